Source: an optimization exercise on an open RTL-to-GDS flow (aim: small area, a short achievable clock period and few clock cycles). Production flows keep margins and buffers that such runs may drop. In this exercise RTL edits were held to simulation tests only and were not proved equivalent to the original. Runs are listed by start time; runs that overlapped did not see each other's results, and the first one shown may already differ from the original design. Not every run is shown, and edits may drop behaviour that the tests do not exercise. Power is estimated from default activity; no workload was simulated.

--- design/flow/config.mk ---
export PLATFORM = sky130hd
export DESIGN_NAME = median_cut_quantizer
export DESIGN_NICKNAME = median_cut_quantizer
export VERILOG_FILES = /design/flow/design.v
export SDC_FILE = /design/flow/constraint.sdc
export NUM_CORES = 4
export LEC_CHECK = 0
export CAP_MARGIN = 20
export CORE_MARGIN = 2
export CORE_UTILIZATION = 30
export PLACE_DENSITY = 0.5
export SLEW_MARGIN = 20
--- design/flow/constraint.sdc ---
create_clock -name core_clock -period 10.0 [get_ports {clk}]
set_input_delay 2.0000 -clock core_clock [delete_from_list [all_inputs] [get_ports {clk}]]
set_output_delay 2.0000 -clock core_clock [all_outputs]
set_load 0.01 [all_outputs]
--- design/flow/design.v ---
module median_cut_quantizer (
    input  wire        clk,
    input  wire        rst,
    input  wire        in_valid,
    input  wire [7:0]  in_data,
    input  wire        in_last,
    output wire        in_ready,
    output wire        out_valid,
    input  wire        out_ready,
    output wire [3:0]  out_qlen,
    output wire [63:0] out_pal
);
    localparam CW   = 12;    
    localparam SW   = 20;    
    localparam S_CLEAR = 3'd0;
    localparam S_LOAD  = 3'd1;
    localparam S_SCAN1 = 3'd2;
    localparam S_PREP  = 3'd3;
    localparam S_SCAN2 = 3'd4;
    localparam S_DIV   = 3'd5;
    localparam S_OUT   = 3'd6;
    reg [2:0]    state;
    reg [CW-1:0] hist [0:255];
    reg [CW-1:0] n;             
    reg [7:0]    v;             
    reg [3:0]    ndist;         
    reg [7:0]    vmin, vmax;
    reg [7:0]    dpal [0:6];    
    reg [CW-1:0] hmin, hmax;    
    reg [CW-1:0] cap_min, cap_max;
    reg [CW-1:0] leaf_sz [0:7];
    reg [SW-1:0] leaf_sum [0:7];
    reg [CW-1:0] bin_rem;       
    reg [CW-1:0] leaf_rem;      
    reg [3:0]    li;            
    reg [7:0]    bval;          
    reg [7:0]    pal [0:7];
    reg [3:0]    qlen;
    reg [4:0]    div_bit;
    reg [SW-1:0] div_q;
    reg [CW:0]   div_r;
    integer i;
    wire [7:0]    rd_addr = (state == S_LOAD) ? in_data : v;
    wire [CW-1:0] rd_cnt  = hist[rd_addr];
    wire [CW-1:0] eff_cnt = (v == vmin) ? cap_min :
                            (v == vmax) ? cap_max : rd_cnt;
    assign in_ready  = (state == S_LOAD);
    assign out_valid = (state == S_OUT);
    assign out_qlen  = qlen;
    genvar g;
    generate
        for (g = 0; g < 8; g = g + 1) begin : g_pal
            assign out_pal[8*g+7:8*g] = pal[g];
        end
    endgenerate
    wire [CW-1:0] trim = n >> 3;
    wire [CW-1:0] cmin = (hmin > trim) ? trim : hmin;
    wire [CW-1:0] cmax = (hmax > trim) ? trim : hmax;
    wire [CW-1:0] m    = n - hmin - hmax + cmin + cmax;
    wire [CW-1:0] a0 = m >> 1;       wire [CW-1:0] a1 = m - a0;
    wire [CW-1:0] b0 = a0 >> 1;      wire [CW-1:0] b1 = a0 - b0;
    wire [CW-1:0] b2 = a1 >> 1;      wire [CW-1:0] b3 = a1 - b2;
    wire [CW-1:0] take     = (bin_rem < leaf_rem) ? bin_rem : leaf_rem;
    wire [SW-1:0] take_sum = bval * take;
    wire [SW-1:0] dividend = leaf_sum[li[2:0]];
    wire [CW-1:0] divisor  = leaf_sz[li[2:0]];
    wire [CW+1:0] r_shift  = {div_r, dividend[div_bit]};
    wire          r_ge     = r_shift >= {2'b00, divisor};
    wire [CW+1:0] r_next   = r_ge ? (r_shift - {2'b00, divisor}) : r_shift;
    wire [CW+1:0] r_twice  = {div_r, 1'b0};
    wire [SW-1:0] q_round  = (r_twice > {2'b00, divisor}) ? div_q + 1'b1 :
                             (r_twice == {2'b00, divisor} && div_q[0]) ? div_q + 1'b1 :
                             div_q;
    always @(posedge clk) begin
        if (rst) begin
            state <= S_CLEAR;
        end else begin
            case (state)
            S_CLEAR: begin
                for (i = 0; i < 256; i = i + 1) hist[i] <= {CW{1'b0}};
                n     <= {CW{1'b0}};
                state <= S_LOAD;
            end
            S_LOAD: begin
                if (in_valid) begin
                    hist[in_data] <= rd_cnt + 1'b1;
                    n <= n + 1'b1;
                    if (in_last) begin
                        state <= S_SCAN1;
                        v     <= 8'd0;
                        ndist <= 4'd0;
                    end
                end
            end
            S_SCAN1: begin
                if (rd_cnt != 0) begin
                    if (ndist == 0) begin
                        vmin <= v;
                        hmin <= rd_cnt;
                    end
                    vmax <= v;
                    hmax <= rd_cnt;
                    if (ndist < 7) dpal[ndist[2:0]] <= v;
                    if (ndist < 8) ndist <= ndist + 1'b1;
                end
                v <= v + 1'b1;
                if (v == 8'd255) state <= S_PREP;
            end
            S_PREP: begin
                if (ndist < 8) begin
                    for (i = 0; i < 8; i = i + 1)
                        pal[i] <= (i < ndist) ? dpal[i] : 8'd0;
                    qlen  <= ndist;
                    state <= S_OUT;
                end else begin
                    cap_min <= cmin;
                    cap_max <= cmax;
                    leaf_sz[0] <= b0 >> 1;  leaf_sz[1] <= b0 - (b0 >> 1);
                    leaf_sz[2] <= b1 >> 1;  leaf_sz[3] <= b1 - (b1 >> 1);
                    leaf_sz[4] <= b2 >> 1;  leaf_sz[5] <= b2 - (b2 >> 1);
                    leaf_sz[6] <= b3 >> 1;  leaf_sz[7] <= b3 - (b3 >> 1);
                    for (i = 0; i < 8; i = i + 1) leaf_sum[i] <= {SW{1'b0}};
                    v        <= 8'd0;
                    bin_rem  <= {CW{1'b0}};
                    li       <= 4'd0;
                    leaf_rem <= b0 >> 1;
                    state    <= S_SCAN2;
                end
            end
            S_SCAN2: begin
                if (li == 4'd8) begin
                    li      <= 4'd0;
                    div_bit <= SW - 1;
                    div_q   <= {SW{1'b0}};
                    div_r   <= {(CW+1){1'b0}};
                    state   <= S_DIV;
                end else if (bin_rem == 0) begin
                    bin_rem <= eff_cnt;
                    bval    <= v;
                    v       <= v + 1'b1;
                end else begin
                    leaf_sum[li[2:0]] <= leaf_sum[li[2:0]] + take_sum;
                    bin_rem <= bin_rem - take;
                    if (take == leaf_rem) begin
                        li <= li + 1'b1;
                        leaf_rem <= (li == 4'd7) ? {CW{1'b0}} : leaf_sz[li[2:0] + 1'b1];
                    end else begin
                        leaf_rem <= leaf_rem - take;
                    end
                end
            end
            S_DIV: begin
                if (div_bit != 5'h1f) begin
                    div_r   <= r_next[CW:0];
                    div_q   <= {div_q[SW-2:0], r_ge};
                    div_bit <= div_bit - 1'b1;
                end else begin
                    pal[li[2:0]] <= q_round[7:0];
                    div_bit <= SW - 1;
                    div_q   <= {SW{1'b0}};
                    div_r   <= {(CW+1){1'b0}};
                    if (li == 4'd7) begin
                        qlen  <= 4'd8;
                        state <= S_OUT;
                    end else begin
                        li <= li + 1'b1;
                    end
                end
            end
            S_OUT: begin
                if (out_ready) state <= S_CLEAR;
            end
            default: state <= S_CLEAR;
            endcase
        end
    end
endmodule
--- design/flow/run.sh ---
#!/bin/bash
# synth_recipe.tcl (not shown) runs the flow's synth.tcl, then flattens the netlist and writes it again
# the make line also repeats each setting of config.mk as NAME=value (left out here)
make -C /OpenROAD-flow-scripts/flow DESIGN_CONFIG=/design/flow/config.mk WORK_HOME=/design/flow/orfs CLKGATE_MAP_FILE= SYNTH_SCRIPT=/design/flow/synth_recipe.tcl finish
==> impl_results.rst, run 1 <==
.. list-table::
   :header-rows: 1

   * - Metric
     - Value
   * - Required time of the worst setup path
     - 10700 ps
   * - Critical path class
     - reg2reg
   * - Avg Cell Area, Syn
     - 13.5 um2
   * - Clock H-tree levels
     - 5
   * - Number of cells in the design after placement
     - 19219
   * - Global-route wire length before repair
     - 729000 um
   * - DRC
     - 0
   * - Number of antenna violations at the first check in global routing
     - 26
   * - Initial core utilization
     - 0.301
   * - Die boundary height
     - 754 um
   * - HPWL Detailed
     - 310000 um
   * - Leading cell types in the layout, fill and taps excluded
     - sky130_fd_sc_hd__edfxtp_1, sky130_fd_sc_hd__nor2_1, sky130_fd_sc_hd__nand2_1
   * - Routed length on met1
     - 216000 um
   * - Number of warnings reported in the yosys synthesis log
     - 2
   * - Floorplan die area
     - 568000 um2
   * - Unrepaired setup endpoints after global routing
     - false
   * - Final hold viol count
     - 0
   * - Width of the chip
     - 754 um
   * - Final design utilization
     - 0.338
   * - Number of different library cells in the post-synthesis netlist
     - 78
   * - Post-Place Worst Slack
     - 510 ps
   * - TNS Setup
     - 0 ps
   * - Minimum setup slack in the final design
     - 710 ps
   * - FF+latch count, synth
     - 3608
   * - Crit path time final
     - 9290 ps
   * - Share of cells above drive strength 1
     - 0.140
   * - Cts bufs inserted
     - 386
   * - Final cycle utilization of the critical path
     - 0.929
   * - Crit path largest cell delay
     - 490 ps
   * - Leftover overflow at the end of global routing
     - 0
   * - Met2 layer wire length in the routed design
     - 240000 um
   * - Root Buffer Master
     - sky130_fd_sc_hd__clkbuf_16
   * - Commonest non-fill, non-tap cell in the layout
     - sky130_fd_sc_hd__edfxtp_1
   * - Number of setup violations in the final report
     - 0
   * - Number of max-cap violations
     - 0
   * - Clock tree from TritonCTS
     - done
   * - Relative slew slack
     - 0.208
   * - Critical path fanouts, max
     - 14
   * - Worst path most repeated cell
     - sky130_fd_sc_hd__ha_1
   * - Layout net count
     - 12439
   * - Pin count of the biggest net entering global routing
     - 177
   * - DR top layer
     - met5
   * - Part of the Yosys area used for sequential elements
     - 0.642
   * - Proportion of synthesized flip-flops having asynchronous set or reset
     - 0
   * - Clock-pin slew reported for the worst setup and hold paths after clock tree synthesis
     - 60 ps
   * - Antenna viol nets, final
     - 0
   * - WP data arrival
     - 9990 ps
   * - Status
     - no timing/DRC/antenna violations
   * - TritonCTS Sinks
     - 3608
   * - Filler cell count in the final layout
     - 54645
   * - First-pass detailed-route iteration total
     - 7
   * - Maximum clock rate
     - 108 MHz
   * - Worst Setup End Kind
     - flop
   * - Count of hold-fix buffers inserted at cts
     - 0
   * - Routed length per placed instance
     - 25.1 um
   * - Min-Delay Path Class
     - reg2reg
   * - Total wirelength of the detailed-routed design
     - 501000 um
   * - Worst Tran Pin Value
     - 1180 ps
   * - Std-Cell Rows
     - 275
   * - Final std cells w/o fill
     - 19932
   * - Number of buffers added on ports
     - 82
   * - Number of flops mapped to enable cells by yosys
     - 3602
   * - Startpoint kind of the worst setup timing path
     - flop
   * - Total number of vias
     - 101168
   * - CP max-delay cell
     - sky130_fd_sc_hd__fa_1
   * - All-layer global routing usage
     - 0.171
   * - Routability congestion estimate
     - 0.822
   * - Synthesized cell area
     - 169000 um2
   * - Clock latency on the worst-skew pair
     - 1020 ps
   * - Number of global-route vias before repair
     - 101775
   * - Cells after synthesis
     - 12484
   * - Worst clock skew
     - 102 ps
   * - Dominant register cell in the synthesized netlist
     - sky130_fd_sc_hd__edfxtp_1
   * - Layout-stage area growth over the synthesis result
     - 12.5%
   * - Average via count per standard cell
     - 5.08
   * - Worst-case clock buffer depth
     - 4
   * - Max Slew Vio Count
     - 0
   * - Routed wire length on met3
     - 29700 um
   * - Count of routing violations after the opening detailed-route iteration
     - 10208
   * - Core Box Area
     - 560000 um2
   * - I/O Pins
     - 83
synthesized netlist by cell type (all sizes together), types with 5 or more instances:
library cell / instances / share of area
a211oi: 177 / 0.0079
a21boi: 5 / 0.00022
a21o: 73 / 0.0033
a21oi: 197 / 0.0059
a221oi: 6 / 0.00031
a222oi: 23 / 0.0014
a22o: 7 / 0.00036
a22oi: 25 / 0.0011
a311oi: 65 / 0.0034
a31oi: 83 / 0.0031
and2: 185 / 0.0069
and3: 282 / 0.010
buf: 461 / 0.015
clkbuf: 694 / 0.015
dfxtp: 6 / 0.00071
edfxtp: 3602 / 0.64
fa: 121 / 0.014
ha: 173 / 0.013
inv: 322 / 0.0072
mux2: 14 / 0.00094
mux2i: 320 / 0.019
mux4: 811 / 0.11
nand2: 956 / 0.021
nand2b: 35 / 0.0013
nand3: 107 / 0.0032
nand4: 17 / 0.00063
nor2: 3147 / 0.070
nor2b: 33 / 0.0012
nor3: 36 / 0.0011
nor3b: 6 / 0.00027
nor4: 17 / 0.00063
o2111ai: 5 / 0.00026
o21a: 8 / 0.00036
o21ai: 172 / 0.0051
o21bai: 11 / 0.00049
o22ai: 16 / 0.00059
or2: 9 / 0.00033
or3: 18 / 0.00067
xnor2: 102 / 0.0053
xor2: 79 / 0.0042
repair_timing:
item / in CTS / in global routing
endpoints found under the setup margin: 0 / 1
setup buffers: 0 / 4
resized for setup: 0 / 5
state kept, by name (all words and copies together), names as in the netlist, 12 cells and up, named ones only:
name      cells
dpal         64
cap_min      12
leaf_rem     12
div_r        13
hist       3072
hmax         12
leaf_sz      88
leaf_sum    160
cap_max      12
hmin         12
n            12
bin_rem      12
pal          64
stage by stage:
step	hold slack (ps)	area, um2
final	523	190000
after floorplan	515	169000
after global routing	571	190000
after global placement	532	177000
after detailed placement	530	177000
after CTS	542	189000
worst max-delay path: cells and delay by family, from the launching register on:
| family | cells | cell delay, ps |
|---|---|---|
| adder cells (fa/ha/maj) | 7 | 2700 |
| buffers and inverters | 6 | 880 |
| AO/OA/AOI/OAI | 16 | 3260 |
| AND/OR/NAND/NOR | 8 | 1260 |
| XOR/XNOR | 2 | 430 |
| flip-flops | 1 | 470 |
metal layers:
metal | vias up | GRT usage
li1 | 44548 | -
met1 | 52753 | 0.236
met2 | 3250 | 0.284
met3 | 615 | 0.0234
met4 | 2 | 0.0464
met5 | - | 0
final timing paths:
kind / cells past startpoint / start / endpoint / slack, ps
max reg2reg: 39 / n[7]$_SDFFCE_PN0P_ / leaf_sz[7][11]$_DFFE_PP_ / 710
min: 2 / dpal[7][1]$_DFFE_PP_ / pal[7][1]$_DFFE_PP_ / 520
max: 39 / n[7]$_SDFFCE_PN0P_ / leaf_sz[7][11]$_DFFE_PP_ / 710
min reg2reg: 2 / dpal[7][1]$_DFFE_PP_ / pal[7][1]$_DFFE_PP_ / 520
cell type report:
type                            instances  area (um2)  area share
Sequential cell                      3608      108000       0.571
Multi-Input combinational cell       7414       54400       0.287
Clock buffer                          497       10300      0.0543
Tap cell                             7479        9360      0.0494
Timing Repair Buffer                  399        4150      0.0219
Clock inverter                        200        1800     0.00949
Inverter                              323        1210     0.00641
Antenna cell                           12        30.0    0.000158
cell families (layout without fill, tap and decap cells):
group,Yosys count,count (layout),synth area share
AOI/OAI and AO/OA,911,911,0.0357
xor gates and xnor gates,181,181,0.00954
adders and majority gates,295,295,0.0273
buffers and inverters,1478,1419,0.0378
DFF,3608,3608,0.642
muxes,1145,1145,0.128
other,2,30,0.0000446
and+or+nand+nor,4864,4864,0.119
Testbench counts, summed over its fixed seeds: cycles 105,718.
Power of run 1 is left out: the tool's default activity adds up to more than one toggle a clock period on the data nets, which glitch-free logic cannot reach.
==> run 2: changes to the inputs <==
==> design/flow/design.v (replaced) <==
module median_cut_quantizer (
    input  wire        clk,
    input  wire        rst,
    input  wire        in_valid,
    input  wire [7:0]  in_data,
    input  wire        in_last,
    output wire        in_ready,
    output wire        out_valid,
    input  wire        out_ready,
    output wire [3:0]  out_qlen,
    output wire [63:0] out_pal
);
    localparam CW = 12;    
    localparam SW = 20;    
    localparam S_LOAD  = 3'd0;
    localparam S_DRAIN = 3'd1;
    localparam S_FIN   = 3'd2;
    localparam S_TRIM  = 3'd3;
    localparam S_WAIT  = 3'd4;
    localparam S_SCAN  = 3'd5;
    reg [2:0]    state;
    reg          in_ready_r;
    reg          clr;                
    reg          i_v, i_last;
    reg [7:0]    i_d;                
    reg          a_v, a_last;        
    reg [7:0]    a_d;
    reg [31:0]   grp;                
    reg          b_v, b_last;        
    reg [7:0]    b_a;
    reg [CW-1:0] b_cnt;              
    wire [CW-1:0] b_new = b_cnt + 1'b1;
    reg          c_v;                
    reg [7:0]    c_a;
    reg [CW-1:0] c_new;
    reg [CW-1:0] n;
    reg [3:0]    ndist;              
    reg [7:0]    L [0:6];            
    reg [7:0]    vmax;
    reg [CW-1:0] hmin, hmax;
    reg [CW-1:0] m;                  
    reg [CW-1:0] cap_min, cap_max;
    reg          rd_more;            
    reg          q_v;                
    reg [5:0]    q_g;
    reg [CW-1:0] q_c [0:3];
    reg          g_v;                
    reg [5:0]    g_g;
    reg [CW-1:0] g_c [0:3];
    reg [CW-1:0] g_T;                
    reg [13:0]   g_W;                
    reg          r_slow;             
    reg [1:0]    sj;                 
    reg [CW-1:0] r_x;                
    reg [2:0]    li;                 
    reg [CW-1:0] lr;                 
    reg          e_v, e_done;
    reg [7:0]    e_val;
    reg [CW-1:0] e_take;
    reg [13:0]   e_w;
    reg          f_v, f_done;
    reg [15:0]   f_plo, f_phi;       
    reg [13:0]   f_w;
    wire [SW-1:0] f_prod = f_plo + {f_phi, 4'd0} + f_w;
    reg [SW-1:0] acc;
    reg          qs_v;               
    reg [SW-1:0] qsum;
    reg [1:0]    pend;               
    reg          djob;               
    reg [CW-1:0] m_div;
    reg [3:0]    d_i;
    reg [2:0]    d_step;             
    reg          d_act;
    reg [CW-1:0] dd;                 
    reg [13:0]   dd3;                
    reg [11:0]   dr;                 
    reg [7:0]    dq;
    reg          o_v;
    reg [3:0]    o_len;
    reg [7:0]    pal [0:7];
    integer i;
    assign in_ready  = in_ready_r;
    assign out_valid = o_v;
    assign out_qlen  = o_len;
    genvar g;
    generate
        for (g = 0; g < 8; g = g + 1) begin : g_pal
            assign out_pal[8*g+7:8*g] = pal[g];
        end
    endgenerate
    reg  [7:0] lo [0:255];
    wire [7:0] wd = clr ? 8'd0 : b_new[7:0];
    wire [15:0] dec_hi, dec_lo;
    genvar w;
    generate
        for (w = 0; w < 16; w = w + 1) begin : g_dec
            assign dec_hi[w] = clr || (b_v && b_a[7:4] == w);
            assign dec_lo[w] = clr || (b_a[3:0] == w);
        end
        for (w = 0; w < 256; w = w + 1) begin : g_bin
            always @(posedge clk)
                if (dec_hi[w >> 4] && dec_lo[w & 15]) lo[w] <= wd;
        end
    endgenerate
    reg [31:0] rd_grp;
    always @* begin
        for (i = 0; i < 4; i = i + 1)
            rd_grp[8*i +: 8] = lo[{i_d[7:2], i[1:0]}];
    end
    reg [14:0] cv;
    reg [7:0]  ctag [0:14];
    reg [3:0]  chi  [0:14];
    reg [3:0]  ap;                   
    reg [14:0] b_match;              
    wire       b_carry = (b_cnt[7:0] == 8'hff);
    wire [14:0] ap_hot;
    wire [14:0] g_match;             
    wire [14:0] a_match_cam;         
    generate
        for (w = 0; w < 15; w = w + 1) begin : g_cam
            assign ap_hot[w]      = (ap == w);
            assign g_match[w]     = cv[w] && (ctag[w][7:2] == a_d[7:2]);
            assign a_match_cam[w] = g_match[w] && (ctag[w][1:0] == a_d[1:0]);
        end
    endgenerate
    wire [14:0] b_match_post = (b_carry && b_match == 15'd0) ? ap_hot : b_match;
    reg  [3:0] rd_hi;
    reg  [3:0] g_hi [0:3];
    always @* begin
        rd_hi = 4'd0;
        for (i = 0; i < 4; i = i + 1) g_hi[i] = 4'd0;
        for (i = 0; i < 15; i = i + 1) begin
            if (a_match_cam[i]) rd_hi = rd_hi | chi[i];
            if (g_match[i]) g_hi[ctag[i][1:0]] = g_hi[ctag[i][1:0]] | chi[i];
        end
    end
    wire [7:0]    rd_lo  = grp[8*a_d[1:0] +: 8];
    wire [CW-1:0] rd_cnt = {rd_hi, rd_lo};
    always @(posedge clk) begin
        if (clr) begin
            cv <= 15'd0;
            ap <= 4'd0;
        end else if (b_v && b_carry) begin
            for (i = 0; i < 15; i = i + 1)
                if (b_match_post[i]) begin
                    cv[i]   <= 1'b1;
                    ctag[i] <= b_a;
                    chi[i]  <= b_new[11:8];
                end
            if (b_match == 15'd0) ap <= ap + 1'b1;
        end
    end
    wire          fwd_b   = b_v && (b_a == a_d);
    wire          fwd_c   = c_v && (c_a == a_d);
    wire [CW-1:0] a_cnt   = fwd_b ? b_new : fwd_c ? c_new : rd_cnt;
    wire [14:0]   a_match = fwd_b ? b_match_post : a_match_cam;
    wire [CW-1:0] g_cnt [0:3];
    generate
        for (w = 0; w < 4; w = w + 1) begin : g_trim
            assign g_cnt[w] = ({a_d[7:2], 2'd0} + w == L[0]) ? cap_min :
                              ({a_d[7:2], 2'd0} + w == vmax) ? cap_max :
                              {g_hi[w], grp[8*w +: 8]};
        end
    endgenerate
    reg  [7:0] L_ins [0:6];
    reg  [6:0] gt;
    always @* begin
        for (i = 0; i < 7; i = i + 1)
            gt[i] = (ndist <= i) || (L[i] > b_a);
        for (i = 0; i < 7; i = i + 1) begin
            if (!gt[i])                  L_ins[i] = L[i];
            else if (i == 0)             L_ins[i] = b_a;
            else if (gt[i-1])            L_ins[i] = L[i-1];
            else                         L_ins[i] = b_a;
        end
    end
    wire [CW-1:0] trim = n >> 3;
    wire [CW-1:0] cmin = (hmin > trim) ? trim : hmin;
    wire [CW-1:0] cmax = (hmax > trim) ? trim : hmax;
    function [CW-1:0] leaf_size;
        input [CW-1:0] mm;
        input [2:0]    idx;
        reg   [CW:0]   s;
        begin
            s = mm + {idx[0], idx[1], idx[2]};
            leaf_size = s[CW:3];
        end
    endfunction
    wire          slow_now = r_slow || (g_T > lr);
    wire          fast_eq  = (g_T == lr);
    wire [1:0]    sj_now   = r_slow ? sj : 2'd0;
    wire [CW-1:0] xc       = r_x;
    wire          xs_fit   = (xc < lr);
    wire          xs_end   = (xc <= lr);        
    wire [CW-1:0] lr_next  = leaf_size(m, li + 1'b1);
    wire          step_done = slow_now ? !xs_fit : fast_eq;
    wire          sc_go     = g_v && (pend == 2'd0 || !step_done);
    wire          consume   = sc_go && (slow_now ? (xs_end && sj_now == 2'd3) : 1'b1);
    wire          scanning  = (state == S_SCAN);
    wire          g_load    = !g_v || consume;
    wire          q_load    = !q_v || g_load;
    wire          a_load    = !scanning || !a_v || q_load;
    wire [13:0]   dt     = {dr, dq[7:6]};
    wire [14:0]   ds1    = {1'b0, dt} - {3'b000, dd};
    wire [14:0]   ds2    = {1'b0, dt} - {2'b00, dd, 1'b0};
    wire [14:0]   ds3    = {1'b0, dt} - {1'b0, dd3};
    wire          ge1    = !ds1[14];
    wire          ge2    = !ds2[14];
    wire          ge3    = !ds3[14];
    wire [13:0]   dr_n   = ge3 ? ds3[13:0] : ge2 ? ds2[13:0] : ge1 ? ds1[13:0] : dt;
    wire [1:0]    dqb    = ge3 ? 2'd3 : ge2 ? 2'd2 : ge1 ? 2'd1 : 2'd0;
    wire [12:0]   dr2    = {dr, 1'b0};
    wire          rnd_up = (dr2 > {1'b0, dd}) || ((dr2 == {1'b0, dd}) && dq[0]);
    wire [7:0]    dq_rnd = dq + rnd_up;
    wire [CW-1:0] dsz    = leaf_size(m_div, d_i[2:0]);
    wire          sc_done   = scanning && sc_go && step_done;
    wire          d_pop     = djob && !d_act && qs_v && (d_i != 0 || !o_v);
    always @(posedge clk) begin
        if (rst) begin
            state      <= S_LOAD;
            in_ready_r <= 1'b1;
            clr        <= 1'b1;
            i_v        <= 1'b0;
            a_v        <= 1'b0;
            b_v        <= 1'b0;
            c_v        <= 1'b0;
            n          <= {CW{1'b0}};
            ndist      <= 4'd0;
            g_v        <= 1'b0;
            q_v        <= 1'b0;
            e_v        <= 1'b0;
            f_v        <= 1'b0;
            djob       <= 1'b0;
            d_act      <= 1'b0;
            o_v        <= 1'b0;
        end else begin
            clr <= 1'b0;
            e_v <= 1'b0;
            if (!scanning) begin
                i_v <= in_valid && in_ready_r;
                if (in_valid && in_ready_r) begin
                    i_d    <= in_data;
                    i_last <= in_last;
                    if (in_last) in_ready_r <= 1'b0;
                end
            end
            if (a_load) begin
                a_v    <= scanning ? rd_more : i_v;
                a_d    <= i_d;
                a_last <= i_last;
                grp    <= rd_grp;
                if (scanning && rd_more) begin
                    i_d <= {i_d[7:2] + 1'b1, 2'b00};
                    if (i_d[7:2] == vmax[7:2]) rd_more <= 1'b0;
                end
            end
            b_v <= a_v && !scanning;
            if (a_v) begin
                b_a     <= a_d;
                b_last  <= a_last;
                b_cnt   <= a_cnt;
                b_match <= a_match;
            end
            c_v   <= b_v;
            c_a   <= b_a;
            c_new <= b_new;
            if (b_v) begin
                n <= n + 1'b1;
                if (ndist == 0 || b_a <= L[0]) hmin <= b_new;
                if (ndist == 0 || b_a >= vmax) begin
                    hmax <= b_new;
                    vmax <= b_a;
                end
                if (b_cnt == 0) begin
                    if (ndist != 4'd8) ndist <= ndist + 1'b1;
                    for (i = 0; i < 7; i = i + 1) L[i] <= L_ins[i];
                end
            end
            case (state)
            S_LOAD: begin
                if (in_valid && in_ready_r && in_last) state <= S_DRAIN;
            end
            S_DRAIN: begin
                if (b_v && b_last) state <= S_FIN;
            end
            S_FIN: begin
                cap_min <= cmin;
                cap_max <= cmax;
                if (ndist == 4'd8) begin
                    state <= S_TRIM;
                end else if (!djob && !o_v) begin
                    for (i = 0; i < 7; i = i + 1)
                        pal[i] <= (i < ndist) ? L[i] : 8'd0;
                    pal[7]     <= 8'd0;
                    o_len      <= ndist;
                    o_v        <= 1'b1;
                    clr        <= 1'b1;
                    n          <= {CW{1'b0}};
                    ndist      <= 4'd0;
                    in_ready_r <= 1'b1;
                    state      <= S_LOAD;
                end
            end
            S_TRIM: begin
                m     <= n - hmin - hmax + cap_min + cap_max;
                state <= S_WAIT;
            end
            S_WAIT: begin
                if (!djob) begin
                    djob     <= 1'b1;
                    m_div    <= m;
                    d_i      <= 4'd0;
                    d_act    <= 1'b0;
                    pend     <= 2'd0;
                    qs_v     <= 1'b0;
                    i_d      <= {L[0][7:2], 2'b00};
                    rd_more  <= 1'b1;
                    a_v      <= 1'b0;
                    q_v      <= 1'b0;
                    g_v      <= 1'b0;
                    r_slow   <= 1'b0;
                    li       <= 3'd0;
                    lr       <= leaf_size(m, 3'd0);
                    acc      <= {SW{1'b0}};
                    state    <= S_SCAN;
                end
            end
            S_SCAN: begin
                if (sc_go) begin
                    e_v <= 1'b1;
                    if (!slow_now) begin
                        e_val  <= {g_g, 2'd0};
                        e_take <= g_T;
                        e_w    <= g_W;
                        e_done <= fast_eq;
                        if (fast_eq) begin
                            li <= li + 1'b1;
                            lr <= lr_next;
                        end else begin
                            lr <= lr - g_T;
                        end
                    end else begin
                        e_val  <= {g_g, sj_now};
                        e_take <= xs_fit ? xc : lr;
                        e_w    <= 14'd0;
                        e_done <= !xs_fit;
                        r_slow <= 1'b1;
                        if (xs_end) begin
                            r_x     <= g_c[sj_now + 1'b1];
                            sj      <= sj_now + 1'b1;
                            if (sj_now == 2'd3) r_slow <= 1'b0;
                        end else begin
                            r_x     <= xc - lr;
                            sj      <= sj_now;
                        end
                        if (xs_fit) begin
                            lr <= lr - xc;
                        end else begin
                            li <= li + 1'b1;
                            lr <= lr_next;
                        end
                    end
                    if (li == 3'd7 && step_done) begin
                        clr        <= 1'b1;
                        n          <= {CW{1'b0}};
                        ndist      <= 4'd0;
                        in_ready_r <= 1'b1;
                        i_v        <= 1'b0;
                        a_v        <= 1'b0;
                        state      <= S_LOAD;
                    end
                end
                if (g_load) begin
                    g_v <= q_v;
                    r_x <= q_c[0];
                    g_g <= q_g;
                    for (i = 0; i < 4; i = i + 1) g_c[i] <= q_c[i];
                    g_T <= q_c[0] + q_c[1] + q_c[2] + q_c[3];
                    g_W <= q_c[1] + {q_c[2], 1'b0} + {q_c[3], 1'b0} + q_c[3];
                end
                if (q_load) begin
                    q_v <= a_v;
                    q_g <= a_d[7:2];
                    for (i = 0; i < 4; i = i + 1) q_c[i] <= g_cnt[i];
                end
            end
            default: state <= S_LOAD;
            endcase
            f_v <= e_v;
            if (e_v) begin
                f_plo  <= e_take * e_val[3:0];
                f_phi  <= e_take * e_val[7:4];
                f_w    <= e_w;
                f_done <= e_done;
            end
            if (f_v) begin
                if (f_done) begin
                    qsum  <= acc + f_prod;
                    qs_v  <= 1'b1;
                    acc   <= {SW{1'b0}};
                end else begin
                    acc <= acc + f_prod;
                end
            end
            if (djob) begin
                if (!d_act) begin
                    if (d_pop) begin
                        qs_v   <= 1'b0;
                        d_act  <= 1'b1;
                        d_step <= 3'd1;
                        dd     <= dsz;
                        dd3    <= {2'b00, dsz} + {1'b0, dsz, 1'b0};
                        dr     <= qsum[19:8];
                        dq     <= qsum[7:0];
                    end
                end else if (d_step != 3'd5) begin
                    dr     <= dr_n[11:0];
                    dq     <= {dq[5:0], dqb};
                    d_step <= d_step + 1'b1;
                end else begin
                    pal[d_i[2:0]] <= dq_rnd;
                    d_act <= 1'b0;
                    d_i   <= d_i + 1'b1;
                    if (d_i == 4'd7) begin
                        djob  <= 1'b0;
                        o_len <= 4'd8;
                        o_v   <= 1'b1;
                    end
                end
            end
            if (state != S_WAIT) pend <= pend + sc_done - d_pop;
            if (o_v && out_ready) o_v <= 1'b0;
        end
    end
endmodule
==> design/flow/flow/run.sh (new file) <==
#!/bin/bash
# The standard layout (standard.sh: standard synthesis, then ORFS
# floorplan to finish), with timing repair asked to leave 6.5 ns of setup
# slack at the design's 10 ns clock, i.e. to reach a ~3.5 ns period where
# it can. Everything else is the standard flow.
set -euo pipefail
bash standard.sh SETUP_SLACK_MARGIN=6.5 finish > flow_standard.log 2>&1
==> design/flow/standard.sh (new file) <==
#!/bin/bash
# synth_recipe.tcl (not shown) runs the flow's synth.tcl, then flattens the netlist and writes it again
# the make line also repeats each setting of config.mk as NAME=value (left out here)
make -C /OpenROAD-flow-scripts/flow DESIGN_CONFIG=/design/flow/config.mk WORK_HOME=/design/flow/orfs CLKGATE_MAP_FILE= SYNTH_SCRIPT=/design/flow/synth_recipe.tcl "${@:-finish}"
removed: design/flow/run.sh
==> run 2 against run 1 <==
  * Highest routed layer unchanged
  * Non-clock buffer count is 439 higher
  * Design area is 20% lower
  * Sequential share of layout area is 0.28 points higher
  * Global-route usage is 6.3 points higher
  * Clock skew is 18 ps lower
  * Die area is 26% lower
  * Sequential cell count is 681 lower
==> impl_results.rst, run 2 <==
.. list-table::
   :header-rows: 1

   * - Metric
     - Value
   * - Max Slew Vio Count
     - 0
   * - Top-count cell post-synth
     - sky130_fd_sc_hd__edfxtp_1
   * - Synthesized cell area
     - 125000 um2
   * - Clock-pin slew reported for the worst setup and hold paths after clock tree synthesis
     - 60 ps
   * - Number of buffers added on ports
     - 82
   * - Number of gates on the worst path with buffers counted
     - 19
   * - Reported net switching power
     - 6.48 mW
   * - Met2 global-route usage
     - 0.372
   * - Crit path largest cell delay
     - 380 ps
   * - Total power per unit cell area
     - 180 nW/um2
   * - Peak-usage layer in the global routing report
     - met2
   * - I/O Pins
     - 83
   * - Std-Cell Rows
     - 236
   * - Root Buffer Master
     - sky130_fd_sc_hd__clkbuf_16
   * - Internal power
     - 20.9 mW
   * - CP max-delay cell
     - sky130_fd_sc_hd__edfxtp_1
   * - Final total power
     - 27.3 mW
   * - Number of warnings reported in the yosys synthesis log
     - 9
   * - Commonest non-fill, non-tap cell in the layout
     - sky130_fd_sc_hd__edfxtp_1
   * - Core Box Area
     - 413000 um2
   * - Average via count per standard cell
     - 5.75
   * - Width of the chip
     - 649 um
   * - Critical path class
     - reg2reg
   * - Cells on worst reg2reg path
     - 19
   * - Clock latency on the worst-skew pair
     - 930 ps
   * - Worst Tran Pin Value
     - 1360 ps
   * - DRC
     - 0
   * - Routed length per placed instance
     - 34.8 um
   * - Synth area leader
     - sky130_fd_sc_hd__edfxtp_1
   * - Share of cells above drive strength 1
     - 0.228
   * - Startpoint kind of the worst setup timing path
     - flop
   * - Worst clock skew
     - 84.0 ps
   * - Part of the Yosys area used for sequential elements
     - 0.701
   * - Max IR drop VDD
     - 0.130 mV
   * - Initial core utilization
     - 0.302
   * - Final hold viol count
     - 0
   * - End of the worst register-to-register path
     - pend[1]$_SDFFCE_PP0P_
   * - Unrepaired setup endpoints after global routing
     - true
   * - WP data arrival
     - 4560 ps
   * - First-pass detailed-route iteration total
     - 7
   * - Share of total power in the clock network
     - 0.415
   * - Status
     - no timing/DRC/antenna violations
   * - Global-route track usage on met3
     - 0.0510
   * - End point of the critical path
     - pend[1]$_SDFFCE_PP0P_
   * - Maximum clock rate
     - 253 MHz
   * - Setup slack of the worst register-to-register path
     - 6050 ps
   * - CP cell instances
     - inv_1 -> ha_2 -> fa_2 -> nor2b_4 -> o21a_1 -> o21ai_2 -> a21oi_2 -> a221o_1 -> a21o_1 -> a221oi_4 -> a21o_4 -> clkinvlp_4 -> nand4_1 -> ha_1 -> inv_1 -> ha_1 -> xor2_1 -> xnor2_1 -> nor2_1
   * - GR Layer Usage met1
     - 0.305
   * - Filler cell count in the final layout
     - 38796
   * - Clock H-tree levels
     - 5
   * - Avg Cell Area, Syn
     - 14.9 um2
   * - Portion of synthesized cell area occupied by the leading cell type
     - 0.693
   * - Share of total power consumed by net switching
     - 0.237
   * - All-layer global routing usage
     - 0.234
   * - Largest registers
     - lo: 2048 flops, ctag: 120 flops, pal: 64 flops
   * - Cts bufs inserted
     - 311
   * - Clock tree from TritonCTS
     - done
   * - Number of different library cells in the post-synthesis netlist
     - 87
   * - Final cycle utilization of the critical path
     - 0.395
   * - Layout net count
     - 9591
   * - Sequential share of power
     - 0.522
   * - TritonCTS Sinks
     - 2927
   * - Most area-consuming cells after synthesis
     - sky130_fd_sc_hd__edfxtp_1, sky130_fd_sc_hd__ha_1, sky130_fd_sc_hd__a22oi_1
   * - Total wirelength of the detailed-routed design
     - 516000 um
   * - Worst Setup End Kind
     - flop
   * - Layout-stage area growth over the synthesis result
     - 22.1%
   * - Antenna viol nets, final
     - 0
   * - Worst reg2reg path startpoint
     - r_x[0]$_DFFE_PP_
   * - Global-route wire length before repair
     - 692000 um
   * - Number of flops mapped to enable cells by yosys
     - 2876
   * - Required time of the worst setup path
     - 10600 ps
   * - Worst setup path start
     - r_x[0]$_DFFE_PP_
   * - Critical path fanouts, max
     - 3
   * - Leading cell types in the layout, fill and taps excluded
     - sky130_fd_sc_hd__edfxtp_1, sky130_fd_sc_hd__buf_4, sky130_fd_sc_hd__a22oi_1
   * - FF+latch count, synth
     - 2927
   * - Cell class contributing the biggest share of worst-path delay
     - compound AO/OA/AOI/OAI gates
   * - Relative slew slack
     - 0.0929
   * - Die boundary height
     - 649 um
   * - Count of routing violations after the opening detailed-route iteration
     - 13303
   * - Max reg flops
     - 2048
   * - Cells after synthesis
     - 8362
   * - Floorplan die area
     - 421000 um2
   * - HPWL Detailed
     - 327000 um
   * - Number of max-cap violations
     - 0
   * - Count of hold-fix buffers inserted at cts
     - 0
   * - Crit path time final
     - 3950 ps
   * - Dominant register cell in the synthesized netlist
     - sky130_fd_sc_hd__edfxtp_1
   * - Worst-case clock buffer depth
     - 4
   * - Routability congestion estimate
     - 0.912
   * - Total number of vias
     - 85344
   * - Buffer and inverter count on the worst path
     - 3
   * - Total leakage power
     - 52.6 nW
   * - Leftover overflow at the end of global routing
     - 0
   * - Proportion of synthesized flip-flops having asynchronous set or reset
     - 0
   * - Combinational cell fraction of total power
     - 0.063
   * - Pin count of the biggest net entering global routing
     - 183
   * - Number of global-route vias before repair
     - 81750
   * - Top cells by instance count after synthesis
     - sky130_fd_sc_hd__edfxtp_1, sky130_fd_sc_hd__nor2_1, sky130_fd_sc_hd__a22oi_1, sky130_fd_sc_hd__inv_1, sky130_fd_sc_hd__nand2_1
   * - Number of setup violations in the final report
     - 0
   * - Top reg by flops
     - lo
   * - Min-Delay Path Class
     - reg2reg
   * - TNS Setup
     - 0 ps
   * - Number of antenna violations at the first check in global routing
     - 22
-- run 2: changes by cell type in the layout (fill, tap and decap cells not counted), sizes merged, moves of 148 or more --
cell    change
a22oi     +390
nand4     +183
a211oi    -148
and3      -241
a221oi    +318
nor2     -2558
mux2i     -255
mux4      -802
a22o      +299
edfxtp    -726
buf       +491
nand2     -613
-- run 2: power groups by stage --
stage | clock [mW] | combinational (mW) | sequential, mW
4_1_cts | 11.4 | 1.57 | 14.3
5_1_grt | 11.9 | 1.73 | 14.3
2_1_floorplan | 0 | 0.651 | 14.4
3_3_place_gp | 0 | 1.42 | 14.5
6_report | 11.3 | 1.71 | 14.3
3_5_place_dp | 0 | 1.44 | 14.5
-- run 2: worst min-delay path by stage --
stage | start | endpoint | cells past startpoint
final | e_w[9]$_SDFFCE_PN0P_ | f_w[9]$_DFFE_PP_ | 0
after global routing | e_w[9]$_SDFFCE_PN0P_ | f_w[9]$_DFFE_PP_ | 0
after CTS | e_w[9]$_SDFFCE_PN0P_ | f_w[9]$_DFFE_PP_ | 0
after detailed placement | e_w[9]$_SDFFCE_PN0P_ | f_w[9]$_DFFE_PP_ | 0
after global placement | e_w[9]$_SDFFCE_PN0P_ | f_w[9]$_DFFE_PP_ | 0
after floorplan | i_last$_DFFE_PP_ | a_last$_DFFE_PP_ | 0
-- run 2: layout make-up --
| cell class | instances | area [um2] | area share |
|---|---|---|---|
| Multi-Input combinational cell | 4680 | 38900 | 0.256 |
| Inverter | 373 | 1410 | 0.00925 |
| Tap cell | 5474 | 6850 | 0.0450 |
| Timing Repair Buffer | 838 | 8000 | 0.0525 |
| Antenna cell | 6 | 15.0 | 0.0000986 |
| Clock inverter | 152 | 1350 | 0.00888 |
| Clock buffer | 388 | 8310 | 0.0546 |
| Sequential cell | 2927 | 87400 | 0.574 |
-- run 2: through the flow --
step / util / instance area (um2) / setup WS, ps / std cells / hold slack (ps)
floorplan: - / 125000 / 5160 / 8367 / 400
global placement: 0.326 / 135000 / 4930 / 13846 / 409
detailed placement: 0.327 / 135000 / 5190 / 13854 / 405
CTS: 0.360 / 149000 / 6080 / 14667 / 419
global route: 0.368 / 152000 / 5860 / 14834 / 426
finish: 0.368 / 152000 / 6050 / 14838 / 420
-- run 2: what timing repair did --
item / CTS / global route
gates resized for setup: 701 / 425
setup buffers: 250 / 144
cloned: 23 / 19
pin swaps: 148 / 211
endpoints found under the setup margin: 1890 / 983
-- run 2: worst register-to-register path, delay by kind of cell (launching register included) --
family                   cells  cell delay, ps
AO/OA/AOI/OAI                7            1600
XOR/XNOR                     2             350
adder cells (fa/ha/maj)      4             820
flip-flops                   1             380
buffers and inverters        3             290
AND/OR/NAND/NOR              3             270
-- run 2: cell families after synthesis --
family / Yosys count / synth area share
other: 1 / 0.0000301
muxes: 145 / 0.0133
AOI/OAI and AO/OA: 1954 / 0.115
and+or+nand+nor: 1803 / 0.0702
xor gates and xnor gates: 315 / 0.0224
DFF: 2927 / 0.701
adders and majority gates: 447 / 0.0541
buffers and inverters: 770 / 0.0237
-- run 2: routing by layer --
layer,vias to the layer above,part of all wire
met2,5614,0.46
met1,43961,0.38
met4,10,0.058
li1,34521,-
met5,-,0.00015
met3,1238,0.11
Testbench counts for the RTL of run 2, summed over its fixed seeds: cycles 50,537.
==> run 3: changes to the inputs <==
--- a/design/flow/design.v
+++ b/design/flow/design.v
@@ -18,6 +18,8 @@
     localparam S_TRIM  = 3'd3;
     localparam S_WAIT  = 3'd4;
     localparam S_SCAN  = 3'd5;
+    localparam S_TRIM2 = 3'd6;
+    localparam S_TRIM3 = 3'd7;
     reg [2:0]    state;
     reg          in_ready_r;
     reg          clr;                
@@ -39,7 +41,6 @@
     reg [7:0]    vmax;
     reg [CW-1:0] hmin, hmax;
     reg [CW-1:0] m;                  
-    reg [CW-1:0] cap_min, cap_max;
     reg          rd_more;            
     reg          q_v;                
     reg [5:0]    q_g;
@@ -54,20 +55,16 @@
     reg [CW-1:0] r_x;                
     reg [2:0]    li;                 
     reg [CW-1:0] lr;                 
+    reg [7:0]    base;               
     reg          e_v, e_done;
-    reg [7:0]    e_val;
-    reg [CW-1:0] e_take;
-    reg [13:0]   e_w;
-    reg          f_v, f_done;
-    reg [15:0]   f_plo, f_phi;       
-    reg [13:0]   f_w;
-    wire [SW-1:0] f_prod = f_plo + {f_phi, 4'd0} + f_w;
+    reg [14:0]   e_add;
+    reg [7:0]    e_base;
     reg [SW-1:0] acc;
     reg          qs_v;               
     reg [SW-1:0] qsum;
-    reg [1:0]    pend;               
+    reg [7:0]    qbase;
+    reg          pend;               
     reg          djob;               
-    reg [CW-1:0] m_div;
     reg [3:0]    d_i;
     reg [2:0]    d_step;             
     reg          d_act;
@@ -75,6 +72,7 @@
     reg [13:0]   dd3;                
     reg [11:0]   dr;                 
     reg [7:0]    dq;
+    reg [7:0]    d_base;
     reg          o_v;
     reg [3:0]    o_len;
     reg [7:0]    pal [0:7];
@@ -107,7 +105,7 @@
         for (i = 0; i < 4; i = i + 1)
             rd_grp[8*i +: 8] = lo[{i_d[7:2], i[1:0]}];
     end
-    reg [14:0] cv;
+    wire [14:0] cv;                  
     reg [7:0]  ctag [0:14];
     reg [3:0]  chi  [0:14];
     reg [3:0]  ap;                   
@@ -119,6 +117,7 @@
     generate
         for (w = 0; w < 15; w = w + 1) begin : g_cam
             assign ap_hot[w]      = (ap == w);
+            assign cv[w]          = (ap > w);
             assign g_match[w]     = cv[w] && (ctag[w][7:2] == a_d[7:2]);
             assign a_match_cam[w] = g_match[w] && (ctag[w][1:0] == a_d[1:0]);
         end
@@ -138,12 +137,10 @@
     wire [CW-1:0] rd_cnt = {rd_hi, rd_lo};
     always @(posedge clk) begin
         if (clr) begin
-            cv <= 15'd0;
             ap <= 4'd0;
         end else if (b_v && b_carry) begin
             for (i = 0; i < 15; i = i + 1)
                 if (b_match_post[i]) begin
-                    cv[i]   <= 1'b1;
                     ctag[i] <= b_a;
                     chi[i]  <= b_new[11:8];
                 end
@@ -157,8 +154,8 @@
     wire [CW-1:0] g_cnt [0:3];
     generate
         for (w = 0; w < 4; w = w + 1) begin : g_trim
-            assign g_cnt[w] = ({a_d[7:2], 2'd0} + w == L[0]) ? cap_min :
-                              ({a_d[7:2], 2'd0} + w == vmax) ? cap_max :
+            assign g_cnt[w] = ({a_d[7:2], 2'd0} + w == L[0]) ? cmin :
+                              ({a_d[7:2], 2'd0} + w == vmax) ? cmax :
                               {g_hi[w], grp[8*w +: 8]};
         end
     endgenerate
@@ -194,12 +191,14 @@
     wire          xs_end   = (xc <= lr);        
     wire [CW-1:0] lr_next  = leaf_size(m, li + 1'b1);
     wire          step_done = slow_now ? !xs_fit : fast_eq;
-    wire          sc_go     = g_v && (pend == 2'd0 || !step_done);
-    wire          consume   = sc_go && (slow_now ? (xs_end && sj_now == 2'd3) : 1'b1);
     wire          scanning  = (state == S_SCAN);
+    wire          rdscan    = scanning || (state == S_TRIM) || (state == S_TRIM2) ||
+                              (state == S_TRIM3) || (state == S_WAIT);
+    wire          sc_go     = scanning && g_v && (!pend || !step_done);
+    wire          consume   = sc_go && (slow_now ? (xs_end && sj_now == 2'd3) : 1'b1);
     wire          g_load    = !g_v || consume;
     wire          q_load    = !q_v || g_load;
-    wire          a_load    = !scanning || !a_v || q_load;
+    wire          a_load    = !rdscan || !a_v || q_load;
     wire [13:0]   dt     = {dr, dq[7:6]};
     wire [14:0]   ds1    = {1'b0, dt} - {3'b000, dd};
     wire [14:0]   ds2    = {1'b0, dt} - {2'b00, dd, 1'b0};
@@ -210,10 +209,12 @@
     wire [13:0]   dr_n   = ge3 ? ds3[13:0] : ge2 ? ds2[13:0] : ge1 ? ds1[13:0] : dt;
     wire [1:0]    dqb    = ge3 ? 2'd3 : ge2 ? 2'd2 : ge1 ? 2'd1 : 2'd0;
     wire [12:0]   dr2    = {dr, 1'b0};
-    wire          rnd_up = (dr2 > {1'b0, dd}) || ((dr2 == {1'b0, dd}) && dq[0]);
-    wire [7:0]    dq_rnd = dq + rnd_up;
-    wire [CW-1:0] dsz    = leaf_size(m_div, d_i[2:0]);
-    wire          sc_done   = scanning && sc_go && step_done;
+    wire          rnd_up = (dr2 > {1'b0, dd}) || ((dr2 == {1'b0, dd}) && (dq[0] ^ d_base[0]));
+    wire [7:0]    dq_b0  = dq + d_base;
+    wire [7:0]    dq_b1  = dq + d_base + 1'b1;
+    wire [7:0]    dq_rnd = rnd_up ? dq_b1 : dq_b0;
+    wire [CW-1:0] dsz    = leaf_size(m, d_i[2:0]);
+    wire          sc_done   = sc_go && step_done;
     wire          d_pop     = djob && !d_act && qs_v && (d_i != 0 || !o_v);
     always @(posedge clk) begin
         if (rst) begin
@@ -229,14 +230,16 @@
             g_v        <= 1'b0;
             q_v        <= 1'b0;
             e_v        <= 1'b0;
-            f_v        <= 1'b0;
             djob       <= 1'b0;
             d_act      <= 1'b0;
             o_v        <= 1'b0;
         end else begin
             clr <= 1'b0;
-            e_v <= 1'b0;
-            if (!scanning) begin
+            e_v    <= sc_go;
+            e_add  <= !slow_now ? {lr - g_T, 2'b00} + g_W : (xs_fit ? lr - xc : 15'd0);
+            e_base <= base;
+            e_done <= step_done;
+            if (!rdscan) begin
                 i_v <= in_valid && in_ready_r;
                 if (in_valid && in_ready_r) begin
                     i_d    <= in_data;
@@ -245,22 +248,20 @@
                 end
             end
             if (a_load) begin
-                a_v    <= scanning ? rd_more : i_v;
+                a_v    <= rdscan ? rd_more : i_v;
                 a_d    <= i_d;
                 a_last <= i_last;
                 grp    <= rd_grp;
-                if (scanning && rd_more) begin
+                if (rdscan && rd_more) begin
                     i_d <= {i_d[7:2] + 1'b1, 2'b00};
                     if (i_d[7:2] == vmax[7:2]) rd_more <= 1'b0;
                 end
             end
-            b_v <= a_v && !scanning;
-            if (a_v) begin
-                b_a     <= a_d;
-                b_last  <= a_last;
-                b_cnt   <= a_cnt;
-                b_match <= a_match;
-            end
+            b_v     <= a_v && !rdscan;
+            b_a     <= a_d;
+            b_last  <= a_last;
+            b_cnt   <= a_cnt;
+            b_match <= a_match;
             c_v   <= b_v;
             c_a   <= b_a;
             c_new <= b_new;
@@ -284,10 +285,19 @@
                 if (b_v && b_last) state <= S_FIN;
             end
             S_FIN: begin
-                cap_min <= cmin;
-                cap_max <= cmax;
+                if (!djob) begin
+                    m   <= n - hmin;
+                    acc <= {{(SW-CW){1'b0}}, cmin};
+                end
                 if (ndist == 4'd8) begin
-                    state <= S_TRIM;
+                    if (!djob) begin
+                        i_d     <= {L[0][7:2], 2'b00};
+                        rd_more <= 1'b1;
+                        a_v     <= 1'b0;
+                        q_v     <= 1'b0;
+                        g_v     <= 1'b0;
+                        state   <= S_TRIM;
+                    end
                 end else if (!djob && !o_v) begin
                     for (i = 0; i < 7; i = i + 1)
                         pal[i] <= (i < ndist) ? L[i] : 8'd0;
@@ -302,51 +312,47 @@
                 end
             end
             S_TRIM: begin
-                m     <= n - hmin - hmax + cap_min + cap_max;
+                m     <= m - hmax;
+                state <= S_TRIM2;
+            end
+            S_TRIM2: begin
+                m     <= m + acc[CW-1:0];
+                acc   <= {{(SW-CW){1'b0}}, cmax};
+                state <= S_TRIM3;
+            end
+            S_TRIM3: begin
+                m     <= m + acc[CW-1:0];
                 state <= S_WAIT;
             end
             S_WAIT: begin
                 if (!djob) begin
                     djob     <= 1'b1;
-                    m_div    <= m;
                     d_i      <= 4'd0;
                     d_act    <= 1'b0;
-                    pend     <= 2'd0;
+                    pend     <= 1'b0;
                     qs_v     <= 1'b0;
-                    i_d      <= {L[0][7:2], 2'b00};
-                    rd_more  <= 1'b1;
-                    a_v      <= 1'b0;
-                    q_v      <= 1'b0;
-                    g_v      <= 1'b0;
                     r_slow   <= 1'b0;
                     li       <= 3'd0;
                     lr       <= leaf_size(m, 3'd0);
                     acc      <= {SW{1'b0}};
+                    base     <= {L[0][7:2], 2'b00};
                     state    <= S_SCAN;
                 end
             end
             S_SCAN: begin
                 if (sc_go) begin
-                    e_v <= 1'b1;
                     if (!slow_now) begin
-                        e_val  <= {g_g, 2'd0};
-                        e_take <= g_T;
-                        e_w    <= g_W;
-                        e_done <= fast_eq;
                         if (fast_eq) begin
-                            li <= li + 1'b1;
-                            lr <= lr_next;
+                            li   <= li + 1'b1;
+                            lr   <= lr_next;
+                            base <= {g_g + 1'b1, 2'b00};
                         end else begin
                             lr <= lr - g_T;
                         end
                     end else begin
-                        e_val  <= {g_g, sj_now};
-                        e_take <= xs_fit ? xc : lr;
-                        e_w    <= 14'd0;
-                        e_done <= !xs_fit;
                         r_slow <= 1'b1;
                         if (xs_end) begin
-                            r_x     <= g_c[sj_now + 1'b1];
+                            r_x     <= (sj_now == 2'd0) ? g_c[1] : (sj_now == 2'd1) ? g_c[2] : g_c[3];
                             sj      <= sj_now + 1'b1;
                             if (sj_now == 2'd3) r_slow <= 1'b0;
                         end else begin
@@ -356,8 +362,9 @@
                         if (xs_fit) begin
                             lr <= lr - xc;
                         end else begin
-                            li <= li + 1'b1;
-                            lr <= lr_next;
+                            li   <= li + 1'b1;
+                            lr   <= lr_next;
+                            base <= {g_g, sj_now} + xs_end;
                         end
                     end
                     if (li == 3'd7 && step_done) begin
@@ -370,11 +377,15 @@
                         state      <= S_LOAD;
                     end
                 end
+            end
+            default: state <= S_LOAD;
+            endcase
+            if (rdscan) begin
                 if (g_load) begin
                     g_v <= q_v;
                     r_x <= q_c[0];
                     g_g <= q_g;
-                    for (i = 0; i < 4; i = i + 1) g_c[i] <= q_c[i];
+                    for (i = 1; i < 4; i = i + 1) g_c[i] <= q_c[i];
                     g_T <= q_c[0] + q_c[1] + q_c[2] + q_c[3];
                     g_W <= q_c[1] + {q_c[2], 1'b0} + {q_c[3], 1'b0} + q_c[3];
                 end
@@ -384,22 +395,14 @@
                     for (i = 0; i < 4; i = i + 1) q_c[i] <= g_cnt[i];
                 end
             end
-            default: state <= S_LOAD;
-            endcase
-            f_v <= e_v;
             if (e_v) begin
-                f_plo  <= e_take * e_val[3:0];
-                f_phi  <= e_take * e_val[7:4];
-                f_w    <= e_w;
-                f_done <= e_done;
-            end
-            if (f_v) begin
-                if (f_done) begin
-                    qsum  <= acc + f_prod;
+                if (e_done) begin
+                    qsum  <= acc + e_add;
+                    qbase <= e_base;
                     qs_v  <= 1'b1;
                     acc   <= {SW{1'b0}};
                 end else begin
-                    acc <= acc + f_prod;
+                    acc <= acc + e_add;
                 end
             end
             if (djob) begin
@@ -412,6 +415,7 @@
                         dd3    <= {2'b00, dsz} + {1'b0, dsz, 1'b0};
                         dr     <= qsum[19:8];
                         dq     <= qsum[7:0];
+                        d_base <= qbase;
                     end
                 end else if (d_step != 3'd5) begin
                     dr     <= dr_n[11:0];
@@ -428,7 +432,7 @@
                     end
                 end
             end
-            if (state != S_WAIT) pend <= pend + sc_done - d_pop;
+            if (state != S_WAIT) pend <= sc_done || (pend && !d_pop);
             if (o_v && out_ready) o_v <= 1'b0;
         end
     end
--- a/design/flow/config.mk
+++ b/design/flow/config.mk
@@ -7,6 +7,7 @@
 export LEC_CHECK = 0
 export CAP_MARGIN = 20
 export CORE_MARGIN = 2
-export CORE_UTILIZATION = 30
-export PLACE_DENSITY = 0.5
+export CORE_UTILIZATION = 45
+export CTS_BUF_LIST = sky130_fd_sc_hd__clkbuf_8
+export PLACE_DENSITY = 0.6
 export SLEW_MARGIN = 20
==> run 3 against run 2 <==
  * Via count decreased by 0.80%
  * Sequential power about the same
  * Critical endpoint is now out_pal[46]
  * Sequential cell count decreased by 99
  * Highest routed layer unchanged
==> impl_results.rst, run 3 <==
.. list-table::
   :header-rows: 1

   * - Metric
     - Value
   * - WP data arrival
     - 1610 ps
   * - Clock H-tree levels
     - 5
   * - Leading cell types in the layout, fill and taps excluded
     - sky130_fd_sc_hd__edfxtp_1, sky130_fd_sc_hd__a22oi_1, sky130_fd_sc_hd__nand2_1
   * - Largest registers
     - lo: 2048 flops, ctag: 120 flops, pal: 64 flops
   * - Area of the multi-input gates
     - 36400 um2
   * - Total number of vias
     - 84657
   * - Post-Place Worst Slack
     - 4820 ps
   * - Number of global-route vias before repair
     - 81310
   * - Critical path class
     - reg2out
   * - Number of flops mapped to enable cells by yosys
     - 2793
   * - Count of hold-fix buffers inserted at cts
     - 0
   * - Global-route wire length before repair
     - 649000 um
   * - CP max-delay cell
     - sky130_fd_sc_hd__edfxtp_1
   * - Number of different library cells in the post-synthesis netlist
     - 94
   * - First-pass detailed-route iteration total
     - 6
   * - Layout net count
     - 9387
   * - Number of buffers added on ports
     - 82
   * - Die boundary height
     - 520 um
   * - Cts bufs inserted
     - 450
   * - Routed length per placed instance
     - 37.0 um
   * - Total power per unit cell area
     - 188 nW/um2
   * - Total wirelength of the detailed-routed design
     - 479000 um
   * - Pin count of the biggest net entering global routing
     - 191
   * - TritonCTS Sinks
     - 2828
   * - Avg Cell Area, Syn
     - 14.4 um2
   * - TNS Setup
     - 0 ps
   * - Average via count per standard cell
     - 6.54
   * - Initial core utilization
     - 0.452
   * - Clock latency on the worst-skew pair
     - 1140 ps
   * - Share of cells above drive strength 1
     - 0.193
   * - All-layer global routing usage
     - 0.345
   * - Number of max-cap violations
     - 0
   * - FF+latch count, synth
     - 2828
   * - Core Box Area
     - 265000 um2
   * - Top-count cell post-synth
     - sky130_fd_sc_hd__edfxtp_1
   * - Min-Delay Path Class
     - reg2reg
   * - Worst Setup End Kind
     - output port
   * - Crit path time final
     - 3610 ps
   * - Cell class contributing the biggest share of worst-path delay
     - flip-flops
   * - Floorplan die area
     - 271000 um2
   * - Std-Cell Rows
     - 189
   * - Startpoint kind of the worst setup timing path
     - flop
   * - CP cell instances
     - buf_6
   * - Unrepaired setup endpoints after global routing
     - true
   * - Most area-consuming cells after synthesis
     - sky130_fd_sc_hd__edfxtp_1, sky130_fd_sc_hd__a22oi_1, sky130_fd_sc_hd__ha_1
   * - DRC
     - 0
   * - Dominant register cell in the synthesized netlist
     - sky130_fd_sc_hd__edfxtp_1
   * - Part of the Yosys area used for sequential elements
     - 0.705
   * - Clock-pin slew reported for the worst setup and hold paths after clock tree synthesis
     - 70 ps
   * - Status
     - no timing/DRC/antenna violations
   * - HPWL Detailed
     - 306000 um
   * - Crit path largest cell delay
     - 430 ps
   * - Total leakage power
     - 49.8 nW
   * - Width of the chip
     - 520 um
   * - Minimum setup slack in the final design
     - 6390 ps
   * - Synthesized cell area
     - 120000 um2
   * - Relative slew slack
     - 0.130
   * - Root Buffer Master
     - sky130_fd_sc_hd__clkbuf_8
   * - Final cycle utilization of the critical path
     - 0.361
   * - Worst clock skew
     - 147 ps
   * - Max Slew Vio Count
     - 0
   * - Filler cell count in the final layout
     - 21957
   * - Count of routing violations after the opening detailed-route iteration
     - 13085
   * - Number of antenna violations at the first check in global routing
     - 17
   * - Max IR drop VDD
     - 0.165 mV
   * - Worst Tran Pin Value
     - 1300 ps
   * - Synth area leader
     - sky130_fd_sc_hd__edfxtp_1
   * - Layout-stage area growth over the synthesis result
     - 16.9%
   * - Critical path fanouts, max
     - 1
   * - Worst-case clock buffer depth
     - 4
   * - Portion of synthesized cell area occupied by the leading cell type
     - 0.699
   * - Proportion of synthesized flip-flops having asynchronous set or reset
     - 0
   * - Clock tree from TritonCTS
     - done
   * - Top cells by instance count after synthesis
     - sky130_fd_sc_hd__edfxtp_1, sky130_fd_sc_hd__a22oi_1, sky130_fd_sc_hd__nor2_1, sky130_fd_sc_hd__nand2_1, sky130_fd_sc_hd__clkbuf_1
   * - Cells after synthesis
     - 8338
   * - Number of setup violations in the final report
     - 0
   * - Routability congestion estimate
     - 1.00
   * - Number of warnings reported in the yosys synthesis log
     - 9
   * - Required time of the worst setup path
     - 8000 ps
   * - Leftover overflow at the end of global routing
     - 0
   * - Antenna viol nets, final
     - 0
   * - Commonest non-fill, non-tap cell in the layout
     - sky130_fd_sc_hd__edfxtp_1
   * - Top reg by flops
     - lo
   * - I/O Pins
     - 83
   * - Maximum clock rate
     - 277 MHz
   * - Register Area
     - 84600 um2
   * - Max reg flops
     - 2048
   * - Buffer and inverter count on the worst path
     - 1
   * - Final hold viol count
     - 0
## run 3: changes by cell type in the layout (fill, tap and decap cells not counted), sizes merged, moves of 83 or more
cell / previous run / this run
a22oi: 415 / 994
a221oi: 324 / 37
a22o: 306 / 26
nand2: 343 / 562
buf: 808 / 610
fa: 153 / 58
edfxtp: 2876 / 2793
## run 3: cells by family after synthesis
logic type	share of synthesized area
compound gates	0.117
xor+xnor	0.0251
fa+ha+maj	0.0380
buf+inv	0.0194
flops	0.705
mux	0.0146
simple gates	0.0816
## run 3: through the flow
| step | power (mW) | hold slack [ps] | cells | cell area (um2) | utilization |
|---|---|---|---|---|---|
| floorplan | 15.5 | 400 | 8338 | 120000 | - |
| global placement | 16.7 | 401 | 11910 | 128000 | 0.481 |
| detailed placement | 16.7 | 405 | 11918 | 128000 | 0.482 |
| CTS | 26.2 | 405 | 12841 | 139000 | 0.523 |
| global route | 26.9 | 419 | 12936 | 140000 | 0.529 |
| finish | 26.3 | 409 | 12948 | 140000 | 0.529 |
## run 3: final timing paths
| kind | start | to | cells past startpoint | slack [ps] |
|---|---|---|---|---|
| max | pal[5][6]$_DFFE_PP_ | out_pal[46] | 1 | 6390 |
| min | qbase[4]$_DFFE_PP_ | d_base[4]$_DFFE_PP_ | 0 | 410 |
| max reg2reg | b_a[4]$_DFFE_PN_ | lo[255][7]$_DFFE_PP_ | 6 | 6400 |
| min reg2reg | qbase[4]$_DFFE_PP_ | d_base[4]$_DFFE_PP_ | 0 | 410 |
## run 3: layout make-up
class / instances / area share
Inverter: 222 / 0.00624
Antenna cell: 13 / 0.000232
Clock inverter: 355 / 0.0153
Multi-Input combinational cell: 4911 / 0.259
Clock buffer: 455 / 0.0446
Timing Repair Buffer: 631 / 0.0404
Tap cell: 3533 / 0.0315
Sequential cell: 2828 / 0.603
## run 3: power breakdown
part           switching, mW  leakage (nW)  internal (mW)
Sequential             0.313          27.1           14.2
Clock                   4.81          4.74           4.79
Combinational           1.75          18.0          0.498
## run 3: timing repair
item | CTS | global route
resized for setup | 690 | 182
setup endpoints to repair | 1804 | 666
pin swaps | 62 | 92
cloned | 13 | 8
setup buffers | 100 | 84
## run 3: layer usage
| layer | part of all wire | track usage | vias up | wire [um] |
|---|---|---|---|---|
| met1 | 0.35 | 0.436 | 42187 | 169000 |
| met2 | 0.45 | 0.530 | 6625 | 214000 |
| met4 | 0.075 | 0.216 | 14 | 35900 |
| met5 | 0.00022 | 0 | - | 107 |
| met3 | 0.12 | 0.0907 | 1624 | 59200 |
| li1 | - | - | 34207 | - |
Testbench counts for the RTL of run 3, summed over its fixed seeds: cycles 50,385.
==> run 4: changes to the inputs <==
==> design/flow/config.mk (replaced) <==
export PLATFORM = sky130hd
export DESIGN_NAME = median_cut_quantizer
export DESIGN_NICKNAME = median_cut_quantizer
export VERILOG_FILES = /design/flow/design.v
export SDC_FILE = /design/flow/constraint.sdc
export NUM_CORES = 4
export LEC_CHECK = 0
export CAP_MARGIN = 40
export CORE_MARGIN = 2
export CORE_UTILIZATION = 30
export PLACE_DENSITY = 0.5
export SLEW_MARGIN = 40
==> run 4 against run 3 <==
  * Fmax is 0.17% higher
  * Setup slack better by 6.1 ps
  * Non-clock buffer count is 31 lower
  * Cell count is 11% higher
  * Sequential power hardly changed
  * Clock skew is 6.4 ps lower
  * Register-to-register slack hardly changed
  * First-iteration DRC count is 2.4% higher
  * Critical endpoint is now out_pal[62]
  * Highest routed layer unchanged
==> impl_results.rst, run 4 <==
.. list-table::
   :header-rows: 1

   * - Metric
     - Value
   * - Dominant register cell in the synthesized netlist
     - sky130_fd_sc_hd__edfxtp_1
   * - Cells on worst reg2reg path
     - 12
   * - Worst Setup End Kind
     - output port
   * - Pin count of the biggest net entering global routing
     - 179
   * - Simple-gate area share of the yosys netlist
     - 0.0816
   * - Reported net switching power
     - 7.11 mW
   * - Total wirelength of the detailed-routed design
     - 513000 um
   * - Number of global-route vias before repair
     - 79508
   * - Leading cell types in the layout, fill and taps excluded
     - sky130_fd_sc_hd__edfxtp_1, sky130_fd_sc_hd__a22oi_1, sky130_fd_sc_hd__nand2_1
   * - Core Box Area
     - 399000 um2
   * - Width of the chip
     - 637 um
   * - Antenna viol nets, final
     - 0
   * - DRC
     - 0
   * - Setup slack of the worst register-to-register path
     - 6410 ps
   * - Part of the Yosys area used for sequential elements
     - 0.705
   * - Largest family of logic cells by synthesized area
     - compound AO/OA/AOI/OAI gates
   * - Minimum setup slack in the final design
     - 6390 ps
   * - Final cycle utilization of the critical path
     - 0.361
   * - Crit path time final
     - 3610 ps
   * - Maximum clock rate
     - 277 MHz
   * - Top-count cell post-synth
     - sky130_fd_sc_hd__edfxtp_1
   * - Top reg by flops
     - lo
   * - Avg Cell Area, Syn
     - 14.4 um2
   * - Final hold viol count
     - 0
   * - All-layer global routing usage
     - 0.243
   * - Portion of synthesized cell area occupied by the leading cell type
     - 0.699
   * - Synth area leader
     - sky130_fd_sc_hd__edfxtp_1
   * - Synthesized cell area
     - 120000 um2
   * - Critical path fanouts, max
     - 1
   * - Share of total power in the clock network
     - 0.409
   * - CP cell instances
     - buf_2
   * - Clock latency on the worst-skew pair
     - 1010 ps
   * - Clock tree from TritonCTS
     - done
   * - Layout net count
     - 9217
   * - Crit path largest cell delay
     - 500 ps
   * - FF+latch count, synth
     - 2828
   * - Die boundary height
     - 637 um
   * - Proportion of synthesized flip-flops having asynchronous set or reset
     - 0
   * - Startpoint kind of the worst setup timing path
     - flop
   * - Initial core utilization
     - 0.301
   * - Clock H-tree levels
     - 5
   * - Global-route wire length before repair
     - 686000 um
   * - Number of flops mapped to enable cells by yosys
     - 2793
   * - Count of routing violations after the opening detailed-route iteration
     - 13394
   * - Count of hold-fix buffers inserted at cts
     - 0
   * - Total leakage power
     - 50.0 nW
   * - Buffer and inverter count on the worst path
     - 1
   * - Number of setup violations in the final report
     - 0
   * - Clock-pin slew reported for the worst setup and hold paths after clock tree synthesis
     - 60 ps
   * - Most area-consuming cells after synthesis
     - sky130_fd_sc_hd__edfxtp_1, sky130_fd_sc_hd__a22oi_1, sky130_fd_sc_hd__ha_1
   * - Floorplan die area
     - 405000 um2
   * - Number of antenna violations at the first check in global routing
     - 32
   * - Cell class contributing the biggest share of worst-path delay
     - flip-flops
   * - Combinational cell fraction of total power
     - 0.082
   * - Compound-Gate Fraction of Synth Area
     - 0.117
   * - Min-Delay Path Class
     - reg2reg
   * - Share of total power consumed by net switching
     - 0.249
   * - Number of warnings reported in the yosys synthesis log
     - 9
   * - Top cells by instance count after synthesis
     - sky130_fd_sc_hd__edfxtp_1, sky130_fd_sc_hd__a22oi_1, sky130_fd_sc_hd__nor2_1, sky130_fd_sc_hd__nand2_1, sky130_fd_sc_hd__clkbuf_1
   * - Critical path class
     - reg2out
   * - Share of cells above drive strength 1
     - 0.187
   * - Total power per unit cell area
     - 197 nW/um2
   * - Hold wc startpoint
     - qbase[3]$_DFFE_PP_
   * - TNS Setup
     - 0 ps
   * - Worst Tran Pin Value
     - 991 ps
   * - I/O Pins
     - 83
   * - Max IR drop VDD
     - 0.153 mV
   * - Hold worst-path end
     - d_base[3]$_DFFE_PP_
   * - Internal power
     - 21.4 mW
   * - Worst-case clock buffer depth
     - 4
   * - Max Slew Vio Count
     - 0
   * - Root Buffer Master
     - sky130_fd_sc_hd__clkbuf_16
   * - Unrepaired setup endpoints after global routing
     - true
   * - Cts bufs inserted
     - 316
   * - Routed length per placed instance
     - 35.6 um
   * - End of the worst register-to-register path
     - grp[30]$_DFFE_PP_
   * - Total number of vias
     - 83729
   * - TritonCTS Sinks
     - 2828
   * - XOR/XNOR Fraction of Synth Area
     - 0.0251
   * - Routability congestion estimate
     - 0.926
   * - Worst setup path start
     - pal[7][6]$_SDFFCE_PN0P_
   * - Leftover overflow at the end of global routing
     - 0
   * - First-pass detailed-route iteration total
     - 6
   * - Post-Place Worst Slack
     - 5050 ps
   * - Relative slew slack
     - 0.338
   * - Number of max-cap violations
     - 0
   * - Required time of the worst setup path
     - 8000 ps
   * - Adder-cell share of the synthesized area
     - 0.0380
   * - Largest registers
     - lo: 2048 flops, ctag: 120 flops, pal: 64 flops
   * - Mux share of post-synthesis cell area
     - 0.0146
   * - CP max-delay cell
     - sky130_fd_sc_hd__edfxtp_1
   * - Cells after synthesis
     - 8338
   * - Worst clock skew
     - 140 ps
   * - Layout-stage area growth over the synthesis result
     - 20.7%
   * - Number of buffers added on ports
     - 82
   * - Commonest non-fill, non-tap cell in the layout
     - sky130_fd_sc_hd__edfxtp_1
   * - Max reg flops
     - 2048
   * - Number of different library cells in the post-synthesis netlist
     - 94
   * - Status
     - no timing/DRC/antenna violations
   * - Worst reg2reg path startpoint
     - i_d[7]$_DFFE_PN_
   * - Std-Cell Rows
     - 232
   * - Hold Path Depth
     - 0
   * - Sequential share of power
     - 0.508
   * - WP data arrival
     - 1610 ps
   * - HPWL Detailed
     - 337000 um
   * - Average via count per standard cell
     - 5.82
==> run 4: cell counts after synthesis <==
No cell type changed its count.
==> run 4: cell type report <==
class	instances	area, um2
inverters	222	878
fillers	37784	254000
well taps	5265	6590
diodes	12	30.0
flip-flops and latches	2828	84600
repair buffers	600	5920
clock inverters	158	1820
multi-input cells	4906	36700
clock buffers	393	8390
==> run 4: worst max-delay path by stage <==
stage,end,slack (ps),cells after the start
after floorplan,lo[0][7]$_DFFE_PP_,6270,5
after global placement,grp[13]$_DFFE_PP_,5070,8
after detailed placement,grp[29]$_DFFE_PP_,5050,9
after CTS,out_pal[60],6280,1
after global routing,g_c[2][0]$_DFFE_PP_,6330,16
final,out_pal[62],6390,1
==> run 4: repair_timing <==
| item | in CTS | in global routing |
|---|---|---|
| endpoints found under the setup margin | 858 | 518 |
| gates cloned | 8 | 15 |
| setup buffers | 84 | 57 |
| gates resized for setup | 532 | 240 |
| pin swaps | 63 | 103 |
==> run 4: power groups by stage <==
| stage | combinational (mW) | sequential, mW | clock (mW) |
|---|---|---|---|
| after detailed placement | 2.14 | 14.7 | 0 |
| final | 2.34 | 14.5 | 11.7 |
| after global routing | 2.38 | 14.5 | 12.2 |
| after floorplan | 0.926 | 14.6 | 0 |
| after CTS | 2.22 | 14.5 | 11.7 |
| after global placement | 2.05 | 14.7 | 0 |
==> run 4: routing by layer <==
layer / track usage / routed length, um
met5: 0 / 115
met4: 0.112 / 28500
met3: 0.0506 / 54700
met2: 0.378 / 230000
met1: 0.326 / 200000
==> run 4: per-stage QoR <==
step | hold slack, ps | area (um2) | utilization | std cells | power, mW
final | 418 | 145000 | 0.363 | 14384 | 28.5
after global routing | 420 | 145000 | 0.363 | 14374 | 29.1
after CTS | 418 | 143000 | 0.358 | 14290 | 28.4
after detailed placement | 405 | 131000 | 0.328 | 13647 | 16.9
after global placement | 403 | 130000 | 0.325 | 13619 | 16.8
after floorplan | 400 | 120000 | - | 8338 | 15.5
==> run 4: cells by family (layout without fill, tap and decap cells) <==
family	count (synthesis)	after routing
compound gates	1994	1994
buf+inv	608	1373
flops	2828	2828
other cells	0	12
fa+ha+maj	330	330
simple gates	2079	2083
mux	155	155
xor+xnor	344	344

what the ideal ports hide:
No port has a modelled driver above. Below, the same layouts with a new extraction and two added sets of constraints.
Step 1: set_driving_cell puts a clkbuf_16 on clk and a buf_2 on each other input, an assumption about the parent block.
Step 2 times the ports against the registers' clock, not the clock port: input delays grow and output delays shrink by t, the midpoint of the rising clock arrivals with the driver on.
a / b / c = ideal ports / drivers / drivers and shift; a / b = the first two.
| run | t, ns | setup WS [ns] | clock arrival spread, ns | pins driven straight from the clock port |
|---|---|---|---|---|
| run 1 | 1.088 | 0.710 / 0.710 / 0.675 | 0.102 / 0.102 | 1 |
| run 2 | 0.987 | 6.049 / 6.049 / 5.788 | 0.095 / 0.095 | 1 |
| run 3 | 1.154 | 6.386 / 6.291 / 5.672 | 0.157 / 0.156 | 1 |
| run 4 | 1.039 | 6.392 / 6.286 / 5.603 | 0.147 / 0.147 | 1 |
After both steps every run listed still meets setup and hold. For run 4, which loses most, drivers alone change the setup slack by -0.106 ns; drivers and shift together by -0.789 ns.
